Source: an optimization exercise on an open RTL-to-GDS flow (aim: small area and few clock cycles). Production flows keep margins and buffers that such runs may drop.
In this exercise RTL edits were held to simulation tests only and were not proved equivalent to the original.
Order is by start time. A run may have started before the one above it ended, and the first run may already hold edits.
Some runs may be left out. An edit can pass the tests and still lose a function that they never use.

`run.sh`:
```
#!/bin/bash
# synth_recipe.tcl (not shown) runs the flow's synth.tcl, then flattens the netlist and writes it again
# the make line also repeats each setting of config.mk as NAME=value (left out here)
make -C /OpenROAD-flow-scripts/flow DESIGN_CONFIG=/design/flow/config.mk WORK_HOME=/design/flow/orfs CLKGATE_MAP_FILE= SYNTH_SCRIPT=/design/flow/synth_recipe.tcl finish
```
`config.mk`:
```
export PLATFORM = sky130hd
export DESIGN_NAME = icsp_stream
export DESIGN_NICKNAME = icsp_stream
export VERILOG_FILES = /design/flow/design.v
export SDC_FILE = /design/flow/constraint.sdc
export NUM_CORES = 4
export LEC_CHECK = 0
export CAP_MARGIN = 20
export CORE_MARGIN = 2
export CORE_UTILIZATION = 40
export SLEW_MARGIN = 20
```
`design.v`:
```
module icsp_stream (
    input  wire        clk,
    input  wire        rst,
    input  wire        op_valid,
    output wire        op_ready,
    input  wire [2:0]  op_code,
    input  wire [21:0] op_arg,
    output wire        o_valid,
    input  wire        o_ready,
    output reg  [7:0]  o_data,
    input  wire        s_valid,
    input  wire [7:0]  s_data,
    output reg         w_valid,
    output reg  [15:0] w_data
);
    localparam [2:0] OP_OPEN      = 3'd0;   
    localparam [2:0] OP_LOADADDR  = 3'd1;   
    localparam [2:0] OP_READ      = 3'd2;   
    localparam [2:0] OP_WRITEWORD = 3'd3;   
    localparam [2:0] OP_WRITEBYTE = 3'd4;   
    localparam [2:0] OP_ERASE     = 3'd5;   
    localparam [2:0] OP_CLOSE     = 3'd6;   
    localparam [2:0] OP_COMMAND   = 3'd7;   
    localparam [7:0] A_SET_LO    = 8'h80;
    localparam [7:0] A_READ_LO   = 8'h81;
    localparam [7:0] A_SET_DIV   = 8'h86;
    localparam [7:0] A_WAIT_S    = 8'h8E;
    localparam [7:0] A_WAIT_L    = 8'h8F;
    localparam [7:0] PIN_CLK     = 8'h10;
    localparam [7:0] PIN_DAT     = 8'h20;
    localparam [7:0] ICSP_BASE   = 8'h00;
    localparam [7:0] ICSP_DIR    = 8'h38;
    localparam [7:0] READ_DIR    = ICSP_DIR & ~PIN_DAT;
    localparam [7:0] IDLE_VAL    = 8'h08;
    localparam [7:0] IDLE_DIR    = 8'h38;
    localparam [7:0] CLOSE_VAL   = 8'h08;
    localparam [7:0] C_LOAD_PC    = 8'h80;
    localparam [7:0] C_READ_INC   = 8'hFE;
    localparam [7:0] C_PROG_INC   = 8'hE0;
    localparam [7:0] C_PROG_BYTE  = 8'hE0;
    localparam [7:0] C_INC_ADDR   = 8'hF8;
    localparam [7:0] C_BULK_ERASE = 8'h18;
    localparam [31:0] KEY = 32'h4D434850;    
    localparam [15:0] DIV_ICSP   = 16'd14;
    localparam [15:0] WL_IDLE    = 16'd500;      
    localparam [15:0] WL_HOLD    = 16'd500;      
    localparam [15:0] WL_KEY     = 16'd500;      
    localparam [15:0] WL_PWORD   = 16'd75;       
    localparam [15:0] WL_PBYTE   = 16'd5500;     
    localparam [15:0] WL_ERASE   = 16'd10000;    
    localparam [15:0] WL_CLOSE   = 16'd500;      
    localparam [7:0]  READ_GAP   = 8'd1;         
    localparam [2:0] SK_PIN    = 3'd0;   
    localparam [2:0] SK_WAITL  = 3'd1;   
    localparam [2:0] SK_SETDIV = 3'd2;   
    localparam [2:0] SK_WAITS  = 3'd3;   
    localparam [2:0] SK_BITS   = 3'd4;   
    localparam [2:0] SK_PULSE  = 3'd5;   
    reg        busy;
    reg [2:0]  op;
    reg [21:0] arg;
    reg [3:0]  seg;         
    reg [4:0]  bitn;        
    reg [2:0]  bytn;        
    reg [5:0]  words_left;  
    assign op_ready = !busy;
    assign o_valid  = busy;
    reg [2:0]  sk;
    reg [7:0]  p0, p1;
    reg [23:0] bits;
    reg [4:0]  end_bit;
    reg        seg_last;
    wire is_sentinel = (arg[15:0] == 16'hFFFF);
    always @* begin
        sk       = SK_PIN;
        p0       = 8'h00;
        p1       = 8'h00;
        bits     = 24'h000000;
        end_bit  = 5'd23;
        seg_last = 1'b0;
        case (op)
            OP_OPEN: begin
                case (seg)
                    4'd0: begin sk = SK_SETDIV; p0 = DIV_ICSP[7:0]; p1 = DIV_ICSP[15:8]; end
                    4'd1: begin sk = SK_PIN;   p0 = IDLE_VAL;  p1 = IDLE_DIR; end
                    4'd2: begin sk = SK_WAITL; p0 = WL_IDLE[7:0]; p1 = WL_IDLE[15:8]; end
                    4'd3: begin sk = SK_PIN;   p0 = ICSP_BASE; p1 = ICSP_DIR; end
                    4'd4: begin sk = SK_WAITL; p0 = WL_HOLD[7:0]; p1 = WL_HOLD[15:8]; end
                    4'd5: begin sk = SK_BITS;  bits = {KEY[31:24], 16'h0000}; end_bit = 5'd16; end
                    4'd6: begin sk = SK_BITS;  bits = {KEY[23:16], 16'h0000}; end_bit = 5'd16; end
                    4'd7: begin sk = SK_BITS;  bits = {KEY[15:8],  16'h0000}; end_bit = 5'd16; end
                    4'd8: begin sk = SK_BITS;  bits = {KEY[7:0],   16'h0000}; end_bit = 5'd16; end
                    default: begin sk = SK_WAITL; p0 = WL_KEY[7:0]; p1 = WL_KEY[15:8]; seg_last = 1'b1; end
                endcase
            end
            OP_LOADADDR: begin
                case (seg)
                    4'd0:    begin sk = SK_BITS; bits = {C_LOAD_PC, 16'h0000}; end_bit = 5'd16; end
                    default: begin sk = SK_BITS; bits = {1'b0, arg[21:0], 1'b0}; end_bit = 5'd0; seg_last = 1'b1; end
                endcase
            end
            OP_READ: begin
                case (seg)
                    4'd0:    begin sk = SK_BITS;  bits = {C_READ_INC, 16'h0000}; end_bit = 5'd16; end
                    4'd1:    begin sk = SK_PIN;   p0 = ICSP_BASE; p1 = READ_DIR; end
                    4'd2:    begin sk = SK_WAITS; p0 = READ_GAP; end
                    4'd3:    begin sk = SK_PULSE; end_bit = 5'd0; end
                    default: begin sk = SK_PIN;   p0 = ICSP_BASE; p1 = ICSP_DIR; seg_last = 1'b1; end
                endcase
            end
            OP_WRITEWORD: begin
                if (is_sentinel) begin
                    sk = SK_BITS; bits = {C_INC_ADDR, 16'h0000}; end_bit = 5'd16; seg_last = 1'b1;
                end else begin
                    case (seg)
                        4'd0:    begin sk = SK_BITS;  bits = {C_PROG_INC, 16'h0000}; end_bit = 5'd16; end
                        4'd1:    begin sk = SK_BITS;  bits = {7'b0, arg[15:0], 1'b0}; end_bit = 5'd0; end
                        default: begin sk = SK_WAITL; p0 = WL_PWORD[7:0]; p1 = WL_PWORD[15:8]; seg_last = 1'b1; end
                    endcase
                end
            end
            OP_WRITEBYTE: begin
                case (seg)
                    4'd0:    begin sk = SK_BITS;  bits = {C_PROG_BYTE, 16'h0000}; end_bit = 5'd16; end
                    4'd1:    begin sk = SK_BITS;  bits = {15'b0, arg[7:0], 1'b0}; end_bit = 5'd0; end
                    default: begin sk = SK_WAITL; p0 = WL_PBYTE[7:0]; p1 = WL_PBYTE[15:8]; seg_last = 1'b1; end
                endcase
            end
            OP_ERASE: begin
                case (seg)
                    4'd0:    begin sk = SK_BITS;  bits = {C_BULK_ERASE, 16'h0000}; end_bit = 5'd16; end
                    4'd1:    begin sk = SK_BITS;  bits = {19'b0, arg[3:0], 1'b0}; end_bit = 5'd0; end
                    default: begin sk = SK_WAITL; p0 = WL_ERASE[7:0]; p1 = WL_ERASE[15:8]; seg_last = 1'b1; end
                endcase
            end
            OP_CLOSE: begin
                case (seg)
                    4'd0:    begin sk = SK_PIN;   p0 = CLOSE_VAL; p1 = ICSP_DIR; end
                    default: begin sk = SK_WAITL; p0 = WL_CLOSE[7:0]; p1 = WL_CLOSE[15:8]; seg_last = 1'b1; end
                endcase
            end
            default: begin  
                sk = SK_BITS; bits = {arg[7:0], 16'h0000}; end_bit = 5'd16; seg_last = 1'b1;
            end
        endcase
    end
    wire       cur_bit = bits[bitn];
    wire [7:0] wr_hi   = ICSP_BASE | PIN_CLK | (cur_bit ? PIN_DAT : 8'h00);
    wire [7:0] wr_lo   = ICSP_BASE |           (cur_bit ? PIN_DAT : 8'h00);
    reg [2:0] last_byte;    
    always @* begin
        o_data    = 8'h00;
        last_byte = 3'd2;
        case (sk)
            SK_PIN, SK_WAITL, SK_SETDIV: begin
                last_byte = 3'd2;
                case (bytn)
                    3'd0:    o_data = (sk == SK_PIN)   ? A_SET_LO :
                                      (sk == SK_WAITL) ? A_WAIT_L : A_SET_DIV;
                    3'd1:    o_data = p0;
                    default: o_data = p1;
                endcase
            end
            SK_WAITS: begin
                last_byte = 3'd1;
                o_data = (bytn == 3'd0) ? A_WAIT_S : p0;
            end
            SK_BITS: begin
                last_byte = 3'd5;
                case (bytn)
                    3'd0, 3'd3: o_data = A_SET_LO;
                    3'd1:       o_data = wr_hi;
                    3'd4:       o_data = wr_lo;
                    default:    o_data = ICSP_DIR;
                endcase
            end
            default: begin  
                last_byte = 3'd6;
                case (bytn)
                    3'd0, 3'd3: o_data = A_SET_LO;
                    3'd1:       o_data = ICSP_BASE | PIN_CLK;
                    3'd2, 3'd5: o_data = READ_DIR;
                    3'd4:       o_data = ICSP_BASE;
                    default:    o_data = A_READ_LO;
                endcase
            end
        endcase
    end
    wire unit_done = (bytn == last_byte);
    wire seg_done  = unit_done && ((sk != SK_BITS && sk != SK_PULSE) || bitn == end_bit);
    always @(posedge clk) begin
        if (rst) begin
            busy       <= 1'b0;
            op         <= 3'd0;
            arg        <= 22'd0;
            seg        <= 4'd0;
            bitn       <= 5'd23;
            bytn       <= 3'd0;
            words_left <= 6'd0;
        end else if (!busy) begin
            if (op_valid) begin
                busy       <= 1'b1;
                op         <= op_code;
                arg        <= op_arg;
                seg        <= 4'd0;
                bitn       <= 5'd23;
                bytn       <= 3'd0;
                words_left <= op_arg[5:0];
            end
        end else if (o_ready) begin
            if (!unit_done) begin
                bytn <= bytn + 3'd1;
            end else begin
                bytn <= 3'd0;
                if (!seg_done) begin
                    bitn <= bitn - 5'd1;
                end else begin
                    bitn <= 5'd23;
                    if (!seg_last) begin
                        seg <= seg + 4'd1;
                    end else if (op == OP_READ && words_left != 6'd0) begin
                        seg        <= 4'd0;
                        words_left <= words_left - 6'd1;
                    end else begin
                        busy <= 1'b0;
                    end
                end
            end
        end
    end
    reg [4:0]  s_cnt;
    reg [15:0] s_shift;
    always @(posedge clk) begin
        if (rst) begin
            s_cnt   <= 5'd0;
            s_shift <= 16'd0;
            w_valid <= 1'b0;
            w_data  <= 16'd0;
        end else begin
            w_valid <= 1'b0;
            if (s_valid) begin
                if (s_cnt >= 5'd7 && s_cnt <= 5'd22)
                    s_shift <= {s_shift[14:0], s_data[5]};
                if (s_cnt == 5'd23) begin
                    s_cnt   <= 5'd0;
                    w_valid <= 1'b1;
                    w_data  <= s_shift;
                end else begin
                    s_cnt <= s_cnt + 5'd1;
                end
            end
        end
    end
endmodule
```
`constraint.sdc`:
```
create_clock -name core_clock -period 6.0 [get_ports {clk}]
set_input_delay 1.2000 -clock core_clock [delete_from_list [all_inputs] [get_ports {clk}]]
set_output_delay 1.2000 -clock core_clock [all_outputs]
set_load 0.01 [all_outputs]
```
==> results of run 1 <==
[worst register-to-register path, cell delays in order (launching register included)]
cell	delay, ns
dfxtp_1	0.40
inv_1	0.12
ha_1	0.29
nor3b_4	0.23
nor3_1	0.58
o221ai_1	0.28
or3_1	0.38
a221oi_2	0.39
o21ai_0	0.25
a21oi_2	0.24
mux2_2	0.41
nor2_1	0.25
inv_1	0.11
ha_1	0.24
inv_1	0.09
a21oi_1	0.06
a21o_1	0.20
[kinds of logic (layout without fill, tap and decap cells)]
kind of cell / after synthesis / count (layout) / synth area share [%]
mux: 28 / 28 / 5.89
buf+inv: 66 / 104 / 4.81
flops: 95 / 95 / 34.8
xor+xnor: 8 / 8 / 1.28
compound gates: 201 / 201 / 25.4
simple gates: 282 / 282 / 23.9
fa+ha+maj: 17 / 17 / 3.90
[cell usage after synthesis, types with 3 or more instances]
library cell / n / area share (%)
buf_1: 5 / 0.34
or2_2: 3 / 0.34
buf_2: 3 / 0.28
dfxtp_1: 95 / 35
a21oi_2: 4 / 0.64
o221ai_1: 3 / 0.48
and3_1: 5 / 0.57
nor2b_1: 8 / 0.92
mux4_2: 3 / 1.2
o211ai_1: 3 / 0.41
or3_1: 4 / 0.46
nor3b_1: 4 / 0.55
inv_1: 24 / 1.7
a21o_1: 7 / 0.96
nor2_1: 60 / 4.1
nor3_1: 16 / 1.5
mux2_2: 3 / 0.62
a21oi_1: 79 / 7.2
nand2_1: 131 / 9.0
ha_1: 17 / 3.9
xor2_1: 3 / 0.48
a22o_1: 4 / 0.64
xnor2_1: 5 / 0.80
or3b_2: 3 / 0.48
a211oi_1: 7 / 0.96
nand3b_1: 4 / 0.55
a32o_1: 3 / 0.55
nand3_1: 14 / 1.3
mux2i_1: 22 / 4.0
and2_1: 5 / 0.57
o21ai_0: 29 / 2.7
nand2b_1: 7 / 0.80
clkbuf_1: 31 / 2.1
a31o_2: 4 / 0.64
a22oi_1: 3 / 0.41
a31oi_1: 7 / 0.80
o22ai_1: 7 / 0.80
nand4_1: 7 / 0.80
[worst max path at each step]
stage                      endpoint  slack, ns  cells after the start
after floorplan           o_data[7]       2.11                     12
after global placement    o_data[7]       1.07                     13
after detailed placement  o_data[7]       1.04                     13
after CTS                 o_data[4]       0.60                     11
after global routing      o_data[4]       0.17                     11
final                     o_data[4]       0.41                     11
[area by class of cell]
cell class / instances / area (um2) / share of cell area [%]
Clock inverter: 6 / 53.8 / 0.837
Clock buffer: 9 / 225 / 3.50
Tap cell: 176 / 220 / 3.43
Timing Repair Buffer: 64 / 618 / 9.62
Multi-Input combinational cell: 536 / 3310 / 51.6
Sequential cell: 95 / 1900 / 29.6
Inverter: 25 / 93.8 / 1.46
[routing by layer]
metal / GRT usage (%) / vias up / routed length, um / part of all wire, %
met2: 32.5 / 134 / 6760 / 46
met1: 28.2 / 2428 / 7110 / 48
met3: 4.29 / 22 / 723 / 4.9
li1: - / 2547 / - / -
met5: 0 / - / 0 / 0
met4: 7.19 / 0 / 254 / 1.7
[through the flow]
step,cell area (um2),std cells
CTS,6420,911
floorplan,5460,697
global route,6430,911
finish,6430,911
global placement,6140,896
detailed placement,6140,896
==> key figures, run 1 <==
Outcome
  – Status: finished clean

Route
  – Iteration-0 DRC Markers: 420
  – Drt pass-1 iters: 5
  – Routed WL: 14.8 mm
  – DR vias/cell: 5.63
  – DRC viols: 0
  – Wire per inst: 16.3 um
  – Post-route ant nets: 0
  – Vias: 5,131

Yosys
  – Async SR Flop Fraction: 0%
  – Yosys cell types: 80
  – Yosys reg bits: 95
  – Syn avg cell area: 7.83 um2
  – Post-synth EDFFs: 0
  – Post-Syn Area: 0.00546 mm2
  – Top_reg_cell synth: dfxtp_1
  – Synth Instances: 697
  – Ys Warns: 1
  – Synth Net Count: 752
  – Sequential fraction of the synthesis area: 34.8%

Worst setup path
  – Critical path arrival: 4.39 ns
  – Slowest CP cell: a2111oi_0
  – Worst Setup Start Kind: flip-flop
  – Critical path's top delay family: compound AO/OA/AOI/OAI gates
  – Req. time, crit path: 4.80 ns
  – Reg2reg start: seg[0]
  – Crit path top cell by count: a21oi_1
  – Critical path fanouts, max: 10
  – Critical Path Max Stage Delay: 0.62 ns
  – R2R Setup Slk: 1.38 ns
  – Buffers & Inverters on Critical Path: 2
  – R2R depth: 16
  – Crit-path cells: inv_1 > ha_1 > nor3b_4 > o2bb2ai_2 > nor3_1 > nand2_1 > a21oi_1 > nor2_1 > a2111oi_0 > a21oi_1 > clkdlybuf4s50_1
  – Critical path type: flip-flop to output pin
  – Crit path from: seg[0]
  – CP Capture Type: output pin

Floorplanning
  – Row count: 42
  – Chip Width: 121 um
  – Die Y: 121 um
  – Starting density of the core: 41.1%
  – Die area: 0.0146 mm2
  – Core Area: 0.0133 mm2
  – # IOs: 65

CTS
  – Setup bufs post-CTS: 0
  – Cts repair resizes: 0
  – Skew-Pair Late Insertion Delay: 0.36 ns
  – Sink Count: 95
  – Clock Path Buffers: 2
  – Cts hold-fix bufs: 0
  – Clk root buf: clkbuf_16
  – H-Tree Depth: 3
  – Reg clk slew, reported paths: 0.07 ns
  – Num CTS Buffers: 9
  – CTS tree: done

STA
  – Clk_skew: 0.00844 ns
  – Tmin final: 5.59 ns
  – PnR worst setup slack: 0.411 ns
  – RSZ-0062 raised after global routing: false
  – Fmax: 179 MHz
  – Fin crit share: 93.2%
  – Relative slew slack: 29.4%
  – Final Max Tran Viols: 0
  – Measured slew at the worst slew-check pin: 1.06 ns
  – Final hold vios: 0
  – Setup tns final: 0 ns
  – Hold WS: 0.458 ns
  – Final setup viols: 0

Final layout
  – Antenna Cells: 0
  – Commonest non-fill, non-tap cells in the layout: nand2_1 (131), dfxtp_1 (95), a21oi_1 (79)
  – Layout Nets: 786
  – FILL cells: 1,342
  – Final Util: 48.3%
  – Layout cell share with drive strength beyond 1: 8.44%
  – Area delta synth->final: 17.8%
  – Commonest non-fill, non-tap cell in the layout: nand2_1

Global route
  – Antenna violations before repair: 0
  – Tot GR Track Use: 20.7%
  – First-pass GRT wire length: 24.1 mm
  – Vias in the first global route: 4,848
  – Grt ovf: 0
  – Largest net degree at the start of global routing: 52

Worst hold path
  – Hold depth: 2
  – HP Start: w_data[4]
  – Worst hold endpoint: w_data[4]
  – Worst min-delay path category: flip-flop to flip-flop

Placement
  – Port buffer count: 57
  – HPWL after DPL: 10.7 mm
  – RD Place Congestion: 0.888
  – Dpl ws: 1.04 ns

Job
  – Max_cap viols: 0
Testbench counts, summed over its fixed seeds: cycles 453,113.
Power of run 1 is not shown: the default activity estimate is doubtful for this run.
==> run 2: changes to the inputs <==
==> design.v (replaced) <==
module icsp_stream (
    input  wire        clk,
    input  wire        rst,
    input  wire        op_valid,
    output wire        op_ready,
    input  wire [2:0]  op_code,
    input  wire [21:0] op_arg,
    output wire        o_valid,
    input  wire        o_ready,
    output reg  [7:0]  o_data,
    input  wire        s_valid,
    input  wire [7:0]  s_data,
    output wire        w_valid,
    output wire [15:0] w_data
);
    localparam [1:0] U_T = 2'd0, U_B = 2'd1, U_P = 2'd2, U_S = 2'd3;
    reg [2:0]  op;
    reg [21:0] arg;      
    reg [5:0]  u;
    reg [2:0]  bytn;
    wire idle = (bytn == 3'd7);
    assign op_ready = idle;
    assign o_valid  = !idle;
    wire sentinel = (op_code == 3'd3) && (op_arg[15:0] == 16'hFFFF);
    reg [5:0] u_start;
    always @* begin
        case (op_code)
            3'd0:    u_start = 6'd36;
            3'd6:    u_start = 6'd35;
            3'd7:    u_start = 6'd8;
            default: u_start = sentinel ? 6'd8 : 6'd31;
        endcase
    end
    reg [1:0] typ;
    reg [7:0] t0, p0, p1;    
    reg [7:0] cmdc;          
    reg       last_u;        
    wire [4:0] fidx  = u[4:0] - 5'd1;
    reg        fmask;
    always @* begin
        case (op)
            3'd3:    fmask = (u[4:0] <= 5'd16);
            3'd4:    fmask = (u[4:0] <= 5'd8);
            3'd5:    fmask = (u[4:0] <= 5'd4);
            default: fmask = 1'b1;
        endcase
    end
    wire fbit = (u[4:0] != 5'd0) && (u[4:0] <= 5'd22) && fmask && arg[fidx];
    localparam [31:0] KEY = 32'h4D434850;
    reg bitv;
    always @* begin
        case (op)
            3'd1:    cmdc = 8'h80;
            3'd2:    cmdc = 8'hFE;
            3'd5:    cmdc = 8'h18;
            default: cmdc = 8'hE0;
        endcase
        if (op == 3'd0)
            bitv = KEY[u[4:0]];
        else if (u[4:3] == 2'b11)
            bitv = cmdc[u[2:0]];
        else
            bitv = fbit;
    end
    always @* begin
        typ    = U_B;
        t0     = 8'h80;
        p0     = 8'h00;
        p1     = 8'h38;
        last_u = 1'b0;
        case (op)
            3'd0, 3'd6: begin
                if (u[5]) begin
                    typ = U_T;
                    case (u[2:0])
                        3'd4: begin t0 = 8'h86; p0 = 8'h0E; p1 = 8'h00; end
                        3'd3: begin             p0 = 8'h08;             end
                        3'd1: begin             p0 = 8'h00;             end
                        default: begin t0 = 8'h8F; p0 = 8'hF4; p1 = 8'h01; end
                    endcase
                    last_u = (op == 3'd6) ? (u[2:0] == 3'd2) : (u[2:0] == 3'd7);
                end
            end
            3'd2: begin
                if (u == 6'd23) begin
                    typ = U_T; p1 = 8'h18;
                end else if (u == 6'd22) begin
                    typ = U_S;
                end else if (u == 6'd61) begin
                    typ = U_T; last_u = 1'b1;
                end else if (u[5] || u[4:3] != 2'b11) begin
                    typ = U_P;
                end
            end
            3'd3, 3'd4, 3'd5: begin
                if (u[5]) begin
                    typ = U_T; t0 = 8'h8F; last_u = 1'b1;
                    case (op)
                        3'd3:    begin p0 = 8'h4B; p1 = 8'h00; end
                        3'd4:    begin p0 = 8'h7C; p1 = 8'h15; end
                        default: begin p0 = 8'h10; p1 = 8'h27; end
                    endcase
                end
            end
            3'd1: last_u = (u == 6'd0);
            default: last_u = (u[4:0] == 5'd1);
        endcase
    end
    reg [2:0] last_byte;
    always @* begin
        o_data    = 8'h00;
        last_byte = 3'd2;
        case (typ)
            U_T: begin
                last_byte = 3'd2;
                case (bytn)
                    3'd0:    o_data = t0;
                    3'd1:    o_data = p0;
                    default: o_data = p1;
                endcase
            end
            U_B: begin
                last_byte = 3'd5;
                case (bytn)
                    3'd0, 3'd3: o_data = 8'h80;
                    3'd1:       o_data = bitv ? 8'h30 : 8'h10;
                    3'd4:       o_data = bitv ? 8'h20 : 8'h00;
                    default:    o_data = 8'h38;
                endcase
            end
            U_P: begin
                last_byte = 3'd6;
                case (bytn)
                    3'd0, 3'd3: o_data = 8'h80;
                    3'd1:       o_data = 8'h10;
                    3'd4:       o_data = 8'h00;
                    3'd6:       o_data = 8'h81;
                    default:    o_data = 8'h18;
                endcase
            end
            default: begin
                last_byte = 3'd1;
                o_data = (bytn == 3'd0) ? 8'h8E : 8'h01;
            end
        endcase
    end
    wire unit_done = (bytn == last_byte);
    wire more      = (op == 3'd2) && (arg[5:0] != 6'd0);
    always @(posedge clk) begin
        if (rst) begin
            bytn <= 3'd7;
        end else if (idle) begin
            if (op_valid)
                bytn <= 3'd0;
        end else if (o_ready) begin
            if (!unit_done) begin
                bytn <= bytn + 3'd1;
            end else if (last_u && !more) begin
                bytn <= 3'd7;
            end else begin
                bytn <= 3'd0;
            end
        end
    end
    always @(posedge clk) begin
        if (idle) begin
            op  <= {op_code[2] | sentinel, op_code[1:0]};
            arg <= {op_arg[21:3], op_arg[2:0] & {3{!sentinel}}};
            u   <= u_start;
        end else if (o_ready && unit_done) begin
            if (last_u) begin
                u        <= 6'd31;
                arg[5:0] <= arg[5:0] - 6'd1;
            end else begin
                u <= u - 6'd1;
            end
        end
    end
    reg [4:0]  s_cnt;
    reg [15:0] s_shift;
    always @(posedge clk) begin
        if (rst) begin
            s_cnt <= 5'd0;
        end else if (s_valid) begin
            s_cnt <= (s_cnt == 5'd23) ? 5'd0 : s_cnt + 5'd1;
        end
    end
    always @(posedge clk) begin
        if (s_valid)
            s_shift <= {s_shift[14:0], s_data[5]};
    end
    assign w_valid = s_valid && (s_cnt == 5'd23);
    assign w_data  = s_shift;
endmodule
--- a/config.mk
+++ b/config.mk
@@ -5,6 +5,7 @@
 export SDC_FILE = /design/flow/constraint.sdc
 export NUM_CORES = 4
 export LEC_CHECK = 0
+export ABC_AREA = 1
 export CAP_MARGIN = 20
 export CORE_MARGIN = 2
 export CORE_UTILIZATION = 40
==> key figures, run 2 <==
Global route
  – Vias in the first global route: 3,046
  – Antenna violations before repair: 0
  – Grt ovf: 0
  – Largest net degree at the start of global routing: 32
  – Tot GR Track Use: 17.1%
  – First-pass GRT wire length: 13.9 mm

Final layout
  – Layout cell share with drive strength beyond 1: 7.25%
  – Largest registers: arg (22), s_shift (16), u (6)
  – Layout Nets: 580
  – Area delta synth->final: 22.0%
  – Commonest non-fill, non-tap cells in the layout: nand2_1 (107), inv_1 (60), clkdlybuf4s50_1 (57)
  – Antenna Cells: 0
  – Most flop-heavy register: arg
  – Max reg flops: 22
  – Commonest non-fill, non-tap cell in the layout: nand2_1

Worst setup path
  – Critical path fanouts, max: 19
  – Req. time, crit path: 4.80 ns
  – Worst Setup Start Kind: flip-flop
  – CP Capture Type: output pin
  – Slowest CP cell: clkdlybuf4s50_1
  – Critical path type: flip-flop to output pin
  – Crit-path cells: buf_4 > inv_1 > ha_1 > nand2_1 > a21oi_1 > nand3_1 > nand3_2 > ha_1 > inv_1 > nor2_1 > a41o_1 > nor2_1 > a21oi_1 > clkdlybuf4s50_1
  – Critical Path Max Stage Delay: 0.56 ns
  – Critical path arrival: 3.36 ns

Floorplanning
  – Row count: 34
  – Core Area: 0.00872 mm2
  – # IOs: 65
  – Chip Width: 98.9 um
  – Die Y: 98.9 um
  – Starting density of the core: 41.3%
  – Die area: 0.00978 mm2

Job
  – Max_cap viols: 0

Yosys
  – Ranking of synthesized cells by area: edfxtp_1 (39%), nand2_1 (11%), nand3_1 (7.6%)
  – Top_reg_cell synth: edfxtp_1
  – Post-synthesis simple-gate area fraction: 29.8%
  – Most frequent cell after synthesis: nand2_1
  – Post-synth EDFFs: 47
  – Main combinational cell family by area after synthesis: simple AND/OR/NAND/NOR gates
  – Adder-Cell Fraction of Synth Area: 6.60%
  – Post-Syn Area: 0.00360 mm2
  – Synth top cells by count: nand2_1 (107), inv_1 (60), nand3_1 (55)
  – Dominant cell type by area after synthesis: edfxtp_1
  – Yosys cell types: 29
  – Yosys reg bits: 55
  – Sequential fraction of the synthesis area: 43.6%
  – Syn avg cell area: 7.73 um2
  – Compound-Gate Fraction of Synth Area: 10.3%
  – Async SR Flop Fraction: 0%
  – Yosys top cell area share: 39.2%
  – Xor and xnor area share after synthesis: 1.22%
  – Mux share of post-synthesis cell area: 0%
  – Ys Warns: 1
  – Synth Instances: 466
  – Synth Net Count: 523

STA
  – Final Max Tran Viols: 0
  – Final setup viols: 0
  – RSZ-0062 raised after global routing: false
  – Clk_skew: 0.00765 ns
  – Setup tns final: 0 ns
  – Fin crit share: 76.1%
  – Measured slew at the worst slew-check pin: 0.579 ns
  – Final hold vios: 0
  – Tmin final: 4.56 ns
  – Fmax: 219 MHz
  – Relative slew slack: 61.2%

CTS
  – H-Tree Depth: 2
  – Reg clk slew, reported paths: 0.10 ns
  – Cts hold-fix bufs: 0
  – Clock Path Buffers: 2
  – Cts repair resizes: 0
  – CTS tree: done
  – Skew-Pair Late Insertion Delay: 0.31 ns
  – Clk root buf: clkbuf_8
  – Sink Count: 55
  – Num CTS Buffers: 5
  – Setup bufs post-CTS: 0

Route
  – Drt pass-1 iters: 4
  – Post-route ant nets: 0
  – DR vias/cell: 5.12
  – DRC viols: 0
  – Vias: 3,235
  – Routed WL: 8.25 mm
  – Wire per inst: 13.1 um
  – Iteration-0 DRC Markers: 129

Outcome
  – Status: finished clean

Worst hold path
  – Worst min-delay path category: flip-flop to flip-flop

Placement
  – Port buffer count: 57
  – HPWL after DPL: 6.32 mm
  – RD Place Congestion: 0.902
-- run 2: through the flow --
stage / area [um2] / cells / utilization, % / hold WS [ns] / setup WS (ns)
5_1_grt: 4390 / 632 / 50.4 / 0.476 / 1.12
6_report: 4390 / 632 / 50.4 / 0.465 / 1.44
3_5_place_dp: 4280 / 624 / 49.1 / 0.436 / 1.78
3_3_place_gp: 4280 / 624 / 49.1 / 0.429 / 1.82
4_1_cts: 4390 / 632 / 50.4 / 0.464 / 1.43
2_1_floorplan: 3600 / 466 / - / 0.449 / 2.68
-- run 2: final timing paths --
check,slack [ns],startpoint,end,depth (start not counted)
max,1.44,u[0],o_data[4],14
min,0.46,s_shift[14],s_shift[15],0
max reg2reg,2.71,u[0],arg[3],11
min reg2reg,0.46,s_shift[14],s_shift[15],0
-- run 2: layer usage --
| layer | global-route usage (%) | vias up | wire [um] |
|---|---|---|---|
| li1 | - | 1665 | - |
| met1 | 23.2 | 1479 | 4020 |
| met2 | 27.9 | 84 | 3690 |
| met3 | 3.33 | 7 | 430 |
| met4 | 4.64 | 0 | 114 |
| met5 | 0 | - | 0 |
-- run 2: cell families after synthesis --
logic type                 after synthesis
and+or+nand+nor                        242
adders and majority gates               19
AOI/OAI and AO/OA                       67
xor gates and xnor gates                 5
DFF                                     55
buffers and inverters                   78
-- run 2: worst max-delay path, delay by kind of cell, from the launching register on --
| family | cells | cell delay (ns) |
|---|---|---|
| flops | 1 | 0.37 |
| fa+ha+maj | 2 | 0.45 |
| compound gates | 3 | 0.50 |
| buf+inv | 4 | 1.19 |
| simple gates | 5 | 0.56 |
-- run 2: final cells by class --
type,count,area (um2)
sequential,55,1570
tap,108,135
clock inverter,3,43.8
clock buffer,5,68.8
multi-input combinational,333,1720
inverter,68,255
fill,846,4330
timing repair buffer,60,593
Testbench counts for the RTL of run 2, summed over its fixed seeds: cycles 453,113.
Power of run 2 is not shown: the default activity estimate is doubtful for this run.
==> run 3: changes to the inputs <==
--- a/config.mk
+++ b/config.mk
@@ -5,7 +5,6 @@
 export SDC_FILE = /design/flow/constraint.sdc
 export NUM_CORES = 4
 export LEC_CHECK = 0
-export ABC_AREA = 1
 export CAP_MARGIN = 20
 export CORE_MARGIN = 2
 export CORE_UTILIZATION = 40
==> key figures, run 3 <==
Global route
  – Antenna violations before repair: 0
  – Grt ovf: 0
  – Tot GR Track Use: 16.4%
  – Largest net degree at the start of global routing: 37
  – First-pass GRT wire length: 13.5 mm
  – Vias in the first global route: 2,879

Yosys
  – Yosys cell types: 77
  – Dominant cell type by area after synthesis: edfxtp_1
  – Synth Net Count: 426
  – Top_reg_cell synth: edfxtp_1
  – Synth Instances: 369
  – Sequential fraction of the synthesis area: 42.2%
  – Async SR Flop Fraction: 0%
  – Synth top cells by count: edfxtp_1 (47), nand2_1 (32), o21ai_0 (27)
  – Ys Warns: 1
  – Most frequent cell after synthesis: edfxtp_1
  – Ranking of synthesized cells by area: edfxtp_1 (38%), ha_1 (6.4%), dfxtp_1 (4.3%)
  – Yosys top cell area share: 37.9%
  – Post-synth EDFFs: 47
  – Post-Syn Area: 0.00372 mm2
  – Yosys reg bits: 55
  – Syn avg cell area: 10.1 um2

Route
  – Drt pass-1 iters: 4
  – Routed WL: 8.14 mm
  – DRC viols: 0
  – Iteration-0 DRC Markers: 217
  – Vias: 2,997
  – Post-route ant nets: 0
  – DR vias/cell: 5.67
  – Wire per inst: 15.4 um

STA
  – PnR worst setup slack: 1.14 ns
  – Tmin final: 4.86 ns
  – RSZ-0062 raised after global routing: false
  – Final hold vios: 0
  – Final setup viols: 0
  – Fmax: 206 MHz
  – Final Max Tran Viols: 0
  – Relative slew slack: 45.7%
  – Setup tns final: 0 ns
  – Fin crit share: 80.9%
  – Clk_skew: 0.00615 ns
  – Measured slew at the worst slew-check pin: 0.815 ns

CTS
  – Cts repair resizes: 0
  – Skew-Pair Late Insertion Delay: 0.30 ns
  – H-Tree Depth: 2
  – Sink Count: 55
  – Setup bufs post-CTS: 0
  – CTS tree: done
  – Reg clk slew, reported paths: 0.09 ns
  – Cts hold-fix bufs: 0
  – Clock Path Buffers: 2
  – Clk root buf: clkbuf_8
  – Num CTS Buffers: 5

Worst setup path
  – Crit-path cells: ha_1 > and3b_2 > o21ai_0 > a22oi_2 > inv_2 > ha_1 > nand2_1 > o311ai_1 > nor3_1 > a211oi_2 > clkdlybuf4s50_1
  – Critical path arrival: 3.66 ns
  – Critical path type: flip-flop to output pin
  – Req. time, crit path: 4.80 ns
  – Crit path top cell by count: ha_1
  – Worst Setup Start Kind: flip-flop
  – Slowest CP cell: clkdlybuf4s50_1
  – Critical path fanouts, max: 9
  – CP Capture Type: output pin
  – Critical Path Max Stage Delay: 0.58 ns

Final layout
  – Max reg flops: 22
  – Antenna Cells: 0
  – Commonest non-fill, non-tap cells in the layout: clkdlybuf4s50_1 (57), edfxtp_1 (47), nand2_1 (32)
  – Largest registers: arg (22), s_shift (16), u (6)
  – FILL cells: 849
  – Final Util: 48.4%
  – Commonest non-fill, non-tap cell in the layout: clkdlybuf4s50_1
  – Most flop-heavy register: arg
  – Area delta synth->final: 19.1%
  – Layout Nets: 474
  – Layout cell share with drive strength beyond 1: 8.13%

Placement
  – RD Place Congestion: 0.817
  – Port buffer count: 57
  – Dpl ws: 1.53 ns
  – HPWL after DPL: 6.04 mm

Outcome
  – Status: finished clean

Job
  – Max_cap viols: 0

Floorplanning
  – # IOs: 65
  – Core Area: 0.00915 mm2
  – Starting density of the core: 40.7%
  – Row count: 35
  – Die Y: 100 um
  – Chip Width: 100 um
  – Die area: 0.0101 mm2

Worst hold path
  – Worst min-delay path category: flip-flop to flip-flop
-- run 3: worst paths after layout --
kind | start | endpoint | slack [ns] | cells past startpoint
worst max-delay path | u[1] | o_data[5] | 1.14 | 11
worst min-delay path | s_shift[14] | s_shift[15] | 0.45 | 0
worst max register to register | op[1] | arg[4] | 2.62 | 8
worst min register to register | s_shift[14] | s_shift[15] | 0.45 | 0
-- run 3: worst max-delay path, delay by kind of cell (launching register included) --
family	cells	cell delay, ns
flops	1	0.56
simple gates	3	0.42
compound gates	4	0.99
fa+ha+maj	2	0.61
buf+inv	2	0.77
-- run 3: logic make-up after synthesis --
family          after synthesis  synth area share (%)
buf+inv                      35                  5.38
xor+xnor                     14                  3.29
simple gates                130                  18.8
mux                          11                  4.77
flops                        55                  42.2
fa+ha+maj                    20                  6.65
compound gates              104                  19.0
-- run 3: stage by stage --
stage          area [um2]  hold slack, ns  cells
2_1_floorplan        3720           0.473    369
3_3_place_gp         4320           0.432    521
3_5_place_dp         4320           0.438    521
4_1_cts              4430           0.456    529
5_1_grt              4430           0.473    529
6_report             4430           0.454    529
-- run 3: area by class of cell --
class	instances	area [um2]	share of cell area, %
Inverter	16	60.1	1.35
Clock inverter	2	35.0	0.790
Tap cell	111	139	3.13
Clock buffer	6	82.6	1.86
Timing Repair Buffer	60	593	13.4
Multi-Input combinational cell	279	1950	44.0
Sequential cell	55	1570	35.5
-- run 3: routing by layer --
| metal | vias up | wire length [um] | track usage (%) |
|---|---|---|---|
| met5 | - | 0 | 0 |
| met4 | 0 | 153 | 5.27 |
| met3 | 13 | 355 | 2.29 |
| met2 | 73 | 3850 | 27.7 |
| met1 | 1426 | 3780 | 21.7 |
| li1 | 1485 | - | - |
Power of run 3 is not shown: the default activity estimate is doubtful for this run.
==> run 4: changes to the inputs <==
--- a/design.v
+++ b/design.v
@@ -17,8 +17,9 @@
     reg [2:0]  op;
     reg [21:0] arg;      
     reg [5:0]  u;
-    reg [2:0]  bytn;
-    wire idle = (bytn == 3'd7);
+    reg        h;        
+    reg [1:0]  p;        
+    wire idle = !h && (p == 2'd3);
     assign op_ready = idle;
     assign o_valid  = !idle;
     wire sentinel = (op_code == 3'd3) && (op_arg[15:0] == 16'hFFFF);
@@ -35,7 +36,6 @@
     reg [7:0] t0, p0, p1;    
     reg [7:0] cmdc;          
     reg       last_u;        
-    wire [4:0] fidx  = u[4:0] - 5'd1;
     reg        fmask;
     always @* begin
         case (op)
@@ -45,7 +45,8 @@
             default: fmask = 1'b1;
         endcase
     end
-    wire fbit = (u[4:0] != 5'd0) && (u[4:0] <= 5'd22) && fmask && arg[fidx];
+    wire [31:0] A = {8'h00, 1'b0, arg, 1'b0};
+    wire fbit = fmask && A[u[4:0]];
     localparam [31:0] KEY = 32'h4D434850;
     reg bitv;
     always @* begin
@@ -106,59 +107,59 @@
             default: last_u = (u[4:0] == 5'd1);
         endcase
     end
-    reg [2:0] last_byte;
+    reg unit_done;
     always @* begin
         o_data    = 8'h00;
-        last_byte = 3'd2;
+        unit_done = 1'b0;
         case (typ)
             U_T: begin
-                last_byte = 3'd2;
-                case (bytn)
-                    3'd0:    o_data = t0;
-                    3'd1:    o_data = p0;
+                unit_done = (p == 2'd2);
+                case (p)
+                    2'd0:    o_data = t0;
+                    2'd1:    o_data = p0;
                     default: o_data = p1;
                 endcase
             end
             U_B: begin
-                last_byte = 3'd5;
-                case (bytn)
-                    3'd0, 3'd3: o_data = 8'h80;
-                    3'd1:       o_data = bitv ? 8'h30 : 8'h10;
-                    3'd4:       o_data = bitv ? 8'h20 : 8'h00;
-                    default:    o_data = 8'h38;
+                unit_done = h && (p == 2'd2);
+                case (p)
+                    2'd0:    o_data = 8'h80;
+                    2'd1:    o_data = {2'b00, bitv, !h, 4'h0};
+                    default: o_data = 8'h38;
                 endcase
             end
             U_P: begin
-                last_byte = 3'd6;
-                case (bytn)
-                    3'd0, 3'd3: o_data = 8'h80;
-                    3'd1:       o_data = 8'h10;
-                    3'd4:       o_data = 8'h00;
-                    3'd6:       o_data = 8'h81;
-                    default:    o_data = 8'h18;
+                unit_done = h && (p == 2'd3);
+                case (p)
+                    2'd0:    o_data = 8'h80;
+                    2'd1:    o_data = {3'b000, !h, 4'h0};
+                    2'd2:    o_data = 8'h18;
+                    default: o_data = 8'h81;
                 endcase
             end
             default: begin
-                last_byte = 3'd1;
-                o_data = (bytn == 3'd0) ? 8'h8E : 8'h01;
+                unit_done = (p == 2'd1);
+                o_data = (p == 2'd0) ? 8'h8E : 8'h01;
             end
         endcase
     end
-    wire unit_done = (bytn == last_byte);
-    wire more      = (op == 3'd2) && (arg[5:0] != 6'd0);
+    wire more = (op == 3'd2) && (arg[5:0] != 6'd0);
     always @(posedge clk) begin
         if (rst) begin
-            bytn <= 3'd7;
+            h <= 1'b0;
+            p <= 2'd3;
         end else if (idle) begin
             if (op_valid)
-                bytn <= 3'd0;
+                p <= 2'd0;
         end else if (o_ready) begin
-            if (!unit_done) begin
-                bytn <= bytn + 3'd1;
-            end else if (last_u && !more) begin
-                bytn <= 3'd7;
+            if (unit_done) begin
+                h <= 1'b0;
+                p <= (last_u && !more) ? 2'd3 : 2'd0;
+            end else if (!h && p == 2'd2) begin
+                h <= 1'b1;
+                p <= 2'd0;
             end else begin
-                bytn <= 3'd0;
+                p <= p + 2'd1;
             end
         end
     end
==> flow/run.sh (new file) <==
#!/bin/bash
set -euo pipefail
W=$(pwd)
ABC_SCRIPT_FILE="$W/flow/area.abc"
# synthesis script: synth_recipe.tcl with ORFS's synth.tcl sourced through a
# copy whose only change is the ABC script
sed "s#log_cmd abc {\*}\$abc_args#log_cmd abc -script $ABC_SCRIPT_FILE {*}[lrange \$abc_args 2 end]#" \
    "$FLOW_HOME/scripts/synth.tcl" > "$W/flow/orfs_synth_area.tcl"
grep -q "log_cmd abc -script $ABC_SCRIPT_FILE" "$W/flow/orfs_synth_area.tcl"
sed "s#source \$::env(SCRIPTS_DIR)/synth.tcl#source $W/flow/orfs_synth_area.tcl#" \
    "$W/synth_recipe.tcl" > "$W/flow/synth_area.tcl"
grep -q "orfs_synth_area.tcl" "$W/flow/synth_area.tcl"
sed -e "s#SYNTH_SCRIPT=[^ ]*#SYNTH_SCRIPT=$W/flow/synth_area.tcl 'BUFFER_PORTS_ARGS=-buffer_cell sky130_fd_sc_hd__buf_1' ADDER_MAP_FILE=#" \
    "$W/standard.sh" > "$W/flow/standard_area.sh"
grep -q "BUFFER_PORTS_ARGS" "$W/flow/standard_area.sh"
bash "$W/flow/standard_area.sh" > "$W/flow_make.log" 2>&1
test -f "$W/out/final.def"
==> flow/area.abc (new file) <==
strash
dch -f
map -a
strash
dch -f
map -a
topo
==> standard.sh (new file) <==
#!/bin/bash
# synth_recipe.tcl (not shown) runs the flow's synth.tcl, then flattens the netlist and writes it again
# the make line also repeats each setting of config.mk as NAME=value (left out here)
make -C /OpenROAD-flow-scripts/flow DESIGN_CONFIG=/design/flow/config.mk WORK_HOME=/design/flow/orfs CLKGATE_MAP_FILE= SYNTH_SCRIPT=/design/flow/synth_recipe.tcl "${@:-finish}"
--- a/config.mk
+++ b/config.mk
@@ -5,6 +5,7 @@
 export SDC_FILE = /design/flow/constraint.sdc
 export NUM_CORES = 4
 export LEC_CHECK = 0
+export ABC_AREA = 1
 export CAP_MARGIN = 20
 export CORE_MARGIN = 2
 export CORE_UTILIZATION = 40
removed: run.sh
==> key figures, run 4 <==
Placement
  – HPWL after DPL: 5.38 mm
  – Port buffer count: 57
  – RD Place Congestion: 0.906

Yosys
  – Yosys top cell area share: 48.6%
  – Ys Warns: 1
  – Synth Net Count: 380
  – Yosys reg bits: 55
  – Top_reg_cell synth: edfxtp_1
  – Synth top cells by count: nor2_1 (69), clkinv_1 (52), edfxtp_1 (47)
  – Dominant cell type by area after synthesis: edfxtp_1
  – Synth Instances: 342
  – Ranking of synthesized cells by area: edfxtp_1 (49%), nor2_1 (8.9%), clkinv_1 (6.7%)
  – Most frequent cell after synthesis: nor2_1
  – Sequential fraction of the synthesis area: 54.2%
  – Post-Syn Area: 0.00290 mm2
  – Async SR Flop Fraction: 0%
  – Syn avg cell area: 8.48 um2
  – Yosys cell types: 23
  – Post-synth EDFFs: 47

STA
  – Fmax: 230 MHz
  – Final Max Tran Viols: 0
  – RSZ-0062 raised after global routing: false
  – Clk_skew: 0.00657 ns
  – Fin crit share: 72.3%
  – Tmin final: 4.34 ns
  – Setup tns final: 0 ns
  – Relative slew slack: 42.2%
  – Final hold vios: 0
  – Measured slew at the worst slew-check pin: 0.868 ns
  – Final setup viols: 0

Final layout
  – Max reg flops: 22
  – Most flop-heavy register: arg
  – Commonest non-fill, non-tap cell in the layout: nor2_1
  – Layout Nets: 445
  – Layout cell share with drive strength beyond 1: 2.70%
  – Antenna Cells: 0
  – Largest registers: arg (22), s_shift (16), u (6)
  – Commonest non-fill, non-tap cells in the layout: nor2_1 (68), buf_1 (57), clkinv_1 (52)
  – Area delta synth->final: 15.6%

Floorplanning
  – Starting density of the core: 40.7%
  – Die area: 0.00795 mm2
  – Chip Width: 89.2 um
  – Row count: 31
  – Die Y: 89.2 um
  – # IOs: 65
  – Core Area: 0.00714 mm2

CTS
  – Reg clk slew, reported paths: 0.09 ns
  – Cts repair resizes: 0
  – Clk root buf: clkbuf_8
  – H-Tree Depth: 2
  – CTS tree: done
  – Clock Path Buffers: 2
  – Cts hold-fix bufs: 0
  – Sink Count: 55
  – Setup bufs post-CTS: 0
  – Skew-Pair Late Insertion Delay: 0.30 ns
  – Num CTS Buffers: 5

Route
  – Wire per inst: 14.2 um
  – DR vias/cell: 5.30
  – Vias: 2,688
  – Drt pass-1 iters: 4
  – Post-route ant nets: 0
  – Iteration-0 DRC Markers: 133
  – DRC viols: 0
  – Routed WL: 7.19 mm

Worst setup path
  – Stages on the worst setup path: 13
  – Critical path arrival: 3.14 ns
  – R2R depth: 14
  – Buffers & Inverters on Critical Path: 6
  – Worst r2r dst: arg[3]
  – Critical path destination: o_data[5]
  – Critical path type: flip-flop to output pin
  – Critical path fanouts, max: 8
  – Crit path top cell by count: clkinv_1
  – Crit path from: u[0]
  – Reg2reg start: u[0]
  – Slowest CP cell: edfxtp_1
  – Worst Setup Start Kind: flip-flop
  – Critical Path Max Stage Delay: 0.55 ns
  – R2R Setup Slk: 2.56 ns
  – Req. time, crit path: 4.80 ns
  – Crit-path cells: clkinv_1 > nor2_1 > clkinv_1 > o21ai_0 > clkinv_1 > nand3_1 > clkinv_1 > nor2_1 > clkinv_1 > a21oi_1 > o41ai_1 > nand3_1 > buf_1
  – Critical path's top delay family: buffers and inverters
  – CP Capture Type: output pin

Global route
  – Grt ovf: 0
  – Vias in the first global route: 2,539
  – Largest net degree at the start of global routing: 31
  – Tot GR Track Use: 19.7%
  – First-pass GRT wire length: 12.0 mm
  – Antenna violations before repair: 0

Job
  – Max_cap viols: 0

Outcome
  – Status: finished clean

Worst hold path
  – Worst min-delay path category: flip-flop to flip-flop
-- run 4: cell types whose count changed after synthesis, moves of 6 or more --
cell,previous run,this run
o22ai_1,1,7
inv_1,14,0
xor2_1,7,1
clkinv_1,1,52
nand2_1,32,39
ha_1,19,0
nor2_1,25,69
nand2b_1,9,0
xnor2_1,7,0
nor2b_1,6,0
-- run 4: cell type report --
cell class,count,area (um2)
fillers,762,3780
flip-flops and latches,55,1570
multi-input cells,235,1140
repair buffers,58,221
inverters,52,195
well taps,99,124
clock buffers,7,96.3
clock inverters,1,7.51
-- run 4: worst reg2reg max path: stages (launching register included) --
cell and delay (ns):
edfxtp_1 0.55, clkinv_1 0.26, nor2_1 0.27, clkinv_1 0.29, o21ai_0 0.27, clkinv_1 0.14, nand3_1 0.15, nor2_1 0.11
clkinv_1 0.07, nor2_1 0.05, a21oi_1 0.12, o211ai_1 0.10, clkinv_1 0.10, nand2_1 0.10, a21oi_1 0.52
-- run 4: worst min path at each step --
stage	start	to	slack (ns)	cells past startpoint
floorplan	s_cnt[4]	s_cnt[4]	0.41	1
CTS	s_cnt[4]	s_cnt[4]	0.45	1
detailed placement	s_shift[5]	s_shift[6]	0.43	0
global route	s_cnt[4]	s_cnt[4]	0.47	1
global placement	s_cnt[4]	s_cnt[4]	0.43	1
finish	s_shift[4]	s_shift[5]	0.46	0
-- run 4: logic make-up after synthesis --
| kind of cell | after synthesis | share of synthesized area, % |
|---|---|---|
| XOR/XNOR | 1 | 0.302 |
| buffers and inverters | 52 | 6.73 |
| flip-flops | 55 | 54.2 |
| AND/OR/NAND/NOR | 144 | 20.7 |
| AO/OA/AOI/OAI | 90 | 18.1 |
-- run 4: through the flow --
step | std cells | hold slack [ns] | utilization (%) | area (um2) | setup slack (ns)
floorplan | 342 | 0.415 | - | 2900 | 1.89
CTS | 507 | 0.453 | 47.0 | 3350 | 1.73
global route | 507 | 0.469 | 47.0 | 3350 | 1.23
finish | 507 | 0.461 | 47.0 | 3350 | 1.66
global placement | 499 | 0.425 | 45.5 | 3250 | 2.04
detailed placement | 499 | 0.435 | 45.5 | 3250 | 2.06
-- run 4: routing by layer --
metal,vias to the layer above,routed length (um),GRT usage (%)
li1,1357,-,-
met1,1233,3390,26.0
met2,81,3330,32.5
met3,17,314,3.69
met4,0,165,6.78
met5,-,0,0
Testbench counts for the RTL of run 4, summed over its fixed seeds: cycles 453,113.
Power of run 4 is not shown: the default activity estimate is doubtful for this run.
==> run 5: changes to the inputs <==
--- a/flow/run.sh
+++ b/flow/run.sh
@@ -1,4 +1,12 @@
 #!/bin/bash
+# Own layout flow: the standard ORFS flow with changes that only affect
+# how small the layout comes out:
+#  - synthesis maps the logic with an area-oriented ABC script (flow/area.abc,
+#    deepsyn then area-only mapping) instead of ORFS's abc_area.script;
+#    registers are mapped before ABC, so they are the standard synthesis's;
+#  - adders are left to ABC (no ORFS adder extraction);
+#  - every port still gets a buffer, but a buf_1 instead of ORFS's default;
+#  - CTS uses clkbuf_8 only, without dummy loads;
 set -euo pipefail
 W=$(pwd)
 ABC_SCRIPT_FILE="$W/flow/area.abc"
@@ -10,7 +18,7 @@
 sed "s#source \$::env(SCRIPTS_DIR)/synth.tcl#source $W/flow/orfs_synth_area.tcl#" \
     "$W/synth_recipe.tcl" > "$W/flow/synth_area.tcl"
 grep -q "orfs_synth_area.tcl" "$W/flow/synth_area.tcl"
-sed -e "s#SYNTH_SCRIPT=[^ ]*#SYNTH_SCRIPT=$W/flow/synth_area.tcl 'BUFFER_PORTS_ARGS=-buffer_cell sky130_fd_sc_hd__buf_1' ADDER_MAP_FILE=#" \
+sed -e "s#SYNTH_SCRIPT=[^ ]*#SYNTH_SCRIPT=$W/flow/synth_area.tcl 'BUFFER_PORTS_ARGS=-buffer_cell sky130_fd_sc_hd__buf_1' ADDER_MAP_FILE= 'CTS_ARGS=-sink_clustering_enable -repair_clock_nets -dont_use_dummy_load -buf_list sky130_fd_sc_hd__clkbuf_8 -root_buf sky130_fd_sc_hd__clkbuf_8 -sink_clustering_size 60 -sink_clustering_max_diameter 400'#" \
     "$W/standard.sh" > "$W/flow/standard_area.sh"
 grep -q "BUFFER_PORTS_ARGS" "$W/flow/standard_area.sh"
 bash "$W/flow/standard_area.sh" > "$W/flow_make.log" 2>&1
==> flow/area.abc (replaced) <==
strash
&get -n
&deepsyn -I 1 -J 2000 -T 900
&put
dch -f
map -a
strash
dch -f
map -a
topo
--- a/config.mk
+++ b/config.mk
@@ -8,5 +8,5 @@
 export ABC_AREA = 1
 export CAP_MARGIN = 20
 export CORE_MARGIN = 2
-export CORE_UTILIZATION = 40
+export CORE_UTILIZATION = 60
 export SLEW_MARGIN = 20
==> key figures, run 5 <==
Worst setup path
  – Req. time, crit path: 4.80 ns
  – Crit-path cells: clkinv_1 > nor2_1 > clkinv_1 > nor2_1 > clkinv_1 > a31oi_1 > clkinv_1 > nor2_1 > a21oi_1 > nor2_1 > nor2_1 > o21ai_0 > nand2_1 > o21ai_0 > buf_1
  – Worst Setup Start Kind: flip-flop
  – CP Capture Type: output pin
  – Critical path arrival: 3.21 ns
  – Critical Path Max Stage Delay: 0.44 ns
  – Crit path top cell by count: nor2_1
  – Critical path's top delay family: simple AND/OR/NAND/NOR gates
  – Critical path fanouts, max: 5
  – Buffers & Inverters on Critical Path: 5
  – Critical path type: flip-flop to output pin
  – Slowest CP cell: edfxtp_1

Placement
  – RD Place Congestion: 0.950
  – Placed cell areas: 0.00299 mm2
  – HPWL after DPL: 4.56 mm
  – Port buffer count: 57

Yosys
  – Yosys cell types: 27
  – Synth Instances: 292
  – Post-synth EDFFs: 47
  – Dominant cell type by area after synthesis: edfxtp_1
  – Most frequent cell after synthesis: nor2_1
  – Ys Warns: 1
  – Async SR Flop Fraction: 0%
  – Yosys reg bits: 55
  – Synth Net Count: 330
  – Sequential fraction of the synthesis area: 58.3%
  – Post-Syn Area: 0.00270 mm2
  – Top_reg_cell synth: edfxtp_1
  – Syn avg cell area: 9.23 um2
  – Yosys top cell area share: 52.4%
  – Ranking of synthesized cells by area: edfxtp_1 (52%), nor2_1 (6.8%), clkinv_1 (6.0%)
  – Synth top cells by count: nor2_1 (49), edfxtp_1 (47), clkinv_1 (43)

Final layout
  – Antenna Cells: 0
  – Final Cell Area: 0.00306 mm2
  – Layout Nets: 396
  – FILL cells: 354
  – Commonest non-fill, non-tap cells in the layout: buf_1 (57), nor2_1 (48), edfxtp_1 (47)
  – Layout cell share with drive strength beyond 1: 3.09%
  – Area delta synth->final: 13.6%
  – Largest registers: arg (22), s_shift (16), u (6)
  – Most flop-heavy register: arg
  – Commonest non-fill, non-tap cell in the layout: buf_1
  – Max reg flops: 22

CTS
  – Skew-Pair Late Insertion Delay: 0.30 ns
  – Setup bufs post-CTS: 0
  – Clk root buf: clkbuf_8
  – Clock Path Buffers: 2
  – Num CTS Buffers: 5
  – Cts repair resizes: 0
  – CTS tree: done
  – Cts hold-fix bufs: 0
  – H-Tree Depth: 2
  – Reg clk slew, reported paths: 0.09 ns
  – Sink Count: 55

Route
  – Wire per inst: 14.5 um
  – DR vias/cell: 5.81
  – Iteration-0 DRC Markers: 206
  – Drt pass-1 iters: 5
  – Post-route ant nets: 0
  – Vias: 2,372
  – DRC viols: 0
  – Routed WL: 5.91 mm

STA
  – Final hold vios: 0
  – Tmin final: 4.41 ns
  – Measured slew at the worst slew-check pin: 0.639 ns
  – Setup tns final: 0 ns
  – RSZ-0062 raised after global routing: false
  – Final setup viols: 0
  – Fin crit share: 73.4%
  – Fmax: 227 MHz
  – Final Max Tran Viols: 0
  – Clk_skew: 0.0151 ns
  – Relative slew slack: 57.4%

Global route
  – First-pass GRT wire length: 9.68 mm
  – Largest net degree at the start of global routing: 32
  – Grt ovf: 0
  – Tot GR Track Use: 24.3%
  – Vias in the first global route: 2,144
  – Antenna violations before repair: 0

Floorplanning
  – Core Area: 0.00435 mm2
  – Row count: 24
  – Chip Width: 71.0 um
  – Die area: 0.00504 mm2
  – Die Y: 71.0 um
  – # IOs: 65
  – Starting density of the core: 61.9%

Outcome
  – Status: finished clean

Job
  – Max_cap viols: 0

Worst hold path
  – Worst min-delay path category: flip-flop to flip-flop
## run 5: cell families after synthesis
logic type / after synthesis / share of synthesized area, %
flops: 55 / 58.3
simple gates: 109 / 16.5
compound gates: 82 / 18.2
xor+xnor: 3 / 0.975
buf+inv: 43 / 5.99
## run 5: worst reg2reg max path: cells and delay by family (launching register included)
family                 cells  cell delay [ns]
AOI/OAI and AO/OA          4             1.01
and+or+nand+nor            5             1.12
buffers and inverters      2             0.30
DFF                        1             0.45
## run 5: per-layer routing
metal  track usage (%)  vias up  part of all wire, %
met5                 0        -                    0
met4              9.22        0                  1.5
met3              4.13       15                  6.6
met2              36.7      108                   46
met1              35.7     1080                   46
li1                  -     1169                    -
## run 5: cell type report
type,count,area (um2),area share [%]
inverters,43,161,5.27
repair buffers,59,229,7.48
well taps,52,65.1,2.13
multi-input cells,194,965,31.5
clock buffers,5,68.8,2.25
flip-flops and latches,55,1570,51.3
## run 5: path summary, 6_finish.rpt
kind / slack [ns] / end / cells after the start / from
setup / recovery: 1.59 / o_data[7] / 15 / op[1]
hold / removal: 0.45 / s_shift[12] / 0 / s_shift[11]
setup reg to reg: 2.77 / arg[4] / 11 / u[0]
hold reg to reg: 0.45 / s_shift[12] / 0 / s_shift[11]
## run 5: stage by stage
stage / std cells / utilization [%] / hold slack, ns / setup slack (ns)
2_1_floorplan: 292 / - / 0.436 / 2.09
3_3_place_gp: 403 / 68.7 / 0.429 / 2.13
3_5_place_dp: 403 / 68.7 / 0.436 / 1.99
4_1_cts: 408 / 70.3 / 0.454 / 1.65
5_1_grt: 408 / 70.3 / 0.464 / 1.19
6_report: 408 / 70.3 / 0.450 / 1.59
Power of run 5 is not shown: the default activity estimate is doubtful for this run.
==> run 6: changes to the inputs <==
==> flow/area.abc (replaced) <==
strash
&get -n
&deepsyn -S 2 -I 1 -J 2000 -T 900
&put
dch -f
map -a
strash
dch -f
map -a
topo
==> key figures, run 6 <==
Yosys
  – Ys Warns: 1
  – Adder-Cell Fraction of Synth Area: 0%
  – Post-synthesis simple-gate area fraction: 17.2%
  – Yosys reg bits: 55
  – Mux share of post-synthesis cell area: 0%
  – Main combinational cell family by area after synthesis: simple AND/OR/NAND/NOR gates
  – Syn avg cell area: 9.20 um2
  – Synth Net Count: 330
  – Top_reg_cell synth: edfxtp_1
  – Post-synth EDFFs: 47
  – Xor and xnor area share after synthesis: 0.652%
  – Sequential fraction of the synthesis area: 58.5%
  – Ranking of synthesized cells by area: edfxtp_1 (53%), nor2_1 (7.1%), clkinv_1 (6.4%)
  – Yosys cell types: 25
  – Compound-Gate Fraction of Synth Area: 17.2%
  – Most frequent cell after synthesis: nor2_1
  – Post-Syn Area: 0.00269 mm2
  – Async SR Flop Fraction: 0%
  – Synth Instances: 292
  – Dominant cell type by area after synthesis: edfxtp_1
  – Yosys top cell area share: 52.6%
  – Synth top cells by count: nor2_1 (51), edfxtp_1 (47), clkinv_1 (46)

Final layout
  – Max reg flops: 22
  – Antenna Cells: 0
  – Largest registers: arg (22), s_shift (16), u (6)
  – Most flop-heavy register: arg
  – Commonest non-fill, non-tap cells in the layout: buf_1 (57), nor2_1 (51), edfxtp_1 (47)
  – Layout Nets: 395
  – Area delta synth->final: 13.4%
  – Layout cell share with drive strength beyond 1: 2.54%
  – Commonest non-fill, non-tap cell in the layout: buf_1
  – FILL cells: 344

Floorplanning
  – Die Y: 70.9 um
  – Starting density of the core: 62.1%
  – Chip Width: 70.9 um
  – Row count: 24
  – Core Area: 0.00432 mm2
  – Die area: 0.00503 mm2
  – # IOs: 65

Worst setup path
  – Crit path top cell by count: nand2_1
  – Critical Path Max Stage Delay: 0.56 ns
  – Req. time, crit path: 4.80 ns
  – Worst Setup Start Kind: flip-flop
  – Buffers & Inverters on Critical Path: 3
  – Critical path fanouts, max: 10
  – Slowest CP cell: edfxtp_1
  – Crit-path cells: clkinv_1 > nor2_1 > clkinv_1 > nor3_1 > nand2_1 > nand2_1 > nand2_1 > o21ai_0 > nor2_1 > nor2_1 > o21ai_0 > nand2_1 > nand3b_1 > nand2_1 > buf_1
  – Critical path arrival: 2.98 ns
  – Critical path's top delay family: simple AND/OR/NAND/NOR gates
  – Critical path type: flip-flop to output pin
  – CP Capture Type: output pin

CTS
  – H-Tree Depth: 2
  – Skew-Pair Late Insertion Delay: 0.31 ns
  – Sink Count: 55
  – Cts hold-fix bufs: 0
  – Num CTS Buffers: 5
  – Setup bufs post-CTS: 0
  – CTS tree: done
  – Reg clk slew, reported paths: 0.11 ns
  – Clk root buf: clkbuf_8
  – Clock Path Buffers: 2
  – Cts repair resizes: 0

Route
  – Vias: 2,386
  – DRC viols: 0
  – Drt pass-1 iters: 5
  – Iteration-0 DRC Markers: 238
  – Wire per inst: 15.1 um
  – DR vias/cell: 5.86
  – Post-route ant nets: 0
  – Routed WL: 6.13 mm

Job
  – Max_cap viols: 0

Global route
  – Antenna violations before repair: 0
  – Largest net degree at the start of global routing: 31
  – Met2 global-route usage: 42.0%
  – M1 GR Usage: 34.0%
  – First-pass GRT wire length: 10.1 mm
  – Grt met3 use: 5.27%
  – Grt ovf: 0
  – Tot GR Track Use: 25.7%
  – GRT Max-Usage Layer: met2
  – Vias in the first global route: 2,294

STA
  – Setup tns final: 0 ns
  – Final Max Tran Viols: 0
  – Fmax: 239 MHz
  – Measured slew at the worst slew-check pin: 0.851 ns
  – Tmin final: 4.18 ns
  – Clk_skew: 0.0279 ns
  – Hold WS: 0.456 ns
  – RSZ-0062 raised after global routing: false
  – Relative slew slack: 43.3%
  – Fin crit share: 69.7%
  – Final hold vios: 0
  – Final setup viols: 0

Placement
  – Port buffer count: 57
  – HPWL after DPL: 4.66 mm
  – RD Place Congestion: 0.849

Worst hold path
  – Worst min-delay path category: flip-flop to flip-flop

Outcome
  – Status: finished clean
## run 6: logic make-up after synthesis
logic type	Yosys count
AOI/OAI and AO/OA	77
DFF	55
and+or+nand+nor	112
xor gates and xnor gates	2
buffers and inverters	46
## run 6: path summary, 6_finish.rpt
path                            cells after the start     start  slack (ns)         to
worst max register to register                     14      u[2]        2.55     arg[3]
worst max-delay path                               15      u[2]        1.82  o_data[4]
worst min-delay path                                2  s_cnt[2]        0.46   s_cnt[2]
worst min register to register                      2  s_cnt[2]        0.46   s_cnt[2]
## run 6: stage by stage
stage | utilization (%) | std cells | instance area (um2) | setup slack [ns]
finish | 70.4 | 407 | 3050 | 1.82
detailed placement | 68.8 | 402 | 2980 | 2.11
global placement | 68.8 | 402 | 2980 | 2.20
CTS | 70.4 | 407 | 3050 | 1.89
floorplan | - | 292 | 2690 | 1.26
global route | 70.4 | 407 | 3050 | 1.45
## run 6: routing by layer
layer,part of all wire [%],routed length [um],up-vias
met5,0,0,-
met1,44,2670,1109
li1,-,-,1170
met3,7.0,428,4
met2,49,2990,103
met4,0.73,45,0
## run 6: tightest hold or removal path, cell delays in order, from the launching register on
cell and delay, ns:
dfxtp_1 0.32, clkinv_1 0.05, a21oi_1 0.05
## run 6: layout make-up
cell class / count / area, um2 / area share [%]
Inverter: 46 / 173 / 5.67
Multi-Input combinational cell: 191 / 946 / 31.1
Tap cell: 52 / 65.1 / 2.14
Timing Repair Buffer: 58 / 221 / 7.27
Clock buffer: 5 / 68.8 / 2.26
Sequential cell: 55 / 1570 / 51.6
Power of run 6 is not shown: the default activity estimate is doubtful for this run.
==> run 7: changes to the inputs <==
--- a/flow/run.sh
+++ b/flow/run.sh
@@ -2,7 +2,7 @@
 # Own layout flow: the standard ORFS flow with changes that only affect
 # how small the layout comes out:
 #  - synthesis maps the logic with an area-oriented ABC script (flow/area.abc,
-#    deepsyn then area-only mapping) instead of ORFS's abc_area.script;
+#    deepsyn then amap area mapping) instead of ORFS's abc_area.script;
 #    registers are mapped before ABC, so they are the standard synthesis's;
 #  - adders are left to ABC (no ORFS adder extraction);
 #  - every port still gets a buffer, but a buf_1 instead of ORFS's default;
==> flow/area.abc (replaced) <==
strash
&get -n
&deepsyn -S 2 -I 1 -J 2000 -T 900
&put
dch -f
amap -m -F 4 -A 10
topo
==> key figures, run 7 <==
Floorplanning
  – Core Area: 0.00429 mm2
  – Starting density of the core: 61.5%
  – Die Y: 70.4 um
  – Die area: 0.00495 mm2
  – # IOs: 65
  – Chip Width: 70.4 um
  – Row count: 24

Route
  – Iteration-0 DRC Markers: 137
  – Wire per inst: 16.4 um
  – Vias: 2,372
  – DR vias/cell: 6.16
  – Drt pass-1 iters: 5
  – Routed WL: 6.31 mm
  – DRC viols: 0
  – Post-route ant nets: 0

Placement
  – RD Place Congestion: 0.993
  – Port buffer count: 57
  – Placed Cells: 380
  – HPWL after DPL: 4.80 mm

Yosys
  – Top_reg_cell synth: edfxtp_1
  – Syn avg cell area: 9.86 um2
  – Most frequent cell after synthesis: nor2_1
  – Synth Instances: 268
  – Yosys top cell area share: 53.4%
  – Synth Net Count: 306
  – Post-synth EDFFs: 47
  – Ranking of synthesized cells by area: edfxtp_1 (53%), nor2_1 (7.5%), dfxtp_1 (6.1%)
  – Synth top cells by count: nor2_1 (53), edfxtp_1 (47), clkinv_1 (39)
  – Sequential fraction of the synthesis area: 59.5%
  – Dominant cell type by area after synthesis: edfxtp_1
  – Async SR Flop Fraction: 0%
  – Yosys reg bits: 55
  – Ys Warns: 1
  – Yosys cell types: 31
  – Post-Syn Area: 0.00264 mm2

Global route
  – Vias in the first global route: 2,271
  – Antenna violations before repair: 0
  – Grt ovf: 0
  – First-pass GRT wire length: 10.5 mm
  – Tot GR Track Use: 27.3%
  – Largest net degree at the start of global routing: 34

CTS
  – CTS tree: done
  – Skew-Pair Late Insertion Delay: 0.31 ns
  – Cts hold-fix bufs: 0
  – H-Tree Depth: 2
  – Cts repair resizes: 0
  – Reg clk slew, reported paths: 0.10 ns
  – Num CTS Buffers: 5
  – Clk root buf: clkbuf_8
  – Setup bufs post-CTS: 0
  – Sink Count: 55
  – Clock Path Buffers: 2

Worst setup path
  – Critical path type: flip-flop to output pin
  – R2R depth: 14
  – Critical path arrival: 3.75 ns
  – Critical path fanouts, max: 5
  – Crit-path cells: nor2_1 > clkinv_1 > nor2_1 > clkinv_1 > o21ai_0 > nor3_1 > nor2_1 > a21oi_1 > o21ai_0 > clkinv_1 > o211ai_1 > o211ai_1 > o21ai_0 > nand3_1 > nand2_1 > buf_1
  – Req. time, crit path: 4.80 ns
  – Worst Setup Start Kind: flip-flop
  – CP Capture Type: output pin
  – Reg2reg start: u[1]
  – R2R Setup Slk: 2.22 ns
  – Crit path from: u[1]
  – Worst r2r dst: u[0]
  – Slowest CP cell: edfxtp_1
  – Critical Path Max Stage Delay: 0.45 ns

Final layout
  – Largest registers: arg (22), s_shift (16), u (6)
  – Layout cell share with drive strength beyond 1: 2.70%
  – Post-Layout Cell Count: 385
  – Commonest non-fill, non-tap cells in the layout: buf_1 (57), nor2_1 (53), edfxtp_1 (47)
  – FILL cells: 347
  – Commonest non-fill, non-tap cell in the layout: buf_1
  – Area delta synth->final: 14.2%
  – Max reg flops: 22
  – Antenna Cells: 0
  – Layout Nets: 373
  – Most flop-heavy register: arg

STA
  – Final setup viols: 0
  – Relative slew slack: 39.3%
  – Tmin final: 4.95 ns
  – Hold WS: 0.459 ns
  – Measured slew at the worst slew-check pin: 0.910 ns
  – Clk_skew: 0.0188 ns
  – RSZ-0062 raised after global routing: false
  – Setup tns final: 0 ns
  – Final hold vios: 0
  – Final Max Tran Viols: 0
  – Fin crit share: 82.5%
  – Fmax: 202 MHz

Worst hold path
  – Worst min-delay path category: flip-flop to flip-flop
  – HP Start: s_shift[8]
  – Hold depth: 0
  – Worst hold endpoint: s_shift[9]

Outcome
  – Status: finished clean

Job
  – Max_cap viols: 0
==> run 7: final cells by class <==
type,count,area [um2],share of cell area (%)
Sequential cell,55,1570,52.1
Multi-Input combinational cell,174,928,30.8
Timing Repair Buffer,60,236,7.84
Inverter,39,146,4.85
Clock buffer,5,68.8,2.28
Tap cell,52,65.1,2.16
==> run 7: cell families after synthesis <==
| group | Yosys count | share of synthesized area, % |
|---|---|---|
| simple gates | 96 | 15.7 |
| compound gates | 78 | 19.2 |
| flops | 55 | 59.5 |
| buf+inv | 39 | 5.54 |
==> run 7: layer usage <==
metal,wire [um],track usage (%)
met1,2630,37.0
met2,3000,43.4
met3,514,5.48
met4,163,10.9
met5,0,0
==> run 7: per-stage QoR <==
step                cell area, um2  util, %  setup WS (ns)
detailed placement            2950     68.6           1.48
CTS                           3020     70.3           1.12
finish                        3020     70.3           1.05
global placement              2950     68.6           1.58
global route                  3020     70.3          0.748
floorplan                     2640        -           1.33
==> run 7: critical path: cells and delay by family, from the launching register on <==
family / cells / cell delay, ns
flops: 1 / 0.45
compound gates: 6 / 1.01
simple gates: 6 / 1.30
buf+inv: 4 / 0.70
==> run 7: worst max-delay path by stage <==
stage | end | slack [ns] | cells past startpoint
6_report | o_data[4] | 1.05 | 16
5_1_grt | o_data[4] | 0.75 | 16
4_1_cts | o_data[4] | 1.12 | 16
3_5_place_dp | o_data[4] | 1.48 | 16
3_3_place_gp | o_data[4] | 1.58 | 16
2_1_floorplan | o_valid | 1.33 | 3
Power of run 7 is not shown: the default activity estimate is doubtful for this run.
==> run 8: changes to the inputs <==
--- a/design.v
+++ b/design.v
@@ -177,19 +177,19 @@
             end
         end
     end
-    reg [4:0]  s_cnt;
+    reg [4:0]  s_cnt;       
     reg [15:0] s_shift;
     always @(posedge clk) begin
         if (rst) begin
-            s_cnt <= 5'd0;
+            s_cnt <= 5'd8;
         end else if (s_valid) begin
-            s_cnt <= (s_cnt == 5'd23) ? 5'd0 : s_cnt + 5'd1;
+            s_cnt <= (s_cnt == 5'd31) ? 5'd8 : s_cnt + 5'd1;
         end
     end
     always @(posedge clk) begin
         if (s_valid)
             s_shift <= {s_shift[14:0], s_data[5]};
     end
-    assign w_valid = s_valid && (s_cnt == 5'd23);
+    assign w_valid = s_valid && (s_cnt == 5'd31);
     assign w_data  = s_shift;
 endmodule
==> key figures, run 8 <==
Final layout
  – Most flop-heavy register: arg
  – Area delta synth->final: 13.7%
  – Antenna Cells: 0
  – Layout Nets: 363
  – Final Util: 69.6%
  – Commonest non-fill, non-tap cell in the layout: buf_1
  – Max reg flops: 22
  – Layout cell share with drive strength beyond 1: 2.17%
  – Commonest non-fill, non-tap cells in the layout: buf_1 (57), edfxtp_1 (47), nor2_1 (42)
  – Largest registers: arg (22), s_shift (16), u (6)

Route
  – Post-route ant nets: 0
  – Wire per inst: 16.5 um
  – Vias: 2,306
  – DRC viols: 0
  – Drt pass-1 iters: 5
  – Iteration-0 DRC Markers: 136
  – DR vias/cell: 6.15
  – Routed WL: 6.18 mm

Global route
  – First-pass GRT wire length: 10.1 mm
  – Vias in the first global route: 2,159
  – Largest net degree at the start of global routing: 31
  – Grt met3 use: 4.76%
  – Tot GR Track Use: 26.2%
  – GRT Max-Usage Layer: met2
  – M1 GR Usage: 36.1%
  – Grt ovf: 0
  – Antenna violations before repair: 0
  – Met2 global-route usage: 41.6%

CTS
  – Skew-Pair Late Insertion Delay: 0.31 ns
  – Clk root buf: clkbuf_8
  – CTS tree: done
  – Clock Path Buffers: 2
  – Sink Count: 55
  – Cts hold-fix bufs: 0
  – H-Tree Depth: 2
  – Reg clk slew, reported paths: 0.09 ns
  – Cts repair resizes: 0
  – Num CTS Buffers: 5
  – Setup bufs post-CTS: 0

Floorplanning
  – Starting density of the core: 61.2%
  – # IOs: 65
  – Core Area: 0.00429 mm2
  – Die area: 0.00493 mm2
  – Die Y: 70.2 um
  – Row count: 24
  – Chip Width: 70.2 um

Yosys
  – Top_reg_cell synth: edfxtp_1
  – Most frequent cell after synthesis: edfxtp_1
  – Sequential fraction of the synthesis area: 59.8%
  – Yosys cell types: 37
  – Yosys reg bits: 55
  – Syn avg cell area: 10.1 um2
  – Post-Syn Area: 0.00263 mm2
  – Synth top cells by count: edfxtp_1 (47), nor2_1 (42), clkinv_1 (32)
  – Synth Instances: 260
  – Synth Net Count: 298
  – Post-synth EDFFs: 47
  – Async SR Flop Fraction: 0%
  – Dominant cell type by area after synthesis: edfxtp_1
  – Ys Warns: 1
  – Ranking of synthesized cells by area: edfxtp_1 (54%), dfxtp_1 (6.1%), nor2_1 (6.0%)
  – Yosys top cell area share: 53.7%

Worst setup path
  – Req. time, crit path: 4.80 ns
  – CP Capture Type: output pin
  – Critical path type: flip-flop to output pin
  – Critical path fanouts, max: 5
  – Critical path arrival: 3.67 ns
  – Worst Setup Start Kind: flip-flop

STA
  – Tmin final: 4.87 ns
  – Final hold vios: 0
  – Clk_skew: 0.0193 ns
  – Fmax: 205 MHz
  – RSZ-0062 raised after global routing: false
  – Measured slew at the worst slew-check pin: 0.952 ns
  – Final setup viols: 0
  – Relative slew slack: 36.6%
  – Hold WS: 0.448 ns
  – Final Max Tran Viols: 0
  – Setup tns final: 0 ns
  – Fin crit share: 81.2%

Job
  – Max_cap viols: 0

Outcome
  – Status: finished clean

Worst hold path
  – Worst min-delay path category: flip-flop to flip-flop

Placement
  – RD Place Congestion: 0.984
  – HPWL after DPL: 4.63 mm
  – Port buffer count: 57
## run 8: changes by cell type after synthesis, sizes merged, moves of 4 or more
cell and delta:
nor3 +5, nor2 -11, o21ai -6, o211ai -4, o21a -4, clkinv -7
## run 8: layout make-up
class	count	area (um2)
flip-flops and latches	55	1570
fillers	359	1310
multi-input cells	173	942
repair buffers	58	221
inverters	32	120
clock buffers	5	68.8
well taps	52	65.1
## run 8: cell families (layout without fill, tap and decap cells)
| logic type | after synthesis | after routing | synth area share, % |
|---|---|---|---|
| AND/OR/NAND/NOR | 99 | 99 | 16.9 |
| flip-flops | 55 | 55 | 59.8 |
| buffers and inverters | 32 | 95 | 4.57 |
| AO/OA/AOI/OAI | 74 | 74 | 18.7 |
## run 8: critical path, stage by stage, from the launching register on
cell and delay [ns]:
edfxtp_1 0.45, clkinv_1 0.15, nor2_1 0.31, clkinv_1 0.26, nand2_1 0.17, nor2_1 0.07
nor2_1 0.21, o311ai_0 0.33, a31o_1 0.29, or3_1 0.32, o21ai_0 0.32, o22a_1 0.23
o21a_1 0.13, buf_1 0.14
## run 8: final timing paths
check / slack (ns) / endpoint / startpoint / cells past startpoint
max: 1.13 / o_data[4] / op[2] / 13
min: 0.45 / s_cnt[4] / s_cnt[4] / 2
max reg2reg: 2.29 / arg[3] / u[0] / 12
min reg2reg: 0.45 / s_cnt[4] / s_cnt[4] / 2
## run 8: stage by stage
stage / setup WS [ns] / area, um2 / instances
2_1_floorplan: 1.20 / 2630 / 260
3_3_place_gp: 1.62 / 2920 / 370
3_5_place_dp: 1.56 / 2920 / 370
4_1_cts: 1.22 / 2990 / 375
5_1_grt: 0.915 / 2990 / 375
6_report: 1.13 / 2990 / 375
## run 8: metal layers
layer,vias to the layer above,part of all wire (%)
met5,-,0
met4,0,2.0
met3,11,6.1
met2,103,49
met1,1080,43
li1,1112,-
Testbench counts for the RTL of run 8, summed over its fixed seeds: cycles 453,113.
Power of run 8 is not shown: the default activity estimate is doubtful for this run.

what the ideal ports hide:
How much do the figures lean on ideal ports? The routed layouts below were timed once more, with nothing changed but the port constraints.
Step 1 assumes that a clkbuf_16 drives the clock port and a buf_2 every other input.
Step 2 moves the port delays by t, midway between the first and last clock arrival at a register: inputs arrive t later, outputs are due t later. That takes back most of the time a late clock gives input paths.
Three values: ideal ports, drivers, drivers and shift; two values: the first two.
run	t (ns)	setup slack, ns	worst setup path at the end
run 1	0.396	0.411 / 0.368 / 0.764	register to output
run 2	0.332	1.436 / 1.407 / 1.738	register to output
run 3	0.328	1.144 / 1.116 / 1.444	register to output
run 4	0.329	1.660 / 1.632 / 1.961	register to output
run 5	0.320	1.594 / 1.567 / 1.886	register to output
run 6	0.323	1.818 / 1.787 / 2.110	register to output
run 7	0.325	1.053 / 1.025 / 1.350	register to output
run 8	0.328	1.127 / 1.099 / 1.427	register to output
After both steps setup and hold are still met in every run listed.
